This is an optimization exercise on Yosys and OpenROAD, whose aim is small area, a short achievable clock period and few clock cycles, not a production implementation.
The RTL was checked by simulation tests, not by an equivalence proof against the original design.
The runs stand in the order in which they began. Some may have run side by side, so a run need not build on the results above it, and the first need not be the original design.
Some runs may be left out. An edit can pass the tests and still lose a function that they never use.
Power is estimated from default activity; no workload was simulated.

==> design/flow/constraint.sdc <==
create_clock -name core_clock -period 12.0 [get_ports {clk}]
set_input_delay 2.4000 -clock core_clock [delete_from_list [all_inputs] [get_ports {clk}]]
set_output_delay 2.4000 -clock core_clock [all_outputs]
set_load 0.01 [all_outputs]
==> design/flow/design.v <==
module htcore_ct_rom (
    input  wire [9:0]  addr,    
    output reg  [31:0] data
);
    always @(*) begin
        case (addr)
            10'h000: data = 32'h55c636e2;
            10'h001: data = 32'h02be0170;
            10'h002: data = 32'h584b71d4;
            10'h003: data = 32'h2984f00e;
            10'h004: data = 32'hb682c809;
            10'h005: data = 32'h91cf876b;
            10'h006: data = 32'h775a9c24;
            10'h007: data = 32'h597d5ca5;
            10'h008: data = 32'h5a1afeb2;
            10'h009: data = 32'hd3e9ce0d;
            10'h00a: data = 32'h32cdcdf8;
            10'h00b: data = 32'hb18201cd;
            10'h00c: data = 32'h3cce05ce;
            10'h00d: data = 32'ha55d13be;
            10'h00e: data = 32'hbb0afe71;
            10'h00f: data = 32'h9376ab33;
            10'h010: data = 32'h848f645e;
            10'h011: data = 32'h87e45a45;
            10'h012: data = 32'h45b86017;
            10'h013: data = 32'h5e656ca8;
            10'h014: data = 32'h1b851a95;
            10'h015: data = 32'h2542dbd7;
            10'h016: data = 32'hab4df9e4;
            10'h017: data = 32'h5976ae9b;
            10'h018: data = 32'h6c317e7d;
            10'h019: data = 32'hcddd2f94;
            10'h01a: data = 32'h3c3c13e5;
            10'h01b: data = 32'h335b1371;
            10'h01c: data = 32'h31a592ca;
            10'h01d: data = 32'h51e4fc4c;
            10'h01e: data = 32'hf7db5b2f;
            10'h01f: data = 32'h8abdbe41;
            10'h020: data = 32'h8beaa674;
            10'h021: data = 32'h20d6b319;
            10'h022: data = 32'hde6c9a9d;
            10'h023: data = 32'hc5ac84e5;
            10'h024: data = 32'h445a5feb;
            10'h025: data = 32'h94958cb0;
            10'h026: data = 32'h1e7d3847;
            10'h027: data = 32'hf35d29b0;
            10'h028: data = 32'hca5cceda;
            10'h029: data = 32'hb732c8b5;
            10'h02a: data = 32'hfdcc41dd;
            10'h02b: data = 32'h0edcec16;
            10'h02c: data = 32'h9d01feae;
            10'h02d: data = 32'h1165d38e;
            10'h02e: data = 32'h9ee193c8;
            10'h02f: data = 32'hbf33b13c;
            10'h030: data = 32'h61bc0dfc;
            10'h031: data = 32'hef3e7be9;
            10'h032: data = 32'hf8d4d4c5;
            10'h033: data = 32'hc79b7694;
            10'h034: data = 32'h5a255943;
            10'h035: data = 32'h0b3dd20a;
            10'h036: data = 32'h9d1ab5a3;
            10'h037: data = 32'hcfa8ba57;
            10'h038: data = 32'h5e6d7069;
            10'h039: data = 32'hcb89b731;
            10'h03a: data = 32'h3dc0d15b;
            10'h03b: data = 32'h0d4d7e7e;
            10'h03c: data = 32'h97e37f2b;
            10'h03d: data = 32'hfefc2bb1;
            10'h03e: data = 32'hf95b16b5;
            10'h03f: data = 32'h27a55b93;
            10'h040: data = 32'h45f22729;
            10'h041: data = 32'h4c986630;
            10'h042: data = 32'h7c666862;
            10'h043: data = 32'h5fa40847;
            10'h044: data = 32'ha3f16205;
            10'h045: data = 32'h791b7764;
            10'h046: data = 32'h386b36d6;
            10'h047: data = 32'h6e6c3fef;
            10'h048: data = 32'hc75855db;
            10'h049: data = 32'h4abc7dc7;
            10'h04a: data = 32'h4a328f9b;
            10'h04b: data = 32'hcef20c0f;
            10'h04c: data = 32'h60b88f07;
            10'h04d: data = 32'hf7bb4b8f;
            10'h04e: data = 32'h830b5192;
            10'h04f: data = 32'h94f711ec;
            10'h050: data = 32'h20250752;
            10'h051: data = 32'h399d21a3;
            10'h052: data = 32'he5c0840d;
            10'h053: data = 32'he76cffa5;
            10'h054: data = 32'h624fab29;
            10'h055: data = 32'h5df133e6;
            10'h056: data = 32'h83e0b9b8;
            10'h057: data = 32'hc5796bfb;
            10'h058: data = 32'h4a7ab2d0;
            10'h059: data = 32'hba59a821;
            10'h05a: data = 32'h03a81e4c;
            10'h05b: data = 32'hcd3adfdb;
            10'h05c: data = 32'h32b26b8c;
            10'h05d: data = 32'h8e35c533;
            10'h05e: data = 32'h9e6300e9;
            10'h05f: data = 32'h8cf92ac5;
            10'h060: data = 32'h880d18eb;
            10'h061: data = 32'h131a53b3;
            10'h062: data = 32'h2ed2dc64;
            10'h063: data = 32'hb23257c1;
            10'h064: data = 32'ha06450c1;
            10'h065: data = 32'h1b92cb8e;
            10'h066: data = 32'h72ed730e;
            10'h067: data = 32'h19a685f0;
            10'h068: data = 32'h82836483;
            10'h069: data = 32'h42d94e8a;
            10'h06a: data = 32'hee9bd6f6;
            10'h06b: data = 32'h556d0b6a;
            10'h06c: data = 32'hba65589a;
            10'h06d: data = 32'hde24cce4;
            10'h06e: data = 32'h53329f6c;
            10'h06f: data = 32'hc754fe8b;
            10'h070: data = 32'h503d2dc7;
            10'h071: data = 32'h10027ba4;
            10'h072: data = 32'hd3b60a8b;
            10'h073: data = 32'h68e68d83;
            10'h074: data = 32'h0a9128a9;
            10'h075: data = 32'h595fa35f;
            10'h076: data = 32'h0b03b5be;
            10'h077: data = 32'h150a45c4;
            10'h078: data = 32'hb1629cce;
            10'h079: data = 32'he5f7497b;
            10'h07a: data = 32'h8a7098a4;
            10'h07b: data = 32'hb8233e69;
            10'h07c: data = 32'h8ea0f978;
            10'h07d: data = 32'h5b579970;
            10'h07e: data = 32'heab14318;
            10'h07f: data = 32'h4b28b263;
            10'h080: data = 32'hb6766cef;
            10'h081: data = 32'h06782877;
            10'h082: data = 32'h155c6dd0;
            10'h083: data = 32'hc711333c;
            10'h084: data = 32'hf819cedf;
            10'h085: data = 32'h00eb1d68;
            10'h086: data = 32'hd6fffa6e;
            10'h087: data = 32'h439e5962;
            10'h088: data = 32'hd765d6db;
            10'h089: data = 32'hcb0bcee9;
            10'h08a: data = 32'h6d3c5647;
            10'h08b: data = 32'h965466f3;
            10'h08c: data = 32'h0ca983c9;
            10'h08d: data = 32'h74ecc1ce;
            10'h08e: data = 32'hfc0563b6;
            10'h08f: data = 32'h42b08fee;
            10'h090: data = 32'hc5b38853;
            10'h091: data = 32'hfe502ceb;
            10'h092: data = 32'h7b432faf;
            10'h093: data = 32'hc309e610;
            10'h094: data = 32'h2c3997d8;
            10'h095: data = 32'h43774654;
            10'h096: data = 32'h15bd9d2c;
            10'h097: data = 32'hed6a420d;
            10'h098: data = 32'hc7ff520c;
            10'h099: data = 32'hb8a97fd1;
            10'h09a: data = 32'h5e4d60cc;
            10'h09b: data = 32'hb9738d11;
            10'h09c: data = 32'hda2181ff;
            10'h09d: data = 32'h73ac2597;
            10'h09e: data = 32'h3a8eec8d;
            10'h09f: data = 32'hac85e779;
            10'h0a0: data = 32'hf3f975d6;
            10'h0a1: data = 32'hb9fe7b91;
            10'h0a2: data = 32'h0f155d1e;
            10'h0a3: data = 32'h2860b6dd;
            10'h0a4: data = 32'h835977cb;
            10'h0a5: data = 32'hb0607436;
            10'h0a6: data = 32'h9cab7f6b;
            10'h0a7: data = 32'h8ab91186;
            10'h0a8: data = 32'hc12b51e9;
            10'h0a9: data = 32'h20084e8b;
            10'h0aa: data = 32'h44ba8ead;
            10'h0ab: data = 32'ha542b130;
            10'h0ac: data = 32'h82bcd5c4;
            10'h0ad: data = 32'hcc747f4e;
            10'h0ae: data = 32'h0f1909d8;
            10'h0af: data = 32'hda242e1c;
            10'h0b0: data = 32'h6f7d1aa0;
            10'h0b1: data = 32'hd2626486;
            10'h0b2: data = 32'h88d0781e;
            10'h0b3: data = 32'hab695ccd;
            10'h0b4: data = 32'hfa569145;
            10'h0b5: data = 32'hb4feb55c;
            10'h0b6: data = 32'hbe47e896;
            10'h0b7: data = 32'he70a7a88;
            10'h0b8: data = 32'hd56185a2;
            10'h0b9: data = 32'hacf4c871;
            10'h0ba: data = 32'h09282332;
            10'h0bb: data = 32'h1ddeeaa8;
            10'h0bc: data = 32'h590c7adb;
            10'h0bd: data = 32'hf4a97667;
            10'h0be: data = 32'hbfd85705;
            10'h0bf: data = 32'h0ea77ccc;
            10'h0c0: data = 32'ha9f85364;
            10'h0c1: data = 32'h83195869;
            10'h0c2: data = 32'h8bfb041a;
            10'h0c3: data = 32'hdb842f5c;
            10'h0c4: data = 32'hd6f0f315;
            10'h0c5: data = 32'ha7756ea7;
            10'h0c6: data = 32'h0a51b439;
            10'h0c7: data = 32'ha9edf8a3;
            10'h0c8: data = 32'hd9084e2f;
            10'h0c9: data = 32'h827407f8;
            10'h0ca: data = 32'hd4ac8284;
            10'h0cb: data = 32'h09739d0d;
            10'h0cc: data = 32'hb3bb6cfc;
            10'h0cd: data = 32'hd539c77d;
            10'h0ce: data = 32'h6bbc9ac0;
            10'h0cf: data = 32'h35c641aa;
            10'h0d0: data = 32'h934c96b0;
            10'h0d1: data = 32'hd17af317;
            10'h0d2: data = 32'h29c6baef;
            10'h0d3: data = 32'hb275cdac;
            10'h0d4: data = 32'hd72662de;
            10'h0d5: data = 32'h9f5c2544;
            10'h0d6: data = 32'hc1a98f75;
            10'h0d7: data = 32'hd98e8f9a;
            10'h0d8: data = 32'h47bd5c86;
            10'h0d9: data = 32'h70c610a6;
            10'h0da: data = 32'hb5482ed4;
            10'h0db: data = 32'h23b9c68c;
            10'h0dc: data = 32'h3c1bae66;
            10'h0dd: data = 32'h69556e7f;
            10'h0de: data = 32'hd902f5e0;
            10'h0df: data = 32'h653d195b;
            10'h0e0: data = 32'hde6541fb;
            10'h0e1: data = 32'h07bcc6ac;
            10'h0e2: data = 32'hc6ee7788;
            10'h0e3: data = 32'h801534d4;
            10'h0e4: data = 32'h2c1f35c0;
            10'h0e5: data = 32'hd9de614d;
            10'h0e6: data = 32'hbdccac85;
            10'h0e7: data = 32'hb4d4a0da;
            10'h0e8: data = 32'h242d549b;
            10'h0e9: data = 32'h9d964796;
            10'h0ea: data = 32'hb9ceb982;
            10'h0eb: data = 32'h59fa99a9;
            10'h0ec: data = 32'hd8986cc1;
            10'h0ed: data = 32'h9e90c1a1;
            10'h0ee: data = 32'h01bbd82f;
            10'h0ef: data = 32'hd7f1c5fd;
            10'h0f0: data = 32'hdd847eba;
            10'h0f1: data = 32'h883d305d;
            10'h0f2: data = 32'h25f13152;
            10'h0f3: data = 32'h4a92694d;
            10'h0f4: data = 32'h77f1e601;
            10'h0f5: data = 32'h8024e6e7;
            10'h0f6: data = 32'h02a5f53d;
            10'h0f7: data = 32'h9c3ef4d9;
            10'h0f8: data = 32'haf403ccc;
            10'h0f9: data = 32'he2ad03c0;
            10'h0fa: data = 32'h46edf6ec;
            10'h0fb: data = 32'h6f9bd3e6;
            10'h0fc: data = 32'hcc24ad7a;
            10'h0fd: data = 32'h47afab12;
            10'h0fe: data = 32'h82298df7;
            10'h0ff: data = 32'h708c9eec;
            10'h100: data = 32'h76f8c1b1;
            10'h101: data = 32'hb39459d2;
            10'h102: data = 32'h3f1e26d9;
            10'h103: data = 32'he1811be7;
            10'h104: data = 32'h56ed1c4d;
            10'h105: data = 32'hc9d18af8;
            10'h106: data = 32'he828060e;
            10'h107: data = 32'h91cada2e;
            10'h108: data = 32'h5ccbf9b7;
            10'h109: data = 32'hf1a552d4;
            10'h10a: data = 32'h3c9d4343;
            10'h10b: data = 32'he1008785;
            10'h10c: data = 32'h2adfeebf;
            10'h10d: data = 32'hf90240a0;
            10'h10e: data = 32'h3d08cce7;
            10'h10f: data = 32'h426e6fb0;
            10'h110: data = 32'h573c984f;
            10'h111: data = 32'h13a843ae;
            10'h112: data = 32'h406b7439;
            10'h113: data = 32'h636085d9;
            10'h114: data = 32'h5000ba9a;
            10'h115: data = 32'had4a47ab;
            10'h116: data = 32'haf001d8d;
            10'h117: data = 32'h419907ae;
            10'h118: data = 32'h185c8f96;
            10'h119: data = 32'he5e9ed4d;
            10'h11a: data = 32'h61764133;
            10'h11b: data = 32'hd3703d97;
            10'h11c: data = 32'hac98f0c6;
            10'h11d: data = 32'hdbc3a37c;
            10'h11e: data = 32'h85f010c4;
            10'h11f: data = 32'h90491e32;
            10'h120: data = 32'hf12e18bf;
            10'h121: data = 32'hc88c96e1;
            10'h122: data = 32'hd3fbd6d9;
            10'h123: data = 32'he3c28b08;
            10'h124: data = 32'hd5bf08cc;
            10'h125: data = 32'hb1e78859;
            10'h126: data = 32'h2546ddcf;
            10'h127: data = 32'hb030b200;
            10'h128: data = 32'haafd2811;
            10'h129: data = 32'h55b22d21;
            10'h12a: data = 32'hd38bf567;
            10'h12b: data = 32'h469c7a2b;
            10'h12c: data = 32'h5ad05792;
            10'h12d: data = 32'ha1a5981e;
            10'h12e: data = 32'h7dfb8384;
            10'h12f: data = 32'h34d1ca0a;
            10'h130: data = 32'h7eb0dbe0;
            10'h131: data = 32'hd61ce0f6;
            10'h132: data = 32'h398068b7;
            10'h133: data = 32'he6406d1f;
            10'h134: data = 32'h95ae6b47;
            10'h135: data = 32'he4281230;
            10'h136: data = 32'hb0843061;
            10'h137: data = 32'ha70a3a68;
            10'h138: data = 32'he340f625;
            10'h139: data = 32'h72dcbffd;
            10'h13a: data = 32'h8eb8afcd;
            10'h13b: data = 32'h18b6661f;
            10'h13c: data = 32'h17ef5a5c;
            10'h13d: data = 32'h000c5b22;
            10'h13e: data = 32'h6ba13836;
            10'h13f: data = 32'h6165e383;
            10'h140: data = 32'h74481c5b;
            10'h141: data = 32'he56f0711;
            10'h142: data = 32'ha26f5024;
            10'h143: data = 32'h5ff22e60;
            10'h144: data = 32'h31a5e829;
            10'h145: data = 32'ha1094bf0;
            10'h146: data = 32'hc680ec6c;
            10'h147: data = 32'h8cf327d7;
            10'h148: data = 32'hebf1348a;
            10'h149: data = 32'h6a227d2f;
            10'h14a: data = 32'h74065184;
            10'h14b: data = 32'h8df65112;
            10'h14c: data = 32'h2bbd05ee;
            10'h14d: data = 32'he4d00ed6;
            10'h14e: data = 32'h2980ee1a;
            10'h14f: data = 32'h6ae1da73;
            10'h150: data = 32'he84614da;
            10'h151: data = 32'h6c9906ab;
            10'h152: data = 32'hcf8e02db;
            10'h153: data = 32'hd3723e97;
            10'h154: data = 32'h92f66caf;
            10'h155: data = 32'hac8491c7;
            10'h156: data = 32'haec65696;
            10'h157: data = 32'hb98997cf;
            10'h158: data = 32'hfa16c762;
            10'h159: data = 32'h6d73c65f;
            10'h15a: data = 32'h205d22a6;
            10'h15b: data = 32'h4dd3aaa5;
            10'h15c: data = 32'h2deb6bc0;
            10'h15d: data = 32'h9f37686c;
            10'h15e: data = 32'h71a5282b;
            10'h15f: data = 32'h376bb9e0;
            10'h160: data = 32'h7fff2a1b;
            10'h161: data = 32'hde67982f;
            10'h162: data = 32'h9cbf33ce;
            10'h163: data = 32'h2e6dab37;
            10'h164: data = 32'h6e3424b9;
            10'h165: data = 32'h0ee143bc;
            10'h166: data = 32'h832a60d9;
            10'h167: data = 32'hbb6329e1;
            10'h168: data = 32'h13f6befd;
            10'h169: data = 32'h5965fb84;
            10'h16a: data = 32'hf60b233c;
            10'h16b: data = 32'h3d695183;
            10'h16c: data = 32'h433224a1;
            10'h16d: data = 32'hb5d9cae5;
            10'h16e: data = 32'h82459bab;
            10'h16f: data = 32'h9f21b311;
            10'h170: data = 32'haf6c5247;
            10'h171: data = 32'hb447b13a;
            10'h172: data = 32'h7b2676c3;
            10'h173: data = 32'hc38979cd;
            10'h174: data = 32'h8526ae25;
            10'h175: data = 32'hc550ad5b;
            10'h176: data = 32'h685099a7;
            10'h177: data = 32'h65e9c2bd;
            10'h178: data = 32'he5c6dc36;
            10'h179: data = 32'he10b37a9;
            10'h17a: data = 32'h88016878;
            10'h17b: data = 32'hce81d4e4;
            10'h17c: data = 32'h24d6fc80;
            10'h17d: data = 32'h4106152d;
            10'h17e: data = 32'h6d4f5f90;
            10'h17f: data = 32'hc4dc74be;
            10'h180: data = 32'hdb48676c;
            10'h181: data = 32'h6cb569b7;
            10'h182: data = 32'hf3bf598f;
            10'h183: data = 32'h042b08d9;
            10'h184: data = 32'h02ccb2de;
            10'h185: data = 32'hb1056f65;
            10'h186: data = 32'h47994af4;
            10'h187: data = 32'hfa141ba4;
            10'h188: data = 32'h9376ab2e;
            10'h189: data = 32'h07a76737;
            10'h18a: data = 32'h75e7e6fc;
            10'h18b: data = 32'h449d80a1;
            10'h18c: data = 32'h03b7259d;
            10'h18d: data = 32'hf6df358a;
            10'h18e: data = 32'h5a75d5b9;
            10'h18f: data = 32'h47286923;
            10'h190: data = 32'h3b1a30ef;
            10'h191: data = 32'heebe3d6a;
            10'h192: data = 32'h9db1aa00;
            10'h193: data = 32'h007a90d9;
            10'h194: data = 32'h24667071;
            10'h195: data = 32'h019c73cf;
            10'h196: data = 32'h69039bcd;
            10'h197: data = 32'h95900744;
            10'h198: data = 32'h6518b1eb;
            10'h199: data = 32'h6905f202;
            10'h19a: data = 32'hee3951b2;
            10'h19b: data = 32'he141fca9;
            10'h19c: data = 32'h797fa832;
            10'h19d: data = 32'h5a95e55b;
            10'h19e: data = 32'hd6263b15;
            10'h19f: data = 32'h5b61f394;
            10'h1a0: data = 32'h897acb1c;
            10'h1a1: data = 32'h005f83a9;
            10'h1a2: data = 32'h22420f71;
            10'h1a3: data = 32'hf495176e;
            10'h1a4: data = 32'h7e138f3d;
            10'h1a5: data = 32'h1392e384;
            10'h1a6: data = 32'h373bf7aa;
            10'h1a7: data = 32'h8e512816;
            10'h1a8: data = 32'ha960b3ca;
            10'h1a9: data = 32'h0474d74c;
            10'h1aa: data = 32'hffacd6d7;
            10'h1ab: data = 32'h2ef5ed9e;
            10'h1ac: data = 32'h60992aaa;
            10'h1ad: data = 32'h7e690e99;
            10'h1ae: data = 32'h23c0749d;
            10'h1af: data = 32'hd8e29105;
            10'h1b0: data = 32'h555d5909;
            10'h1b1: data = 32'h15631bfe;
            10'h1b2: data = 32'ha69c5a1c;
            10'h1b3: data = 32'h501017ca;
            10'h1b4: data = 32'h99438048;
            10'h1b5: data = 32'h38733ac7;
            10'h1b6: data = 32'he682e2c8;
            10'h1b7: data = 32'hd4655fd6;
            10'h1b8: data = 32'h956e4c04;
            10'h1b9: data = 32'h347df643;
            10'h1ba: data = 32'h2f4b177b;
            10'h1bb: data = 32'h93ed3aa4;
            10'h1bc: data = 32'ha77e1dd5;
            10'h1bd: data = 32'h7ae55702;
            10'h1be: data = 32'hd2a52fd9;
            10'h1bf: data = 32'hef8ba18c;
            10'h1c0: data = 32'hb7d3c1ee;
            10'h1c1: data = 32'h8078ba8d;
            10'h1c2: data = 32'hab5aaadb;
            10'h1c3: data = 32'h752be08f;
            10'h1c4: data = 32'h068b31c1;
            10'h1c5: data = 32'h078aae3c;
            10'h1c6: data = 32'haa5a8343;
            10'h1c7: data = 32'h123d9268;
            10'h1c8: data = 32'h2ceaee43;
            10'h1c9: data = 32'h8ebdb239;
            10'h1ca: data = 32'h650251f3;
            10'h1cb: data = 32'h04883648;
            10'h1cc: data = 32'h8c62e12e;
            10'h1cd: data = 32'h12b32167;
            10'h1ce: data = 32'he5112e9a;
            10'h1cf: data = 32'h10002548;
            10'h1d0: data = 32'h3e7a818d;
            10'h1d1: data = 32'h077e5327;
            10'h1d2: data = 32'hf140cc21;
            10'h1d3: data = 32'h6ce7d75d;
            10'h1d4: data = 32'h9b99f9a5;
            10'h1d5: data = 32'h3215741c;
            10'h1d6: data = 32'hb6aadbae;
            10'h1d7: data = 32'h738768dc;
            10'h1d8: data = 32'h82a3742f;
            10'h1d9: data = 32'h76517020;
            10'h1da: data = 32'hdd872ad8;
            10'h1db: data = 32'h9d0902b2;
            10'h1dc: data = 32'h7d1a6b04;
            10'h1dd: data = 32'h49381592;
            10'h1de: data = 32'h63a652a5;
            10'h1df: data = 32'h0c15e626;
            10'h1e0: data = 32'he22f70d6;
            10'h1e1: data = 32'h01e84385;
            10'h1e2: data = 32'hb29de134;
            10'h1e3: data = 32'h20c5000e;
            10'h1e4: data = 32'he961f443;
            10'h1e5: data = 32'h2d31662e;
            10'h1e6: data = 32'h3ce6bc28;
            10'h1e7: data = 32'h34f9dd94;
            10'h1e8: data = 32'hfa45de53;
            10'h1e9: data = 32'h497588bd;
            10'h1ea: data = 32'h9468215b;
            10'h1eb: data = 32'h0777fa5c;
            10'h1ec: data = 32'h6f7114c0;
            10'h1ed: data = 32'he0e82694;
            10'h1ee: data = 32'he4371986;
            10'h1ef: data = 32'h57112de2;
            10'h1f0: data = 32'he0cac289;
            10'h1f1: data = 32'hf2a3cee0;
            10'h1f2: data = 32'h6a41e1b9;
            10'h1f3: data = 32'hbfcea77d;
            10'h1f4: data = 32'hf927fd52;
            10'h1f5: data = 32'h69747d98;
            10'h1f6: data = 32'hbea76cdb;
            10'h1f7: data = 32'h8dd39557;
            10'h1f8: data = 32'h04db5ece;
            10'h1f9: data = 32'h2a0885c8;
            10'h1fa: data = 32'h3be4e8ee;
            10'h1fb: data = 32'h21d785dc;
            10'h1fc: data = 32'h09de7c0e;
            10'h1fd: data = 32'h3258ea33;
            10'h1fe: data = 32'h51922982;
            10'h1ff: data = 32'hee8dd024;
            10'h200: data = 32'h3df6965d;
            10'h201: data = 32'h30c1237b;
            10'h202: data = 32'hf7f6686a;
            10'h203: data = 32'h9faca186;
            10'h204: data = 32'h7c400076;
            10'h205: data = 32'h85acef8a;
            10'h206: data = 32'hf4b6d220;
            10'h207: data = 32'hddc3481c;
            10'h208: data = 32'h439eaec4;
            10'h209: data = 32'h717bbe63;
            10'h20a: data = 32'h8259faa7;
            10'h20b: data = 32'hd682bd68;
            10'h20c: data = 32'h932a8610;
            10'h20d: data = 32'h38bf0a7f;
            10'h20e: data = 32'h6212e2c7;
            10'h20f: data = 32'h88ee3168;
            10'h210: data = 32'hb3c27047;
            10'h211: data = 32'h6133cb1e;
            10'h212: data = 32'h15295506;
            10'h213: data = 32'h5ae66246;
            10'h214: data = 32'h1d208ddd;
            10'h215: data = 32'ha91d3dba;
            10'h216: data = 32'hc315968d;
            10'h217: data = 32'h6aa2664b;
            10'h218: data = 32'h716d0cca;
            10'h219: data = 32'h891f4956;
            10'h21a: data = 32'h80866bff;
            10'h21b: data = 32'hbd56c847;
            10'h21c: data = 32'h9093425a;
            10'h21d: data = 32'h28dd9e87;
            10'h21e: data = 32'h84ef3e08;
            10'h21f: data = 32'h690a49d6;
            10'h220: data = 32'h6a7eff82;
            10'h221: data = 32'habcfe400;
            10'h222: data = 32'h3d3be5ca;
            10'h223: data = 32'h381b650c;
            10'h224: data = 32'h4b7c8622;
            10'h225: data = 32'h3e0246f3;
            10'h226: data = 32'ha3561654;
            10'h227: data = 32'h9488865c;
            10'h228: data = 32'h3aef1bf2;
            10'h229: data = 32'h5e5d68a2;
            10'h22a: data = 32'hd32f1ddc;
            10'h22b: data = 32'h51972bf0;
            10'h22c: data = 32'h177a213b;
            10'h22d: data = 32'h469375c2;
            10'h22e: data = 32'h37640bd0;
            10'h22f: data = 32'hfc3324c8;
            10'h230: data = 32'h07091a09;
            10'h231: data = 32'h2d63d3fb;
            10'h232: data = 32'h2153f023;
            10'h233: data = 32'h48223875;
            10'h234: data = 32'h61a55826;
            10'h235: data = 32'h8c136538;
            10'h236: data = 32'h49f71d98;
            10'h237: data = 32'h84c7d51e;
            10'h238: data = 32'h85551a73;
            10'h239: data = 32'h13d604c5;
            10'h23a: data = 32'hd701a626;
            10'h23b: data = 32'h87b844ca;
            10'h23c: data = 32'h741eb29d;
            10'h23d: data = 32'h2a2c977c;
            10'h23e: data = 32'hc797ca03;
            10'h23f: data = 32'h6c4085d7;
            10'h240: data = 32'h2dacf79b;
            10'h241: data = 32'h734fa2eb;
            10'h242: data = 32'hcc290557;
            10'h243: data = 32'hfa1e75e4;
            10'h244: data = 32'h06b29a27;
            10'h245: data = 32'hbece2a7a;
            10'h246: data = 32'h70a4554b;
            10'h247: data = 32'hc935942e;
            10'h248: data = 32'ha764bbc1;
            10'h249: data = 32'h1fe391d6;
            10'h24a: data = 32'h7807f0c2;
            10'h24b: data = 32'h40606ed9;
            10'h24c: data = 32'he5153086;
            10'h24d: data = 32'he91d7dd2;
            10'h24e: data = 32'hed5d3ba9;
            10'h24f: data = 32'haa14b64a;
            10'h250: data = 32'h83b24dd9;
            10'h251: data = 32'hec1ff5cd;
            10'h252: data = 32'hba33ead3;
            10'h253: data = 32'he4ef735c;
            10'h254: data = 32'hbc062438;
            10'h255: data = 32'hd8bfd523;
            10'h256: data = 32'h473d1e04;
            10'h257: data = 32'h2007f8a7;
            10'h258: data = 32'hb02903ed;
            10'h259: data = 32'h86ea8ada;
            10'h25a: data = 32'h95ab69cf;
            10'h25b: data = 32'hfd1f9809;
            10'h25c: data = 32'h9cb3d8bb;
            10'h25d: data = 32'h51f45958;
            10'h25e: data = 32'h9cdd4276;
            10'h25f: data = 32'hc245865e;
            10'h260: data = 32'h8f0c836b;
            10'h261: data = 32'h4ee7dc07;
            10'h262: data = 32'hf6368d9d;
            10'h263: data = 32'hef2c1dc1;
            10'h264: data = 32'hee56b54b;
            10'h265: data = 32'hbd62ce2f;
            10'h266: data = 32'hf4916aad;
            10'h267: data = 32'hc81cb594;
            10'h268: data = 32'h41729f49;
            10'h269: data = 32'h24bef0a4;
            10'h26a: data = 32'hdef487a9;
            10'h26b: data = 32'h222e05b8;
            10'h26c: data = 32'h8d3bf5c6;
            10'h26d: data = 32'h11b55009;
            10'h26e: data = 32'had09d2b3;
            10'h26f: data = 32'h19db9fd1;
            10'h270: data = 32'hd7427085;
            10'h271: data = 32'h33dbfc8b;
            10'h272: data = 32'h526b9378;
            10'h273: data = 32'h790e1bc8;
            10'h274: data = 32'hb2998a00;
            10'h275: data = 32'ha5641703;
            10'h276: data = 32'h0676d249;
            10'h277: data = 32'h6b9185cc;
            10'h278: data = 32'h30e4348f;
            10'h279: data = 32'h82c52f65;
            10'h27a: data = 32'h57c7dc24;
            10'h27b: data = 32'h489c1ecd;
            10'h27c: data = 32'h9fcab02a;
            10'h27d: data = 32'h56d61117;
            10'h27e: data = 32'hfe869cac;
            10'h27f: data = 32'h55fc5140;
            10'h280: data = 32'h7fbbb382;
            10'h281: data = 32'h9e5afc79;
            10'h282: data = 32'h10047c99;
            10'h283: data = 32'hfc9f5984;
            10'h284: data = 32'h56587e2d;
            10'h285: data = 32'hb98193f0;
            10'h286: data = 32'h98fe5e8e;
            10'h287: data = 32'h29b15b6b;
            10'h288: data = 32'h9561f055;
            10'h289: data = 32'hbb0caa25;
            10'h28a: data = 32'h1e4ecc15;
            10'h28b: data = 32'h23f5393b;
            10'h28c: data = 32'h0845b458;
            10'h28d: data = 32'hceff67ca;
            10'h28e: data = 32'hb099900c;
            10'h28f: data = 32'h00b1564f;
            10'h290: data = 32'h39eef3d1;
            10'h291: data = 32'hfcc1bf84;
            10'h292: data = 32'hac8893b5;
            10'h293: data = 32'h6484bf0e;
            10'h294: data = 32'h91c02ab3;
            10'h295: data = 32'h8c0c0c70;
            10'h296: data = 32'h686fa8c6;
            10'h297: data = 32'he171bed6;
            10'h298: data = 32'hdfae37df;
            10'h299: data = 32'hd5a1a4e7;
            10'h29a: data = 32'he3eb49a1;
            10'h29b: data = 32'h5e6014e0;
            10'h29c: data = 32'h205b21ac;
            10'h29d: data = 32'hfd58b3da;
            10'h29e: data = 32'h2e7c07cd;
            10'h29f: data = 32'hef2cc85a;
            10'h2a0: data = 32'hd7587b46;
            10'h2a1: data = 32'hf417847d;
            10'h2a2: data = 32'h8a30cec1;
            10'h2a3: data = 32'h70984f6c;
            10'h2a4: data = 32'hf0b63388;
            10'h2a5: data = 32'hc220c98d;
            10'h2a6: data = 32'hede62936;
            10'h2a7: data = 32'h92c0a7b3;
            10'h2a8: data = 32'h1ef371e8;
            10'h2a9: data = 32'h2005f7af;
            10'h2aa: data = 32'h91a47265;
            10'h2ab: data = 32'hb0cf5504;
            10'h2ac: data = 32'hd500aba8;
            10'h2ad: data = 32'hcb5c4bd3;
            10'h2ae: data = 32'h9b3bcbc3;
            10'h2af: data = 32'hcf6644b5;
            10'h2b0: data = 32'hce9488ef;
            10'h2b1: data = 32'h003fc96e;
            10'h2b2: data = 32'haa42222f;
            10'h2b3: data = 32'h4844f3d0;
            10'h2b4: data = 32'h4db89d77;
            10'h2b5: data = 32'h08681aae;
            10'h2b6: data = 32'h662f3a28;
            10'h2b7: data = 32'h761552db;
            10'h2b8: data = 32'h1df7a17a;
            10'h2b9: data = 32'h93feed9a;
            10'h2ba: data = 32'hcc496a4f;
            10'h2bb: data = 32'ha217cfcd;
            10'h2bc: data = 32'h3ba3c930;
            10'h2bd: data = 32'h268f7e77;
            10'h2be: data = 32'h0797b4a1;
            10'h2bf: data = 32'h8bebfc51;
            10'h2c0: data = 32'h068930c4;
            10'h2c1: data = 32'h16c874e2;
            10'h2c2: data = 32'hc242da24;
            10'h2c3: data = 32'hfb229f76;
            10'h2c4: data = 32'ha0795b02;
            10'h2c5: data = 32'h689fc036;
            10'h2c6: data = 32'h17a73732;
            10'h2c7: data = 32'hd21aec00;
            10'h2c8: data = 32'hac00a692;
            10'h2c9: data = 32'h5b217f18;
            10'h2ca: data = 32'hae421624;
            10'h2cb: data = 32'h2bc05cc0;
            10'h2cc: data = 32'h48c1db7a;
            10'h2cd: data = 32'h4f4e63b4;
            10'h2ce: data = 32'h1667f04e;
            10'h2cf: data = 32'h34020f94;
            10'h2d0: data = 32'h972b2555;
            10'h2d1: data = 32'h9a07355b;
            10'h2d2: data = 32'h01665970;
            10'h2d3: data = 32'h7db60c6f;
            10'h2d4: data = 32'h3ad7103b;
            10'h2d5: data = 32'h5c3d09c0;
            10'h2d6: data = 32'heea3dada;
            10'h2d7: data = 32'h88c21c10;
            10'h2d8: data = 32'h102436d7;
            10'h2d9: data = 32'h6a3b3400;
            10'h2da: data = 32'heb523c4c;
            10'h2db: data = 32'hfb97d896;
            10'h2dc: data = 32'h964cb86b;
            10'h2dd: data = 32'hdd878038;
            10'h2de: data = 32'h0529da4d;
            10'h2df: data = 32'h0b1468a5;
            10'h2e0: data = 32'h18739ac8;
            10'h2e1: data = 32'hf7f26668;
            10'h2e2: data = 32'hf64f4471;
            10'h2e3: data = 32'h5c14f5c3;
            10'h2e4: data = 32'h44a081fb;
            10'h2e5: data = 32'h39ac7e37;
            10'h2e6: data = 32'h8a17c26b;
            10'h2e7: data = 32'h868f5e67;
            10'h2e8: data = 32'h3931978d;
            10'h2e9: data = 32'h6edf7817;
            10'h2ea: data = 32'h4951cc67;
            10'h2eb: data = 32'h943407f3;
            10'h2ec: data = 32'hcc5e748f;
            10'h2ed: data = 32'h2b7ee729;
            10'h2ee: data = 32'hcbb320f0;
            10'h2ef: data = 32'h11fec8e7;
            10'h2f0: data = 32'hfccfc658;
            10'h2f1: data = 32'h03454354;
            10'h2f2: data = 32'h373aa1ec;
            10'h2f3: data = 32'h1d58fe9a;
            10'h2f4: data = 32'h064710ae;
            10'h2f5: data = 32'ha88aa0ba;
            10'h2f6: data = 32'hd183a23e;
            10'h2f7: data = 32'h40d150a3;
            10'h2f8: data = 32'hf531b8d1;
            10'h2f9: data = 32'ha7d99f85;
            10'h2fa: data = 32'h11838cd5;
            10'h2fb: data = 32'hb19e64b3;
            10'h2fc: data = 32'h3d67a5e9;
            10'h2fd: data = 32'hb02c5ac6;
            10'h2fe: data = 32'h99b9b9e8;
            10'h2ff: data = 32'h4c202b7a;
            default: data = 32'h00000000;
        endcase
    end
endmodule
module htcore (
    input  wire       clk,
    input  wire       rst,         
    input  wire [7:0] cmd_data,
    input  wire       cmd_valid,
    output wire       cmd_ready,
    output wire [7:0] rsp_data,
    output wire       rsp_valid,
    input  wire       rsp_ready
);
    localparam NTAB       = 2;
    localparam SLOT_DEPTH = 16;
    localparam MODK       = 8;       
    localparam FDEPTH     = 8;       
    localparam FAW        = 3;       
    localparam OP_GENERATE = 4'd1, OP_HASH = 4'd2, OP_CREATE = 4'd3, OP_PUT = 4'd4,
               OP_GET = 4'd5, OP_GETINDEX = 4'd6, OP_DEL = 4'd7, OP_LEN = 4'd8,
               OP_RELEASE = 4'd9;
    localparam ST_OK = 4'd0, ST_NOT_FOUND = 4'd1, ST_CAP = 4'd2, ST_INV_IDX = 4'd3,
               ST_BAD_TABLE = 4'd4, ST_FAULT = 4'd5;
    localparam FC_SIZE = 32'd1, FC_DEPTH = 32'd2, FC_BAD_TABLE = 32'd3, FC_TABLE_LIVE = 32'd4,
               FC_NOT_GENERATED = 32'd5, FC_ILLEGAL = 32'd6;
    localparam K_RESP = 3'd0,    
               K_CREATE = 3'd1, K_LEN = 3'd2, K_REL = 3'd3, K_GIDX = 3'd4,
               K_PUT = 3'd5, K_GET = 3'd6, K_DEL = 3'd7;
    reg        cmd_ready_r;
    reg [7:0]  ib;
    reg        ibv;
    assign cmd_ready = cmd_ready_r;
    always @(posedge clk) begin
        ib  <= cmd_data;
        ibv <= !rst && cmd_valid && cmd_ready_r;
    end
    wire [31:0] ctw [0:2];
    genvar gi;
    generate
        for (gi = 0; gi < 3; gi = gi + 1) begin : g_rom
            htcore_ct_rom u_rom (
                .addr ({gi[1:0], ib}),
                .data (ctw[gi])
            );
        end
    endgenerate
    reg [31:0] ct [0:2];
    reg [7:0]  kb;
    reg        kbv;
    always @(posedge clk) begin
        ct[0] <= ctw[0];
        ct[1] <= ctw[1];
        ct[2] <= ctw[2];
        kb    <= ib;
        kbv   <= !rst && ibv;
    end
    localparam R_HDR = 2'd0, R_ARG = 2'd1, R_KEY = 2'd2, R_DEAD = 2'd3;
    reg [1:0]  rs;
    reg [1:0]  rb;             
    reg [23:0] rh;             
    reg [31:0] ra;             
    reg [3:0]  r_op;
    reg        r_t;
    reg [1:0]  r_ch;
    reg        gen_done;
    reg [NTAB-1:0] live;
    reg [4:0]  rsize [0:NTAB-1];
    reg [31:0] s1 [0:2];
    reg [31:0] s2 [0:2];
    reg [31:0] sp [0:2];
    wire [31:0] s1_nx [0:2];
    wire [31:0] s2_nx [0:2];
    wire [31:0] sp_nx [0:2];
    generate
        for (gi = 0; gi < 3; gi = gi + 1) begin : g_lane
            assign s1_nx[gi] = ct[gi] ^ sp[gi];
            assign s2_nx[gi] = s1_nx[gi] + s2[gi] + {s2[gi][26:0], 5'd0} + {24'd0, kb} + 32'd3;
            assign sp_nx[gi] = {s1_nx[gi][30:0], 1'b0} + s2[gi] + {s2[gi][26:0], 5'd0} + {24'd0, kb} + 32'd3;
        end
    endgenerate
    wire [31:0] hfull = {kb, rh};
    wire [3:0]  h_op  = hfull[3:0];
    wire [2:0]  h_ch  = hfull[6:4];
    wire        h_cb  = hfull[7];
    wire [7:0]  h_tid = hfull[15:8];
    wire        h_tok = (h_tid[7:1] == 7'd0);
    wire        h_t   = h_tid[0];
    wire        h_live = h_tok && live[h_t];
    wire h_illegal = !((h_op >= OP_GENERATE) && (h_op <= OP_RELEASE))
                  || (hfull[31:16] != 16'd0)
                  || (h_ch != 3'd0 && h_op != OP_HASH)
                  || (h_op == OP_HASH && h_ch > 3'd2)
                  || (h_cb && h_op != OP_RELEASE)
                  || (h_tid != 8'd0 && (h_op == OP_GENERATE || h_op == OP_HASH));
    wire h_needs_ct = (h_op == OP_HASH) || (h_op == OP_PUT) || (h_op == OP_GET) || (h_op == OP_DEL);
    wire [31:0] afull = {kb, ra[31:8]};
    wire        a_gidx_bad = (afull[31:5] != 27'd0) || (afull[4:0] >= rsize[r_t]);
    reg         p_v;
    reg [2:0]   p_kind;
    reg         p_t;
    reg [3:0]   p_st;
    reg [31:0]  p_w;
    always @(*) begin
        p_v    = 1'b0;
        p_kind = K_RESP;
        p_t    = r_t;
        p_st   = ST_OK;
        p_w    = 32'd0;
        if (kbv) begin
            case (rs)
            R_HDR: if (rb == 2'd3) begin
                p_t = h_t;
                if (h_illegal) begin
                    p_v = 1'b1; p_st = ST_FAULT; p_w = FC_ILLEGAL;
                end else if (h_needs_ct && !gen_done) begin
                    p_v = 1'b1; p_st = ST_FAULT; p_w = FC_NOT_GENERATED;
                end else begin
                    case (h_op)
                    OP_GENERATE: p_v = 1'b1;
                    OP_CREATE: begin
                        if (!h_tok) begin
                            p_v = 1'b1; p_st = ST_FAULT; p_w = FC_BAD_TABLE;
                        end else if (live[h_t]) begin
                            p_v = 1'b1; p_st = ST_FAULT; p_w = FC_TABLE_LIVE;
                        end
                    end
                    OP_LEN: begin
                        p_v = 1'b1;
                        if (h_live) p_kind = K_LEN;
                        else begin p_st = ST_BAD_TABLE; p_w = 32'hFFFFFFFF; end
                    end
                    OP_PUT, OP_GET, OP_GETINDEX, OP_DEL, OP_RELEASE: begin
                        if (!h_live) begin
                            p_v = 1'b1; p_st = ST_FAULT; p_w = FC_BAD_TABLE;
                        end else if (h_op == OP_RELEASE) begin
                            p_v = 1'b1;
                            if (h_cb) p_kind = K_REL;
                        end
                    end
                    default: ;
                    endcase
                end
            end
            R_ARG: if (rb == 2'd3) begin
                p_v = 1'b1;
                if (r_op == OP_CREATE) begin
                    if (afull == 32'd0 || afull[31]) begin
                        p_st = ST_FAULT; p_w = FC_SIZE;
                    end else if (afull > SLOT_DEPTH) begin
                        p_st = ST_FAULT; p_w = FC_DEPTH;
                    end else begin
                        p_kind = K_CREATE; p_w = {31'd0, r_t};
                    end
                end else if (r_op == OP_GETINDEX) begin
                    if (a_gidx_bad) p_st = ST_INV_IDX;
                    else begin p_kind = K_GIDX; p_w = afull; end
                end else
                    p_v = 1'b0;      
            end
            R_KEY: if (kb == 8'd0) begin
                p_v = 1'b1;
                case (r_op)
                OP_HASH: p_w = s1[r_ch];
                OP_PUT:  begin p_kind = K_PUT; p_w = ra; end
                OP_GET:  p_kind = K_GET;
                default: p_kind = K_DEL;
                endcase
            end
            default: ;
            endcase
        end
    end
    integer i;
    always @(posedge clk) begin
        if (rst) begin
            rs       <= R_HDR;
            rb       <= 2'd0;
            gen_done <= 1'b0;
            live     <= {NTAB{1'b0}};
        end else if (kbv) begin
            case (rs)
            R_HDR: begin
                rh <= {kb, rh[23:8]};
                rb <= rb + 2'd1;
                if (rb == 2'd3) begin
                    r_op <= h_op;
                    r_t  <= h_t;
                    r_ch <= h_ch[1:0];
                    for (i = 0; i < 3; i = i + 1) begin
                        s1[i] <= 32'h7FED7FED;
                        s2[i] <= 32'hEEEEEEEE;
                        sp[i] <= 32'h6EDC6EDB;
                    end
                    if (p_v && p_st == ST_FAULT)
                        rs <= R_DEAD;
                    else begin
                        case (h_op)
                        OP_GENERATE: gen_done <= 1'b1;
                        OP_HASH, OP_GET, OP_DEL: rs <= R_KEY;
                        OP_CREATE, OP_PUT, OP_GETINDEX: rs <= R_ARG;
                        OP_RELEASE: live[h_t] <= 1'b0;
                        default: ;
                        endcase
                    end
                end
            end
            R_ARG: begin
                ra <= afull;
                rb <= rb + 2'd1;
                if (rb == 2'd3) begin
                    if (p_v && p_st == ST_FAULT)
                        rs <= R_DEAD;
                    else if (r_op == OP_PUT)
                        rs <= R_KEY;
                    else begin
                        rs <= R_HDR;
                        if (r_op == OP_CREATE) begin
                            live[r_t]  <= 1'b1;
                            rsize[r_t] <= afull[4:0];
                        end
                    end
                end
            end
            R_KEY: begin
                if (kb == 8'd0)
                    rs <= R_HDR;
                else begin
                    for (i = 0; i < 3; i = i + 1) begin
                        s1[i] <= s1_nx[i];
                        s2[i] <= s2_nx[i];
                        sp[i] <= sp_nx[i];
                    end
                end
            end
            default: ;   
            endcase
        end
    end
    reg         q0_v, q1_v;
    reg [2:0]   q0_kind, q1_kind;
    reg         q0_t, q1_t;
    reg [3:0]   q0_st, q1_st;
    reg [31:0]  q0_w, q1_w;
    reg [31:0]  q0_ha, q1_ha;
    reg [31:0]  q0_hb, q1_hb;
    reg [31:0]  q0_hid, q1_hid;
    reg [4:0]   q0_n, q1_n;
    wire        x_pop;                  
    wire        x_shift;                
    wire [31:0] q0_hid_sh = q0_hid << MODK;
    wire [1:0]  q_cnt = {1'b0, q0_v} + {1'b0, q1_v};
    wire [1:0]  q_cnt_nx = q_cnt + {1'b0, p_v} - {1'b0, x_pop};
    always @(posedge clk) begin
        if (rst) begin
            q0_v <= 1'b0;
            q1_v <= 1'b0;
            cmd_ready_r <= 1'b1;
        end else begin
            cmd_ready_r <= (q_cnt_nx <= 2'd1);
            if (!q0_v || x_pop) begin
                if (q1_v) begin
                    q0_v <= 1'b1; q0_kind <= q1_kind; q0_t <= q1_t; q0_st <= q1_st;
                    q0_w <= q1_w; q0_ha <= q1_ha; q0_hb <= q1_hb; q0_hid <= q1_hid; q0_n <= q1_n;
                end else begin
                    q0_v <= p_v; q0_kind <= p_kind; q0_t <= p_t; q0_st <= p_st;
                    q0_w <= p_w; q0_ha <= s1[1]; q0_hb <= s1[2]; q0_hid <= s1[0]; q0_n <= rsize[r_t];
                end
            end else if (x_shift)
                q0_hid <= q0_hid_sh;
            if (q1_v && (!q0_v || x_pop))
                q1_v <= 1'b0;
            if (p_v && q0_v && !x_pop) begin
                q1_v <= 1'b1; q1_kind <= p_kind; q1_t <= p_t; q1_st <= p_st;
                q1_w <= p_w; q1_ha <= s1[1]; q1_hb <= s1[2]; q1_hid <= s1[0]; q1_n <= rsize[r_t];
            end else if (p_v && q1_v) begin
                q1_v <= 1'b1; q1_kind <= p_kind; q1_t <= p_t; q1_st <= p_st;
                q1_w <= p_w; q1_ha <= s1[1]; q1_hb <= s1[2]; q1_hid <= s1[0]; q1_n <= rsize[r_t];
            end
        end
    end
    localparam X_IDLE = 3'd0, X_MOD = 3'd1, X_SEL = 3'd2, X_ACT = 3'd3,
               X_RFIND = 3'd4, X_RPUSH = 3'd5;
    reg [2:0]  xs;
    reg [3:0]  xrem;
    reg [2:0]  xcnt;
    reg [15:0] occv, matv;
    reg [3:0]  xslot;
    reg        xfound;
    reg [4:0]  xpos;
    reg                 occ   [0:NTAB*SLOT_DEPTH-1];
    reg [31:0]          hash_a[0:NTAB*SLOT_DEPTH-1];
    reg [31:0]          hash_b[0:NTAB*SLOT_DEPTH-1];
    reg [31:0]          value [0:NTAB*SLOT_DEPTH-1];
    reg [4:0]           tlen  [0:NTAB-1];
    reg [36:0]  fmem [0:FDEPTH-1];       
    reg [FAW-1:0] fwp, frp;
    reg [FAW:0] fcnt;
    wire        f_room = (fcnt != FDEPTH);
    reg [3:0] mod_r;
    reg [4:0] mod_t;
    always @(*) begin
        mod_r = xrem;
        for (i = 0; i < MODK; i = i + 1) begin
            mod_t = {mod_r, q0_hid[31 - i]};
            mod_r = (mod_t >= q0_n) ? (mod_t - q0_n) : mod_t[3:0];
        end
    end
    reg [15:0] cmp_occ, cmp_mat;
    always @(*) begin
        for (i = 0; i < SLOT_DEPTH; i = i + 1) begin
            cmp_occ[i] = occ[{q0_t, i[3:0]}];
            cmp_mat[i] = (hash_a[{q0_t, i[3:0]}] == q0_ha) && (hash_b[{q0_t, i[3:0]}] == q0_hb);
        end
    end
    reg [15:0] cand, cand_hi;
    reg [3:0]  sel_lo, sel_hi;
    reg        any_lo, any_hi;
    always @(*) begin
        for (i = 0; i < SLOT_DEPTH; i = i + 1) begin
            cand[i]    = (i < q0_n) && (!occv[i] || (q0_kind != K_PUT && matv[i]));
            cand_hi[i] = cand[i] && (i >= xrem);
        end
        sel_lo = 4'd0; any_lo = 1'b0;
        sel_hi = 4'd0; any_hi = 1'b0;
        for (i = SLOT_DEPTH - 1; i >= 0; i = i - 1) begin
            if (cand[i])    begin sel_lo = i[3:0]; any_lo = 1'b1; end
            if (cand_hi[i]) begin sel_hi = i[3:0]; any_hi = 1'b1; end
        end
    end
    wire [3:0] sel = any_hi ? sel_hi : sel_lo;
    reg [3:0] rel_sel;
    reg       rel_any;
    always @(*) begin
        rel_sel = 4'd0; rel_any = 1'b0;
        for (i = SLOT_DEPTH - 1; i >= 0; i = i - 1)
            if (occ[{q0_t, i[3:0]}] && (i >= xpos)) begin rel_sel = i[3:0]; rel_any = 1'b1; end
    end
    wire [4:0]  rd_idx = (xs == X_IDLE) ? {q0_t, q0_w[3:0]} : {q0_t, xslot};
    wire [31:0] rd_val = value[rd_idx];
    wire        rd_occ = occ[rd_idx];
    reg         f_push;
    reg [36:0]  f_data;
    reg         xp;
    always @(*) begin
        f_push = 1'b0;
        f_data = 37'd0;
        xp     = 1'b0;
        case (xs)
        X_IDLE: if (q0_v && f_room) begin
            case (q0_kind)
            K_RESP:   begin f_push = 1'b1; f_data = {1'b0, q0_st, q0_w}; xp = 1'b1; end
            K_CREATE: begin f_push = 1'b1; f_data = {1'b0, ST_OK, q0_w}; xp = 1'b1; end
            K_LEN:    begin f_push = 1'b1; f_data = {1'b0, ST_OK, 27'd0, tlen[q0_t]}; xp = 1'b1; end
            K_REL:    begin f_push = 1'b1; f_data = {1'b0, ST_OK, 27'd0, tlen[q0_t]}; end
            K_GIDX:   begin
                f_push = 1'b1;
                f_data = rd_occ ? {1'b0, ST_OK, rd_val} : {1'b0, ST_NOT_FOUND, 32'd0};
                xp = 1'b1;
            end
            default: ;
            endcase
        end
        X_ACT: if (f_room) begin
            f_push = 1'b1;
            xp     = 1'b1;
            if (q0_kind == K_PUT)
                f_data = xfound ? {1'b0, ST_OK, 28'd0, xslot} : {1'b0, ST_CAP, 32'd0};
            else
                f_data = xfound ? {1'b0, ST_OK, rd_val} : {1'b0, ST_NOT_FOUND, 32'd0};
        end
        X_RFIND: if (!rel_any) xp = 1'b1;
        X_RPUSH: if (f_room) begin
            f_push = 1'b1;
            f_data = {1'b1, 4'd0, rd_val};
        end
        default: ;
        endcase
    end
    assign x_pop   = xp;
    assign x_shift = (xs == X_MOD);
    always @(posedge clk) begin
        if (rst) begin
            xs <= X_IDLE;
        end else begin
            case (xs)
            X_IDLE: if (q0_v) begin
                case (q0_kind)
                K_CREATE: if (f_room) begin
                    tlen[q0_t] <= 5'd0;
                    for (i = 0; i < SLOT_DEPTH; i = i + 1)
                        occ[{q0_t, i[3:0]}] <= 1'b0;
                end
                K_REL: if (f_room) begin
                    xpos <= 5'd0;
                    xs   <= X_RFIND;
                end
                K_PUT, K_GET, K_DEL: begin
                    occv <= cmp_occ;
                    matv <= cmp_mat;
                    xrem <= 4'd0;
                    xcnt <= 3'd0;
                    xs   <= X_MOD;
                end
                default: ;
                endcase
            end
            X_MOD: begin
                xrem <= mod_r;
                xcnt <= xcnt + 3'd1;
                if (xcnt == 32 / MODK - 1)
                    xs <= X_SEL;
            end
            X_SEL: begin
                xslot  <= sel;
                xfound <= (any_hi || any_lo) && (q0_kind == K_PUT || occv[sel]);
                xs     <= X_ACT;
            end
            X_ACT: if (f_room) begin
                if (xfound) begin
                    if (q0_kind == K_PUT) begin
                        occ[{q0_t, xslot}]    <= 1'b1;
                        hash_a[{q0_t, xslot}] <= q0_ha;
                        hash_b[{q0_t, xslot}] <= q0_hb;
                        value[{q0_t, xslot}]  <= q0_w;
                        tlen[q0_t]            <= tlen[q0_t] + 5'd1;
                    end else if (q0_kind == K_DEL) begin
                        occ[{q0_t, xslot}]    <= 1'b0;
                        tlen[q0_t]            <= tlen[q0_t] - 5'd1;
                    end
                end
                xs <= X_IDLE;
            end
            X_RFIND: begin
                xslot <= rel_sel;
                xs    <= rel_any ? X_RPUSH : X_IDLE;
            end
            X_RPUSH: if (f_room) begin
                xpos <= {1'b0, xslot} + 5'd1;
                xs   <= X_RFIND;
            end
            default: xs <= X_IDLE;
            endcase
        end
    end
    reg [63:0] sr;
    reg [3:0]  sn;
    reg        b0v, b1v;
    reg [7:0]  b0d, b1d;
    wire        inc_v  = (sn != 4'd0) && !b1v;
    wire        s_load = (sn == 4'd0) || (sn == 4'd1 && inc_v);
    wire        f_pop  = s_load && (fcnt != 0);
    wire [36:0] f_head = fmem[frp];
    always @(posedge clk) begin
        if (f_push)
            fmem[fwp] <= f_data;
        if (rst) begin
            fwp  <= {FAW{1'b0}};
            frp  <= {FAW{1'b0}};
            fcnt <= {(FAW+1){1'b0}};
            sn   <= 4'd0;
        end else begin
            if (f_push) fwp <= fwp + 1'b1;
            if (f_pop)  frp <= frp + 1'b1;
            fcnt <= fcnt + {{FAW{1'b0}}, f_push} - {{FAW{1'b0}}, f_pop};
            if (f_pop) begin
                if (f_head[36]) begin
                    sr <= {32'd0, f_head[31:0]};
                    sn <= 4'd4;
                end else begin
                    sr <= {f_head[31:0], 28'd0, f_head[35:32]};
                    sn <= 4'd8;
                end
            end else if (inc_v) begin
                sr <= {8'd0, sr[63:8]};
                sn <= sn - 4'd1;
            end
        end
    end
    wire take = rsp_ready && b0v;
    always @(posedge clk) begin
        if (rst) begin
            b0v <= 1'b0;
            b1v <= 1'b0;
        end else if (!b0v) begin
            b0v <= inc_v;
            b0d <= sr[7:0];
        end else if (!b1v) begin
            if (take) begin
                b0v <= inc_v;
                b0d <= sr[7:0];
            end else if (inc_v) begin
                b1v <= 1'b1;
                b1d <= sr[7:0];
            end
        end else if (take) begin
            b0d <= b1d;
            b1v <= 1'b0;
        end
    end
    assign rsp_valid = b0v;
    assign rsp_data  = b0d;
endmodule
==> design/flow/run.sh <==
#!/bin/bash
# synth_recipe.tcl (not shown) runs the flow's synth.tcl, then flattens the netlist and writes it again
# the make line also repeats each setting of config.mk as NAME=value (left out here)
make -C /OpenROAD-flow-scripts/flow DESIGN_CONFIG=/design/flow/config.mk WORK_HOME=/design/flow/orfs CLKGATE_MAP_FILE= SYNTH_SCRIPT=/design/flow/synth_recipe.tcl finish
==> design/flow/config.mk <==
export PLATFORM = sky130hd
export DESIGN_NAME = htcore
export DESIGN_NICKNAME = htcore
export VERILOG_FILES = /design/flow/design.v
export SDC_FILE = /design/flow/constraint.sdc
export NUM_CORES = 4
export LEC_CHECK = 0
export CAP_MARGIN = 40
export CELL_PAD_IN_SITES_DETAIL_PLACEMENT = 2
export CELL_PAD_IN_SITES_GLOBAL_PLACEMENT = 3
export CORE_MARGIN = 2
export CORE_UTILIZATION = 25
export PLACE_DENSITY = 0.35
export SLEW_MARGIN = 40
export SYNTH_MEMORY_MAX_BITS = 65536
==> results_dict.tcl, run 1 <==
set metrics [dict create \
    grt-ovfl-total 0 \
    drive_above_1_share_pct 17.5 \
    syn_inst 15700 \
    dr.max_layer_used "met5" \
    port_buffers 21 \
    route.vias.total 154000 \
    violatedChecks "setup timing" \
    die_y_um 921 \
    clkTransAtPathRegs_ns 0.06 \
    crit_path_start_kind "flop" \
    ys_seq_area_share_pct 61.1 \
    synth-async-reset-ratio_pct 0 \
    skew_ns 0.104 \
    grt_pass1_wl_um 1640000 \
    fin_area_um2 251000 \
    dieArea_um2 847000 \
    relSlewSlack_pct 25.5 \
    cts_max_level 6 \
    cts_tree "done" \
    grt_max_degree 99 \
    worst_path_largest_cell_delay_ns 0.40 \
    timing.final.crit_share_pct 100 \
    synthTopCellsByArea "edfxtp_1 60%, mux2i_1 5.4%, xnor2_1 5.1%, mux4_2 3.6%, ha_1 2.7%" \
    core_um2 837000 \
    ys_ff_latch 4320 \
    arrival_ns 12.85 \
    clock-sinks 4320 \
    first_pass_iters 6 \
    synth_nets 16400 \
    synth-warning-count 10 \
    start_util_pct 25.1 \
    cp.required_ns 12.80 \
    area_delta_synth_final_pct 19.7 \
    synth_ff_type "edfxtp_1" \
    p_leak_nw 84.0 \
    worst_slew_pin_slew_ns 1.11 \
    setup_viol 3 \
    dp_slack_ns -0.492 \
    gp_congestion 1.07 \
    crit_type "reg2reg" \
    status "failed layout checks" \
    ctsRootBufferMaster "clkbuf_16" \
    slowest_stage "edfxtp_1" \
    yosysTopAreaCellShare_pct 59.7 \
    min_path_type "reg2reg" \
    rsz0062_at_grt "true" \
    met1_length_um 535000 \
    hold_viol_final 0 \
    clock_path_buffers 4 \
    drc_errors 0 \
    wl_per_cell_um 44.6 \
    nNetsFinal 17100 \
    drt_iter0_drc 15400 \
    dpl.hpwl_um 891000 \
    synth_area_um2 210000 \
    cp_max_fo 4 \
    synth_edf_count 4172 \
    ant_nets 0 \
    cp-end-kind "flop" \
    grt_use_total_pct 29.0 \
    vias_per_cell 5.45 \
    final_max_slew_viol_count 0 \
    antenna_found_initial 281 \
    wl_met2_um 560000 \
    post-route-min-period_ns 12.05 \
    max_cap_violations 0 \
    postSynthAreaPerCell_um2 13.3 \
    total_power_mw 43.6 \
    placementRows 336 \
    synthDistinctLibCells 102 \
    cts_made_buffers 543 \
    crit_path_frequent_cell "a21o_1" \
    fin_ws_ns -0.0499 \
    routed_wl_um 1260000 \
    p_per_area_nw_per_um2 174 \
    clkLatencyLatePin_ns 1.14 \
    irDropWorstVdd_mv 0.218 \
    max_freq_ghz 0.0830 \
    route.met3.wl_um 83600 \
    grt_pass1_vias 158000 \
    die_w_um 921 \
    io_pins 22 \
    yosys.area.top_type "edfxtp_1" \
    dpl_cell_area_um2 233000 \
]
==> report_power, final <==
group / internal [mW] / switching (mW)
clock: 9.11 / 6.77
combinational: 4.00 / 6.87
sequential: 16.7 / 0.188
==> flip-flops by register name, summed over array words and instances (netlist names), 64 cells and up, named ones only <==
register,flops
hash_a,1024
hash_b,1024
value,1024
fmem,288
ct,96
s1,96
s2,96
sp,96
sr,64
==> stage by stage <==
step / hold slack, ns / std cells / util (%) / TNS, ns
after global routing: 0.459 / 28000 / 30.0 / -2.32
final: 0.449 / 28200 / 30.0 / -0.102
after CTS: 0.446 / 28000 / 29.9 / -1.02
after global placement: 0.431 / 26900 / 27.5 / -3.70
after detailed placement: 0.437 / 27000 / 27.8 / -1.82
after floorplan: 0.329 / 15700 / - / -0.850
==> Yosys cell counts (48+ instances only) <==
cell type,n
edfxtp_1,4172
a211oi_1,66
nor3_1,246
and3_1,72
inv_1,578
nand4_1,114
ha_1,446
nand2b_1,95
xor2_1,96
nor4_1,310
nand2_1,1296
mux2_2,121
a21oi_1,619
dfxtp_1,148
nor2b_1,82
xnor2_1,1214
nor2_1,805
o211ai_1,73
nand3_1,306
a21o_1,98
o21ai_0,827
mux2i_1,1127
and2_1,48
o221ai_1,48
o31ai_1,133
buf_1,212
clkbuf_1,728
fa_1,213
a31oi_1,144
mux4_2,340
o21a_1,49
o311ai_0,133
a311oi_1,115
==> placed cells by master (no fill, tap or decap), types with 56 or more instances in the layout <==
cell	synthesis	routed
edfxtp_1	4172	4172
nand2_1	1296	1236
xnor2_1	1214	1197
mux2i_1	1127	1117
buf_4	4	940
o21ai_0	827	736
a21oi_1	619	594
nor2_1	805	586
inv_1	578	571
clkbuf_16	0	552
ha_1	446	429
mux4_2	340	340
nand3_1	306	302
nor4_1	310	278
diode_2	0	233
nor3_1	246	231
fa_1	213	213
dfxtp_1	148	135
clkbuf_1	728	135
a31oi_1	144	134
o31ai_1	133	119
mux2_2	121	115
nor2_4	0	115
nand4_1	114	114
o311ai_0	133	110
a311oi_1	115	109
nor2_2	0	104
clkinv_1	2	100
xor2_1	96	96
a21o_1	98	96
nand2b_1	95	84
clkinv_2	0	74
o211ai_1	73	73
buf_12	0	71
and3_1	72	70
nor2b_1	82	64
a211oi_1	66	61
o21ai_1	7	56
==> metal layers <==
metal,global-route usage (%),vias to the layer above
met5,0,-
met3,7.37,2558
li1,-,61200
met2,44.5,6886
met1,37.3,83000
met4,16.1,40
==> timing repair <==
item | in CTS | in global routing
pin swaps | 24 | 27
cloned | 0 | 0
hold buffers | 0 | 0
setup buffers | 23 | 13
setup endpoints to repair | 4 | 4
resized for setup | 11 | 28
==> path summary, 6_finish.rpt <==
path                              start      end  slack, ns  cells past startpoint
worst min register to register   rh[19]   rh[11]       0.45                      0
worst min-delay path             rh[19]   rh[11]       0.45                      0
worst max-delay path            q0_n[1]  xrem[2]      -0.05                     62
worst max register to register  q0_n[1]  xrem[2]      -0.05                     62
==> final cells by class <==
type | count | area [µm²]
fillers | 86900 | 586000
flip-flops and latches | 4320 | 128000
multi-input cells | 9851 | 79200
clock buffers | 695 | 14400
well taps | 11200 | 14000
repair buffers | 1124 | 10200
clock inverters | 260 | 2590
inverters | 582 | 2200
diodes | 233 | 583
==> logic make-up after synthesis <==
family	Yosys count	share of synthesized area (%)
flip-flops	4320	61.1
AND/OR/NAND/NOR	3507	7.69
AO/OA/AOI/OAI	2787	8.58
multiplexers	1588	9.67
buffers and inverters	1569	2.84
XOR/XNOR	1310	5.46
adder cells (fa/ha/maj)	659	4.69
==> worst max-delay path: cells and delay by family (launching register included) <==
kind / cells / cell delay, ns
adder cells (fa/ha/maj): 8 / 2.01
flip-flops: 1 / 0.40
buffers and inverters: 7 / 0.80
AND/OR/NAND/NOR: 4 / 0.37
multiplexers: 6 / 1.65
AO/OA/AOI/OAI: 37 / 6.55
Testbench counts, summed over its fixed seeds: cycles 46,818.
==> inputs of run 2 (changes only) <==
--- a/design/flow/design.v
+++ b/design/flow/design.v
@@ -790,5 +790,8 @@
     localparam SLOT_DEPTH = 16;
-    localparam MODK       = 8;       
-    localparam FDEPTH     = 8;       
-    localparam FAW        = 3;       
+    localparam MODK       = 2;       
+    localparam MODC       = (32 + MODK - 1) / MODK;    
+    localparam HW         = MODK * MODC;               
+    localparam QD         = 4;       
+    localparam FDEPTH     = 4;       
+    localparam FAW        = 2;       
     localparam OP_GENERATE = 4'd1, OP_HASH = 4'd2, OP_CREATE = 4'd3, OP_PUT = 4'd4,
@@ -803,2 +806,3 @@
                K_PUT = 3'd5, K_GET = 3'd6, K_DEL = 3'd7;
+    integer i;
     reg        cmd_ready_r;
@@ -807,2 +811,5 @@
     assign cmd_ready = cmd_ready_r;
+    reg        srst;
+    always @(posedge clk)
+        srst <= rst;
     always @(posedge clk) begin
@@ -842,6 +849,5 @@
     reg [4:0]  rsize [0:NTAB-1];
-    reg [31:0] s1 [0:2];
     reg [31:0] s2 [0:2];
     reg [31:0] sp [0:2];
-    wire [31:0] s1_nx [0:2];
+    wire [31:0] s1 [0:2];
     wire [31:0] s2_nx [0:2];
@@ -850,5 +856,6 @@
         for (gi = 0; gi < 3; gi = gi + 1) begin : g_lane
-            assign s1_nx[gi] = ct[gi] ^ sp[gi];
-            assign s2_nx[gi] = s1_nx[gi] + s2[gi] + {s2[gi][26:0], 5'd0} + {24'd0, kb} + 32'd3;
-            assign sp_nx[gi] = {s1_nx[gi][30:0], 1'b0} + s2[gi] + {s2[gi][26:0], 5'd0} + {24'd0, kb} + 32'd3;
+            wire [31:0] s1n = ct[gi] ^ sp[gi];
+            assign s1[gi]    = sp[gi] - s2[gi];
+            assign s2_nx[gi] = s1n + s2[gi] + {s2[gi][26:0], 5'd0} + {24'd0, kb} + 32'd3;
+            assign sp_nx[gi] = {s1n[30:0], 1'b0} + s2[gi] + {s2[gi][26:0], 5'd0} + {24'd0, kb} + 32'd3;
         end
@@ -947,5 +954,4 @@
     end
-    integer i;
     always @(posedge clk) begin
-        if (rst) begin
+        if (srst) begin
             rs       <= R_HDR;
@@ -964,5 +970,4 @@
                     for (i = 0; i < 3; i = i + 1) begin
-                        s1[i] <= 32'h7FED7FED;
                         s2[i] <= 32'hEEEEEEEE;
-                        sp[i] <= 32'h6EDC6EDB;
+                        sp[i] <= 32'h6EDC6EDB;       
                     end
@@ -1003,3 +1008,2 @@
                     for (i = 0; i < 3; i = i + 1) begin
-                        s1[i] <= s1_nx[i];
                         s2[i] <= s2_nx[i];
@@ -1013,41 +1017,81 @@
     end
-    reg         q0_v, q1_v;
-    reg [2:0]   q0_kind, q1_kind;
-    reg         q0_t, q1_t;
-    reg [3:0]   q0_st, q1_st;
-    reg [31:0]  q0_w, q1_w;
-    reg [31:0]  q0_ha, q1_ha;
-    reg [31:0]  q0_hb, q1_hb;
-    reg [31:0]  q0_hid, q1_hid;
-    reg [4:0]   q0_n, q1_n;
+    reg [2:0]   qkind[0:QD-1];
+    reg         qt   [0:QD-1];
+    reg [3:0]   qst  [0:QD-1];
+    reg [31:0]  qw   [0:QD-1];
+    reg [31:0]  qha  [0:QD-1];
+    reg [31:0]  qhb  [0:QD-1];
+    reg [HW-1:0] qhid [0:QD-1];
+    reg [4:0]   qn   [0:QD-1];
+    reg [3:0]   qrem [0:QD-1];
+    reg [4:0]   qmc  [0:QD-1];         
+    function [3:0] mod_steps;
+        input [3:0]  r0;
+        input [MODK-1:0] bits;
+        input [4:0]  n;
+        reg   [3:0]  r;
+        reg   [4:0]  t;
+        integer k;
+        begin
+            r = r0;
+            for (k = MODK - 1; k >= 0; k = k - 1) begin
+                t = {r, bits[k]};
+                r = (t >= n) ? (t - n) : t[3:0];
+            end
+            mod_steps = r;
+        end
+    endfunction
+    reg [HW-1:0] qhid_s [0:QD-1];
+    reg [3:0]   qrem_s [0:QD-1];
+    reg [4:0]   qmc_s  [0:QD-1];
+    always @(*) begin
+        for (i = 0; i < QD; i = i + 1) begin
+            if (qmc[i] == MODC) begin
+                qhid_s[i] = qhid[i]; qrem_s[i] = qrem[i]; qmc_s[i] = qmc[i];
+            end else begin
+                qhid_s[i] = qhid[i] << MODK;
+                qrem_s[i] = mod_steps(qrem[i], qhid[i][HW-1:HW-MODK], qn[i]);
+                qmc_s[i]  = qmc[i] + 5'd1;
+            end
+        end
+    end
+    reg [1:0]   qwp, qrp;
+    reg [2:0]   q_cnt;
+    wire        q0_v    = (q_cnt != 3'd0);
+    wire [2:0]  q0_kind = qkind[qrp];
+    wire        q0_t    = qt[qrp];
+    wire [3:0]  q0_st   = qst[qrp];
+    wire [31:0] q0_w    = qw[qrp];
+    wire [31:0] q0_ha   = qha[qrp];
+    wire [31:0] q0_hb   = qhb[qrp];
+    wire [4:0]  q0_n    = qn[qrp];
+    wire [3:0]  q0_rem  = qrem[qrp];
+    wire        q0_md   = (qmc[qrp] == MODC);
     wire        x_pop;                  
-    wire        x_shift;                
-    wire [31:0] q0_hid_sh = q0_hid << MODK;
-    wire [1:0]  q_cnt = {1'b0, q0_v} + {1'b0, q1_v};
-    wire [1:0]  q_cnt_nx = q_cnt + {1'b0, p_v} - {1'b0, x_pop};
+    wire [4:0]  n_new    = rsize[r_t];
+    wire        n_pow2   = (n_new & (n_new - 5'd1)) == 5'd0;
+    wire [3:0]  n_mask   = n_new[3:0] - 4'd1;
     always @(posedge clk) begin
-        if (rst) begin
-            q0_v <= 1'b0;
-            q1_v <= 1'b0;
+        if (rst || srst)
             cmd_ready_r <= 1'b1;
+        else
+            cmd_ready_r <= ({1'b0, q_cnt} + {3'd0, p_v} <= QD - 1);
+        if (srst) begin
+            qwp   <= 2'd0;
+            qrp   <= 2'd0;
+            q_cnt <= 3'd0;
         end else begin
-            cmd_ready_r <= (q_cnt_nx <= 2'd1);
-            if (!q0_v || x_pop) begin
-                if (q1_v) begin
-                    q0_v <= 1'b1; q0_kind <= q1_kind; q0_t <= q1_t; q0_st <= q1_st;
-                    q0_w <= q1_w; q0_ha <= q1_ha; q0_hb <= q1_hb; q0_hid <= q1_hid; q0_n <= q1_n;
-                end else begin
-                    q0_v <= p_v; q0_kind <= p_kind; q0_t <= p_t; q0_st <= p_st;
-                    q0_w <= p_w; q0_ha <= s1[1]; q0_hb <= s1[2]; q0_hid <= s1[0]; q0_n <= rsize[r_t];
-                end
-            end else if (x_shift)
-                q0_hid <= q0_hid_sh;
-            if (q1_v && (!q0_v || x_pop))
-                q1_v <= 1'b0;
-            if (p_v && q0_v && !x_pop) begin
-                q1_v <= 1'b1; q1_kind <= p_kind; q1_t <= p_t; q1_st <= p_st;
-                q1_w <= p_w; q1_ha <= s1[1]; q1_hb <= s1[2]; q1_hid <= s1[0]; q1_n <= rsize[r_t];
-            end else if (p_v && q1_v) begin
-                q1_v <= 1'b1; q1_kind <= p_kind; q1_t <= p_t; q1_st <= p_st;
-                q1_w <= p_w; q1_ha <= s1[1]; q1_hb <= s1[2]; q1_hid <= s1[0]; q1_n <= rsize[r_t];
+            if (p_v)   qwp <= qwp + 2'd1;
+            if (x_pop) qrp <= qrp + 2'd1;
+            q_cnt <= q_cnt + {2'd0, p_v} - {2'd0, x_pop};
+        end
+        for (i = 0; i < QD; i = i + 1) begin
+            if (p_v && qwp == i) begin
+                qkind[i] <= p_kind; qt[i] <= p_t; qst[i] <= p_st;
+                qw[i] <= p_w; qha[i] <= s1[1]; qhb[i] <= s1[2]; qn[i] <= n_new;
+                qhid[i] <= s1[0];
+                qrem[i] <= n_pow2 ? (s1[0][3:0] & n_mask) : 4'd0;
+                qmc[i]  <= n_pow2 ? MODC : 5'd0;
+            end else begin
+                qhid[i] <= qhid_s[i]; qrem[i] <= qrem_s[i]; qmc[i] <= qmc_s[i];
             end
@@ -1055,8 +1099,13 @@
     end
-    localparam X_IDLE = 3'd0, X_MOD = 3'd1, X_SEL = 3'd2, X_ACT = 3'd3,
-               X_RFIND = 3'd4, X_RPUSH = 3'd5;
+    reg [3:0]    rot;
+    reg [1535:0] ring0, ring1;         
+    reg [15:0]   occ0, occ1;           
+    reg [4:0]    tlen [0:NTAB-1];
+    wire [15:0]   occ_t  = q0_t ? occ1 : occ0;
+    localparam X_IDLE = 3'd0, X_SEL = 3'd1, X_ACT = 3'd2, X_RFIND = 3'd3, X_RPUSH = 3'd4,
+               X_ROT = 3'd5;
     reg [2:0]  xs;
-    reg [3:0]  xrem;
-    reg [2:0]  xcnt;
-    reg [15:0] occv, matv;
+    reg [15:0] matp;                   
+    reg [15:0] xskip;                  
+    reg [3:0]  xrot;                   
     reg [3:0]  xslot;
@@ -1064,27 +1113,18 @@
     reg [4:0]  xpos;
-    reg                 occ   [0:NTAB*SLOT_DEPTH-1];
-    reg [31:0]          hash_a[0:NTAB*SLOT_DEPTH-1];
-    reg [31:0]          hash_b[0:NTAB*SLOT_DEPTH-1];
-    reg [31:0]          value [0:NTAB*SLOT_DEPTH-1];
-    reg [4:0]           tlen  [0:NTAB-1];
     reg [36:0]  fmem [0:FDEPTH-1];       
     reg [FAW-1:0] fwp, frp;
-    reg [FAW:0] fcnt;
-    wire        f_room = (fcnt != FDEPTH);
-    reg [3:0] mod_r;
-    reg [4:0] mod_t;
-    always @(*) begin
-        mod_r = xrem;
-        for (i = 0; i < MODK; i = i + 1) begin
-            mod_t = {mod_r, q0_hid[31 - i]};
-            mod_r = (mod_t >= q0_n) ? (mod_t - q0_n) : mod_t[3:0];
-        end
-    end
-    reg [15:0] cmp_occ, cmp_mat;
+    reg [FAW:0] fcnt;                    
+    reg [FAW:0] fall;                    
+    reg         fw_v;                    
+    reg [36:0]  fw_d;
+    wire        f_room = (fall != FDEPTH);
+    reg [15:0] cmp0, cmp1;
     always @(*) begin
         for (i = 0; i < SLOT_DEPTH; i = i + 1) begin
-            cmp_occ[i] = occ[{q0_t, i[3:0]}];
-            cmp_mat[i] = (hash_a[{q0_t, i[3:0]}] == q0_ha) && (hash_b[{q0_t, i[3:0]}] == q0_hb);
+            cmp0[i] = (ring0[96*i+64 +: 32] == q0_ha);
+            cmp1[i] = (ring1[96*i+64 +: 32] == q0_ha);
         end
     end
+    wire [15:0] cmp_mat = q0_t ? cmp1 : cmp0;
+    reg [15:0] matl;                   
     reg [15:0] cand, cand_hi;
@@ -1094,4 +1134,4 @@
         for (i = 0; i < SLOT_DEPTH; i = i + 1) begin
-            cand[i]    = (i < q0_n) && (!occv[i] || (q0_kind != K_PUT && matv[i]));
-            cand_hi[i] = cand[i] && (i >= xrem);
+            cand[i]    = (i < q0_n) && (!occ_t[i] || (q0_kind != K_PUT && matl[i] && !xskip[i]));
+            cand_hi[i] = cand[i] && (i >= q0_rem);
         end
@@ -1110,7 +1150,14 @@
         for (i = SLOT_DEPTH - 1; i >= 0; i = i - 1)
-            if (occ[{q0_t, i[3:0]}] && (i >= xpos)) begin rel_sel = i[3:0]; rel_any = 1'b1; end
+            if (occ_t[i] && (i >= xpos)) begin rel_sel = i[3:0]; rel_any = 1'b1; end
     end
-    wire [4:0]  rd_idx = (xs == X_IDLE) ? {q0_t, q0_w[3:0]} : {q0_t, xslot};
-    wire [31:0] rd_val = value[rd_idx];
-    wire        rd_occ = occ[rd_idx];
+    wire [3:0]  rd_slot = (xs == X_IDLE) ? q0_w[3:0] : xslot;
+    wire        rd_hi   = (rot[3] != rd_slot[3]);
+    wire [31:0] rd_val  = q0_t ? (rd_hi ? ring1[96*8 +: 32] : ring1[31:0])
+                               : (rd_hi ? ring0[96*8 +: 32] : ring0[31:0]);
+    wire [31:0] rd_hb   = q0_t ? (rd_hi ? ring1[96*8+32 +: 32] : ring1[63:32])
+                               : (rd_hi ? ring0[96*8+32 +: 32] : ring0[63:32]);
+    wire        rd_occ  = occ_t[rd_slot];
+    wire        b_miss  = (q0_kind != K_PUT) && xfound && (rd_hb != q0_hb);
+    wire        put_now = (rot[2:0] == xslot[2:0]);
+    wire        act_go  = f_room && (!xfound || put_now);
     reg         f_push;
@@ -1129,3 +1176,3 @@
             K_REL:    begin f_push = 1'b1; f_data = {1'b0, ST_OK, 27'd0, tlen[q0_t]}; end
-            K_GIDX:   begin
+            K_GIDX:   if (rot[2:0] == q0_w[2:0]) begin
                 f_push = 1'b1;
@@ -1137,3 +1184,3 @@
         end
-        X_ACT: if (f_room) begin
+        X_ACT: if (act_go && !b_miss) begin
             f_push = 1'b1;
@@ -1146,3 +1193,3 @@
         X_RFIND: if (!rel_any) xp = 1'b1;
-        X_RPUSH: if (f_room) begin
+        X_RPUSH: if (f_room && put_now) begin
             f_push = 1'b1;
@@ -1153,6 +1200,24 @@
     end
-    assign x_pop   = xp;
-    assign x_shift = (xs == X_MOD);
+    assign x_pop = xp;
+    wire put_wr = (xs == X_ACT) && act_go && xfound && (q0_kind == K_PUT);
+    wire [95:0] put_word = {q0_ha, q0_hb, q0_w};
+    always @(posedge clk) begin
+        if (srst)
+            rot <= 4'd0;
+        else
+            rot <= rot + 4'd1;
+        ring0 <= {ring0[95:0], ring0[1535:96]};
+        ring1 <= {ring1[95:0], ring1[1535:96]};
+        if (put_wr) begin
+            if (!q0_t) begin
+                if (rot[3] == xslot[3]) ring0[1535:1440] <= put_word;
+                else                    ring0[767:672]   <= put_word;
+            end else begin
+                if (rot[3] == xslot[3]) ring1[1535:1440] <= put_word;
+                else                    ring1[767:672]   <= put_word;
+            end
+        end
+    end
     always @(posedge clk) begin
-        if (rst) begin
+        if (srst) begin
             xs <= X_IDLE;
@@ -1164,4 +1229,3 @@
                     tlen[q0_t] <= 5'd0;
-                    for (i = 0; i < SLOT_DEPTH; i = i + 1)
-                        occ[{q0_t, i[3:0]}] <= 1'b0;
+                    if (q0_t) occ1 <= 16'd0; else occ0 <= 16'd0;
                 end
@@ -1172,7 +1236,6 @@
                 K_PUT, K_GET, K_DEL: begin
-                    occv <= cmp_occ;
-                    matv <= cmp_mat;
-                    xrem <= 4'd0;
-                    xcnt <= 3'd0;
-                    xs   <= X_MOD;
+                    matp  <= cmp_mat;
+                    xskip <= 16'd0;
+                    xrot <= rot;
+                    xs   <= X_ROT;
                 end
@@ -1181,24 +1244,23 @@
             end
-            X_MOD: begin
-                xrem <= mod_r;
-                xcnt <= xcnt + 3'd1;
-                if (xcnt == 32 / MODK - 1)
-                    xs <= X_SEL;
+            X_ROT: begin
+                for (i = 0; i < SLOT_DEPTH; i = i + 1)
+                    matl[i] <= matp[(i - xrot) & 15];
+                xs <= X_SEL;
             end
-            X_SEL: begin
+            X_SEL: if (q0_md) begin
                 xslot  <= sel;
-                xfound <= (any_hi || any_lo) && (q0_kind == K_PUT || occv[sel]);
+                xfound <= (any_hi || any_lo) && (q0_kind == K_PUT || occ_t[sel]);
                 xs     <= X_ACT;
             end
-            X_ACT: if (f_room) begin
+            X_ACT: if (act_go && b_miss) begin
+                xskip[xslot] <= 1'b1;
+                xs <= X_SEL;
+            end else if (act_go) begin
                 if (xfound) begin
                     if (q0_kind == K_PUT) begin
-                        occ[{q0_t, xslot}]    <= 1'b1;
-                        hash_a[{q0_t, xslot}] <= q0_ha;
-                        hash_b[{q0_t, xslot}] <= q0_hb;
-                        value[{q0_t, xslot}]  <= q0_w;
-                        tlen[q0_t]            <= tlen[q0_t] + 5'd1;
+                        if (q0_t) occ1[xslot] <= 1'b1; else occ0[xslot] <= 1'b1;
+                        tlen[q0_t] <= tlen[q0_t] + 5'd1;
                     end else if (q0_kind == K_DEL) begin
-                        occ[{q0_t, xslot}]    <= 1'b0;
-                        tlen[q0_t]            <= tlen[q0_t] - 5'd1;
+                        if (q0_t) occ1[xslot] <= 1'b0; else occ0[xslot] <= 1'b0;
+                        tlen[q0_t] <= tlen[q0_t] - 5'd1;
                     end
@@ -1211,3 +1273,3 @@
             end
-            X_RPUSH: if (f_room) begin
+            X_RPUSH: if (f_room && put_now) begin
                 xpos <= {1'b0, xslot} + 5'd1;
@@ -1219,14 +1281,17 @@
     end
-    reg [63:0] sr;
-    reg [3:0]  sn;
+    reg [2:0]  bi;
     reg        b0v, b1v;
     reg [7:0]  b0d, b1d;
-    wire        inc_v  = (sn != 4'd0) && !b1v;
-    wire        s_load = (sn == 4'd0) || (sn == 4'd1 && inc_v);
-    wire        f_pop  = s_load && (fcnt != 0);
     wire [36:0] f_head = fmem[frp];
+    wire [2:0]  b_idx  = {bi[2] | f_head[36], bi[1:0]};
+    wire        inc_v  = (fcnt != 0) && !b1v;
+    wire [7:0]  inc_d  = b_idx[2] ? f_head[8*b_idx[1:0] +: 8]
+                                  : ((b_idx[1:0] == 2'd0) ? {4'd0, f_head[35:32]} : 8'd0);
+    wire        f_pop  = inc_v && (b_idx == 3'd7);
     always @(posedge clk) begin
-        if (f_push)
-            fmem[fwp] <= f_data;
-        if (rst) begin
+        fw_d <= f_data;
+        if (fw_v)
+            fmem[fwp] <= fw_d;
+        if (srst) begin
+            fw_v <= 1'b0;
             fwp  <= {FAW{1'b0}};
@@ -1234,19 +1299,14 @@
             fcnt <= {(FAW+1){1'b0}};
-            sn   <= 4'd0;
+            fall <= {(FAW+1){1'b0}};
+            bi   <= 3'd0;
         end else begin
-            if (f_push) fwp <= fwp + 1'b1;
+            fw_v <= f_push;
+            if (fw_v)   fwp <= fwp + 1'b1;
             if (f_pop)  frp <= frp + 1'b1;
-            fcnt <= fcnt + {{FAW{1'b0}}, f_push} - {{FAW{1'b0}}, f_pop};
-            if (f_pop) begin
-                if (f_head[36]) begin
-                    sr <= {32'd0, f_head[31:0]};
-                    sn <= 4'd4;
-                end else begin
-                    sr <= {f_head[31:0], 28'd0, f_head[35:32]};
-                    sn <= 4'd8;
-                end
-            end else if (inc_v) begin
-                sr <= {8'd0, sr[63:8]};
-                sn <= sn - 4'd1;
-            end
+            fcnt <= fcnt + {{FAW{1'b0}}, fw_v} - {{FAW{1'b0}}, f_pop};
+            fall <= fall + {{FAW{1'b0}}, f_push} - {{FAW{1'b0}}, f_pop};
+            if (f_pop)
+                bi <= 3'd0;
+            else if (inc_v)
+                bi <= bi + 3'd1;
         end
@@ -1255,3 +1315,3 @@
     always @(posedge clk) begin
-        if (rst) begin
+        if (rst || srst) begin
             b0v <= 1'b0;
@@ -1260,3 +1320,3 @@
             b0v <= inc_v;
-            b0d <= sr[7:0];
+            b0d <= inc_d;
         end else if (!b1v) begin
@@ -1264,6 +1324,6 @@
                 b0v <= inc_v;
-                b0d <= sr[7:0];
+                b0d <= inc_d;
             end else if (inc_v) begin
                 b1v <= 1'b1;
-                b1d <= sr[7:0];
+                b1d <= inc_d;
             end
==> design/flow/config.mk (replaced) <==
export PLATFORM = sky130hd
export DESIGN_NAME = htcore
export DESIGN_NICKNAME = htcore
export VERILOG_FILES = /design/flow/design.v
export SDC_FILE = /design/flow/constraint.sdc
export NUM_CORES = 4
export LEC_CHECK = 0
export ABC_CLOCK_PERIOD_IN_PS = 3000
export CAP_MARGIN = 20
export CELL_PAD_IN_SITES_DETAIL_PLACEMENT = 1
export CELL_PAD_IN_SITES_GLOBAL_PLACEMENT = 2
export CORE_MARGIN = 2
export CORE_UTILIZATION = 45
export PLACE_DENSITY = 0.55
export SETUP_SLACK_MARGIN = 5
export SLEW_MARGIN = 20
export SYNTH_MEMORY_MAX_BITS = 65536
==> run 2 against run 1 <==
  * The flow now stops in global routing (5_1_grt)
  * Synthesized cell count fell by 0.55%
  * Synthesized area is 18% lower
==> results_dict.tcl, run 2 <==
set metrics [dict create \
    synthDistinctLibCells 99 \
    synth_edf_count 1125 \
    haltStage "global routing (5_1_grt)" \
    port_buffers 21 \
    die_w_um 624 \
    dpl_cell_area_um2 183000 \
    synth_common_cells "3,264 x dfxtp_1, 1,531 x nand2_1, 1,168 x o21ai_0" \
    ctsRootBufferMaster "clkbuf_16" \
    cts_max_level 5 \
    crit_endpoint "ring1[730]$_DFF_P_/D" \
    yosysTopAreaCellShare_pct 37.8 \
    placementRows 227 \
    dpl.hpwl_um 714000 \
    error_line "[ERROR GRT-0232] Routing congestion too high. Check the congestion heatmap in the GUI." \
    postSynthAreaPerCell_um2 11.0 \
    hold_buffers 0 \
    gp_congestion 1.28 \
    worst-ep-kind "sequential cell input" \
    die_y_um 624 \
    status "stopped before the end" \
    yosysMostFrequentCell "dfxtp_1" \
    ys_ff_latch 4389 \
    clock_path_buffers 4 \
    grt-ovfl-total 34 \
    syn_inst 15700 \
    cts_made_buffers 420 \
    place_inst 20500 \
    clock-sinks 4389 \
    yosys.area.top_type "dfxtp_1" \
    grt_use_total_pct 67.9 \
    synth_area_um2 173000 \
    synth_ff_type "dfxtp_1" \
    synth_nets 16400 \
    io_pins 22 \
    dp_slack_ns 4.56 \
    synthTopCellsByArea "dfxtp_1 38%, edfxtp_1 20%, ha_1 4.1%, xnor2_1 3.9%, mux2i_1 3.6%" \
    synth-async-reset-ratio_pct 0 \
    grt_max_degree 129 \
    synth-warning-count 34 \
    start_util_pct 45.2 \
    ys_seq_area_share_pct 57.4 \
]
run 2: cell count changes after synthesis, moves of 199 or more:
cell	change
a21oi_1	+199
dfxtp_1	+3116
edfxtp_1	-3047
mux2i_1	-510
mux4_2	-240
nand2_1	+235
o21ai_0	+341
xnor2_1	-441
run 2: power groups by stage:
stage | clock, mW | sequential [mW] | combinational, mW
after floorplan | 0 | 16.2 | 6.56
after global placement | 0 | 16.5 | 10.7
after detailed placement | 0 | 16.5 | 11.2
after CTS | 14.3 | 16.3 | 11.9
run 2: cells by family after synthesis:
group / share of synthesized area [%]
DFF: 57.4
and+or+nand+nor: 9.70
AOI/OAI and AO/OA: 12.4
buffers and inverters: 3.28
xor gates and xnor gates: 4.77
muxes: 5.86
adders and majority gates: 6.62
run 2: how the worst max path moves through the flow:
stage | slack [ns] | to | from
floorplan | 5.44 | s2[0][0] | rs[0]
global placement | 4.41 | fall[2] | qrp[0]
detailed placement | 4.56 | fall[2] | qrp[0]
CTS | 5.08 | matp[10] | qrp[0]
run 2: repair_timing:
item                                    in CTS
endpoints found under the hold margin        0
gates resized for setup                      8
pin swaps                                    1
endpoints found under the setup margin      65
setup buffers                                1
run 2: per-layer routing:
layer  overflow  track usage (%)
met1          0             68.3
met2          3             86.9
met3         14             48.1
met4         16             68.3
met5          1             23.5
Testbench counts for the RTL of run 2, summed over its fixed seeds: cycles 47,405.
==> inputs of run 3 (changes only) <==
--- a/design/flow/design.v
+++ b/design/flow/design.v
@@ -793,3 +793,3 @@
     localparam HW         = MODK * MODC;               
-    localparam QD         = 4;       
+    localparam QD         = 3;       
     localparam FDEPTH     = 4;       
@@ -830,2 +830,3 @@
     reg [7:0]  kb;
+    reg [8:0]  kb3;            
     reg        kbv;
@@ -836,2 +837,3 @@
         kb    <= ib;
+        kb3   <= {1'b0, ib} + 9'd3;
         kbv   <= !rst && ibv;
@@ -857,5 +859,15 @@
             wire [31:0] s1n = ct[gi] ^ sp[gi];
+            wire [31:0] qa  = s2[gi];
+            wire [31:0] qb  = {s2[gi][26:0], 5'd0};
+            wire [31:0] qc  = {23'd0, kb3};
+            wire [31:0] qs  = qa ^ qb ^ qc;                                    
+            wire [31:0] qk  = {((qa[30:0] & qb[30:0]) | (qa[30:0] & qc[30:0]) | (qb[30:0] & qc[30:0])), 1'b0};
+            wire [31:0] s1d = {s1n[30:0], 1'b0};
+            wire [31:0] us  = s1n ^ qs ^ qk;                                   
+            wire [31:0] uk  = {((s1n[30:0] & qs[30:0]) | (s1n[30:0] & qk[30:0]) | (qs[30:0] & qk[30:0])), 1'b0};
+            wire [31:0] vs  = s1d ^ qs ^ qk;                                   
+            wire [31:0] vk  = {((s1d[30:0] & qs[30:0]) | (s1d[30:0] & qk[30:0]) | (qs[30:0] & qk[30:0])), 1'b0};
             assign s1[gi]    = sp[gi] - s2[gi];
-            assign s2_nx[gi] = s1n + s2[gi] + {s2[gi][26:0], 5'd0} + {24'd0, kb} + 32'd3;
-            assign sp_nx[gi] = {s1n[30:0], 1'b0} + s2[gi] + {s2[gi][26:0], 5'd0} + {24'd0, kb} + 32'd3;
+            assign s2_nx[gi] = us + uk;
+            assign sp_nx[gi] = vs + vk;
         end
@@ -1058,14 +1070,9 @@
     reg [1:0]   qwp, qrp;
-    reg [2:0]   q_cnt;
-    wire        q0_v    = (q_cnt != 3'd0);
-    wire [2:0]  q0_kind = qkind[qrp];
-    wire        q0_t    = qt[qrp];
-    wire [3:0]  q0_st   = qst[qrp];
-    wire [31:0] q0_w    = qw[qrp];
-    wire [31:0] q0_ha   = qha[qrp];
-    wire [31:0] q0_hb   = qhb[qrp];
-    wire [4:0]  q0_n    = qn[qrp];
-    wire [3:0]  q0_rem  = qrem[qrp];
-    wire        q0_md   = (qmc[qrp] == MODC);
+    reg [1:0]   q_cnt;
+    wire [1:0]  qwp_nx = (qwp == QD - 1) ? 2'd0 : qwp + 2'd1;
+    wire [1:0]  qrp_nx = (qrp == QD - 1) ? 2'd0 : qrp + 2'd1;
     wire        x_pop;                  
+    reg         xv;                     
+    wire        x_load = (x_pop || !xv);
+    wire        q_take = x_load && (q_cnt != 2'd0);
     wire [4:0]  n_new    = rsize[r_t];
@@ -1077,3 +1084,3 @@
         else
-            cmd_ready_r <= ({1'b0, q_cnt} + {3'd0, p_v} <= QD - 1);
+            cmd_ready_r <= ({1'b0, q_cnt} + {2'd0, p_v} <= QD - 1);
         if (srst) begin
@@ -1081,7 +1088,8 @@
             qrp   <= 2'd0;
-            q_cnt <= 3'd0;
+            q_cnt <= 2'd0;
         end else begin
-            if (p_v)   qwp <= qwp + 2'd1;
-            if (x_pop) qrp <= qrp + 2'd1;
-            q_cnt <= q_cnt + {2'd0, p_v} - {2'd0, x_pop};
+            if (p_v)    qwp <= qwp_nx;
+            if (q_take) qrp <= qrp_nx;
+            if (p_v && !q_take)      q_cnt <= q_cnt + 2'd1;
+            else if (!p_v && q_take) q_cnt <= q_cnt - 2'd1;
         end
@@ -1099,2 +1107,36 @@
     end
+    reg [2:0]   xkind;
+    reg         xt;
+    reg [3:0]   xst;
+    reg [31:0]  xw, xha, xhb;
+    reg [4:0]   xn;
+    reg [HW-1:0] xhid;
+    reg [3:0]   xrem;
+    reg [4:0]   xmc;
+    wire        xmd = (xmc == MODC);
+    always @(posedge clk) begin
+        if (srst)
+            xv <= 1'b0;
+        else if (x_load)
+            xv <= (q_cnt != 2'd0);
+        if (q_take) begin
+            xkind <= qkind[qrp]; xt <= qt[qrp]; xst <= qst[qrp];
+            xw <= qw[qrp]; xha <= qha[qrp]; xhb <= qhb[qrp]; xn <= qn[qrp];
+            xhid <= qhid_s[qrp]; xrem <= qrem_s[qrp]; xmc <= qmc_s[qrp];
+        end else if (!xmd) begin
+            xhid <= xhid << MODK;
+            xrem <= mod_steps(xrem, xhid[HW-1:HW-MODK], xn);
+            xmc  <= xmc + 5'd1;
+        end
+    end
+    wire        q0_v    = xv;
+    wire [2:0]  q0_kind = xkind;
+    wire        q0_t    = xt;
+    wire [3:0]  q0_st   = xst;
+    wire [31:0] q0_w    = xw;
+    wire [31:0] q0_ha   = xha;
+    wire [31:0] q0_hb   = xhb;
+    wire [4:0]  q0_n    = xn;
+    wire [3:0]  q0_rem  = xrem;
+    wire        q0_md   = xmd;
     reg [3:0]    rot;
@@ -1156,8 +1198,17 @@
                                : (rd_hi ? ring0[96*8 +: 32] : ring0[31:0]);
-    wire [31:0] rd_hb   = q0_t ? (rd_hi ? ring1[96*8+32 +: 32] : ring1[63:32])
-                               : (rd_hi ? ring0[96*8+32 +: 32] : ring0[63:32]);
     wire        rd_occ  = occ_t[rd_slot];
-    wire        b_miss  = (q0_kind != K_PUT) && xfound && (rd_hb != q0_hb);
+    wire [3:0]  rot_nx  = rot + 4'd1;
+    wire        nx_hi   = (rot_nx[3] != xslot[3]);
+    wire [31:0] nx_hb   = q0_t ? (nx_hi ? ring1[96*9+32 +: 32] : ring1[96+32 +: 32])
+                               : (nx_hi ? ring0[96*9+32 +: 32] : ring0[96+32 +: 32]);
+    reg         x_fresh;           
+    reg         x_tap;             
+    reg         x_beq;             
+    always @(posedge clk) begin
+        x_tap <= (rot_nx[2:0] == xslot[2:0]);
+        x_beq <= (nx_hb == q0_hb);
+    end
     wire        put_now = (rot[2:0] == xslot[2:0]);
-    wire        act_go  = f_room && (!xfound || put_now);
+    wire        act_go  = f_room && (!xfound || (!x_fresh && x_tap));
+    wire        b_miss  = (q0_kind != K_PUT) && xfound && !x_beq;
     reg         f_push;
@@ -1253,17 +1304,21 @@
                 xs     <= X_ACT;
+                x_fresh <= 1'b1;
             end
-            X_ACT: if (act_go && b_miss) begin
-                xskip[xslot] <= 1'b1;
-                xs <= X_SEL;
-            end else if (act_go) begin
-                if (xfound) begin
-                    if (q0_kind == K_PUT) begin
-                        if (q0_t) occ1[xslot] <= 1'b1; else occ0[xslot] <= 1'b1;
-                        tlen[q0_t] <= tlen[q0_t] + 5'd1;
-                    end else if (q0_kind == K_DEL) begin
-                        if (q0_t) occ1[xslot] <= 1'b0; else occ0[xslot] <= 1'b0;
-                        tlen[q0_t] <= tlen[q0_t] - 5'd1;
+            X_ACT: begin
+                x_fresh <= 1'b0;
+                if (act_go && b_miss) begin
+                    xskip[xslot] <= 1'b1;
+                    xs <= X_SEL;
+                end else if (act_go) begin
+                    if (xfound) begin
+                        if (q0_kind == K_PUT) begin
+                            if (q0_t) occ1[xslot] <= 1'b1; else occ0[xslot] <= 1'b1;
+                            tlen[q0_t] <= tlen[q0_t] + 5'd1;
+                        end else if (q0_kind == K_DEL) begin
+                            if (q0_t) occ1[xslot] <= 1'b0; else occ0[xslot] <= 1'b0;
+                            tlen[q0_t] <= tlen[q0_t] - 5'd1;
+                        end
                     end
+                    xs <= X_IDLE;
                 end
-                xs <= X_IDLE;
             end
@@ -1305,4 +1360,6 @@
             if (f_pop)  frp <= frp + 1'b1;
-            fcnt <= fcnt + {{FAW{1'b0}}, fw_v} - {{FAW{1'b0}}, f_pop};
-            fall <= fall + {{FAW{1'b0}}, f_push} - {{FAW{1'b0}}, f_pop};
+            if (fw_v && !f_pop)      fcnt <= fcnt + 1'b1;
+            else if (!fw_v && f_pop) fcnt <= fcnt - 1'b1;
+            if (f_push && !f_pop)      fall <= fall + 1'b1;
+            else if (!f_push && f_pop) fall <= fall - 1'b1;
             if (f_pop)
==> design/flow/flow/run.sh (new file) <==
#!/bin/bash
set -euo pipefail
bash standard.sh SETUP_SLACK_MARGIN=7.2 finish > standard_flow.log 2>&1
==> design/flow/standard.sh (new file) <==
#!/bin/bash
# synth_recipe.tcl (not shown) runs the flow's synth.tcl, then flattens the netlist and writes it again
# the make line also repeats each setting of config.mk as NAME=value (left out here)
make -C /OpenROAD-flow-scripts/flow DESIGN_CONFIG=/design/flow/config.mk WORK_HOME=/design/flow/orfs CLKGATE_MAP_FILE= SYNTH_SCRIPT=/design/flow/synth_recipe.tcl "${@:-finish}"
--- a/design/flow/config.mk
+++ b/design/flow/config.mk
@@ -14,3 +14,2 @@
 export PLACE_DENSITY = 0.55
-export SETUP_SLACK_MARGIN = 5
 export SLEW_MARGIN = 20
removed: design/flow/run.sh
==> run 3 against run 2 <==
  * The run again fails in global routing (5_1_grt)
  * Synthesized area is 0.80% lower
  * Synthesized cell count decreased by 4.6%
==> results_dict.tcl, run 3 <==
set metrics [dict create \
    postSynthAreaPerCell_um2 11.5 \
    die_y_um 621 \
    synth_ff_type "dfxtp_1" \
    grt_pass1_wl_um 1710000 \
    clock-sinks 4402 \
    hold_buffers 0 \
    io_pins 22 \
    port_buffers 21 \
    synth_edf_count 1003 \
    status "stopped before the end" \
    synthDistinctLibCells 109 \
    syn_inst 14900 \
    grt-ovfl-total 717 \
    clock_path_buffers 4 \
    synthTopCellsByArea "dfxtp_1 40%, edfxtp_1 18%, mux2i_1 4.1%, xnor2_1 3.5%, ha_1 3.5%" \
    yosysTopAreaCellShare_pct 39.7 \
    cts_max_level 5 \
    ys_seq_area_share_pct 57.3 \
    synth_common_cells "3,399 x dfxtp_1, 1,046 x nor2_1, 1,034 x a21oi_1" \
    cts_made_buffers 421 \
    start_util_pct 45.2 \
    grt_pass1_vias 171000 \
    grt_max_degree 115 \
    ys_ff_latch 4402 \
    placementRows 226 \
    synth_area_um2 171000 \
    dpl.hpwl_um 698000 \
    synth-warning-count 34 \
    ctsRootBufferMaster "clkbuf_16" \
    haltStage "global routing (5_1_grt)" \
    die_w_um 621 \
    gp_congestion 1.35 \
    error_line "[ERROR GRT-0116] Global routing finished with congestion. Check the congestion regions in the DRC Viewer." \
    grt_use_total_pct 64.0 \
    synth-async-reset-ratio_pct 0 \
    yosysMostFrequentCell "dfxtp_1" \
    yosys.area.top_type "dfxtp_1" \
    synth_nets 15600 \
]
-- run 3: changes by cell type after synthesis, sizes merged, moves of 89 or more --
cell	delta
inv	-240
dfxtp	+135
nor2	+112
ha	-89
o21ai	-485
a222oi	-109
mux2	+302
edfxtp	-122
a21oi	+214
nand2	-618
a22oi	+108
mux2i	+89
-- run 3: worst min path at each step --
stage          startpoint    endpoint  slack, ns
4_1_cts        ring1[491]  ring1[395]       0.25
3_5_place_dp   ring0[206]  ring0[110]       0.31
2_1_floorplan   ring0[96]    ring0[0]       0.31
3_3_place_gp   ring0[876]  ring0[780]       0.31
-- run 3: power groups by stage --
stage,clock (mW),combinational (mW),sequential [mW]
2_1_floorplan,0,6.17,16.5
3_3_place_gp,0,9.26,17.1
3_5_place_dp,0,9.61,17.2
4_1_cts,14.5,10.2,16.9
-- run 3: logic make-up after synthesis --
family,after synthesis,share of synthesized area (%)
flops,4402,57.3
compound gates,3217,11.9
simple gates,3171,8.44
mux,1296,8.91
buf+inv,1223,2.71
xor+xnor,941,4.81
fa+ha+maj,687,5.94
-- run 3: per-stage QoR --
step                      cell area [µm²]  setup WS (ns)  hold WS [ns]  cells
after global placement             180000           5.65         0.310  19700
after floorplan                    171000           7.81         0.310  14900
after detailed placement           181000           5.88         0.313  19700
after CTS                          196000           7.13         0.245  20500
-- run 3: what timing repair did --
| action | CTS |
|---|---|
| gates cloned | 1 |
| gates resized for setup | 139 |
| hold endpoints to repair | 0 |
| endpoints found under the setup margin | 535 |
| pin swaps | 9 |
| setup buffers | 23 |
-- run 3: routing by layer --
metal	GRT overflow	GRT usage, %
met5	1	17.7
met4	307	56.6
met3	13	42.4
met2	388	84.3
met1	8	67.7
Testbench counts for the RTL of run 3, summed over its fixed seeds: cycles 47,495.
==> inputs of run 4 (changes only) <==
--- a/design/flow/design.v
+++ b/design/flow/design.v
@@ -793,2 +793,3 @@
     localparam HW         = MODK * MODC;               
+    localparam CMPW       = 6;       
     localparam QD         = 3;       
@@ -1146,8 +1147,5 @@
     wire [15:0]   occ_t  = q0_t ? occ1 : occ0;
-    localparam X_IDLE = 3'd0, X_SEL = 3'd1, X_ACT = 3'd2, X_RFIND = 3'd3, X_RPUSH = 3'd4,
-               X_ROT = 3'd5;
+    localparam X_IDLE = 3'd0, X_SEL = 3'd1, X_ACT = 3'd2, X_RFIND = 3'd3, X_RPUSH = 3'd4;
     reg [2:0]  xs;
-    reg [15:0] matp;                   
     reg [15:0] xskip;                  
-    reg [3:0]  xrot;                   
     reg [3:0]  xslot;
@@ -1165,4 +1163,4 @@
         for (i = 0; i < SLOT_DEPTH; i = i + 1) begin
-            cmp0[i] = (ring0[96*i+64 +: 32] == q0_ha);
-            cmp1[i] = (ring1[96*i+64 +: 32] == q0_ha);
+            cmp0[i] = (ring0[96*i+64 +: CMPW] == q0_ha[CMPW-1:0]);
+            cmp1[i] = (ring1[96*i+64 +: CMPW] == q0_ha[CMPW-1:0]);
         end
@@ -1201,4 +1199,4 @@
     wire        nx_hi   = (rot_nx[3] != xslot[3]);
-    wire [31:0] nx_hb   = q0_t ? (nx_hi ? ring1[96*9+32 +: 32] : ring1[96+32 +: 32])
-                               : (nx_hi ? ring0[96*9+32 +: 32] : ring0[96+32 +: 32]);
+    wire [63:0] nx_hab  = q0_t ? (nx_hi ? ring1[96*9+32 +: 64] : ring1[96+32 +: 64])
+                               : (nx_hi ? ring0[96*9+32 +: 64] : ring0[96+32 +: 64]);
     reg         x_fresh;           
@@ -1208,6 +1206,6 @@
         x_tap <= (rot_nx[2:0] == xslot[2:0]);
-        x_beq <= (nx_hb == q0_hb);
+        x_beq <= (nx_hab == {q0_ha, q0_hb});
     end
     wire        put_now = (rot[2:0] == xslot[2:0]);
-    wire        act_go  = f_room && (!xfound || (!x_fresh && x_tap));
+    wire        act_go  = f_room && (!xfound || ((q0_kind == K_PUT) ? put_now : (!x_fresh && x_tap)));
     wire        b_miss  = (q0_kind != K_PUT) && xfound && !x_beq;
@@ -1287,6 +1285,6 @@
                 K_PUT, K_GET, K_DEL: begin
-                    matp  <= cmp_mat;
+                    for (i = 0; i < SLOT_DEPTH; i = i + 1)
+                        matl[i] <= cmp_mat[(i - rot) & 15];
                     xskip <= 16'd0;
-                    xrot <= rot;
-                    xs   <= X_ROT;
+                    xs   <= X_SEL;
                 end
@@ -1295,7 +1293,2 @@
             end
-            X_ROT: begin
-                for (i = 0; i < SLOT_DEPTH; i = i + 1)
-                    matl[i] <= matp[(i - xrot) & 15];
-                xs <= X_SEL;
-            end
             X_SEL: if (q0_md) begin
==> design/flow/run.sh (new file) <==
#!/bin/bash
# synth_recipe.tcl (not shown) runs the flow's synth.tcl, then flattens the netlist and writes it again
# the make line also repeats each setting of config.mk as NAME=value (left out here)
make -C /OpenROAD-flow-scripts/flow DESIGN_CONFIG=/design/flow/config.mk WORK_HOME=/design/flow/orfs CLKGATE_MAP_FILE= SYNTH_SCRIPT=/design/flow/synth_recipe.tcl finish
--- a/design/flow/config.mk
+++ b/design/flow/config.mk
@@ -12,4 +12,5 @@
 export CORE_MARGIN = 2
-export CORE_UTILIZATION = 45
-export PLACE_DENSITY = 0.55
+export CORE_UTILIZATION = 30
+export PLACE_DENSITY = 0.4
+export SETUP_SLACK_MARGIN = 5
 export SLEW_MARGIN = 20
removed: design/flow/flow/run.sh
removed: design/flow/standard.sh
==> run 4 against run 3 <==
  * The run now finishes clean
  * Synthesized cell count shrank 6.6%
  * Synthesized area shrank 4.9%
==> results_dict.tcl, run 4 <==
set metrics [dict create \
    drive_above_1_share_pct 17.7 \
    synth_nets 14700 \
    tns_ns 0 \
    rsz0062_at_grt "false" \
    wl_per_cell_um 47.5 \
    max_cap_violations 0 \
    clock-sinks 4382 \
    vias_per_cell 5.96 \
    synthDistinctLibCells 103 \
    grt_max_degree 141 \
    clock_path_buffers 4 \
    timing.final.crit_share_pct 58.6 \
    relSlewSlack_pct 3.38 \
    hold_buffers 0 \
    p_leak_nw 74.4 \
    grt_pass1_vias 127000 \
    synth-warning-count 34 \
    drt_iter0_drc 15900 \
    synth_ff_type "dfxtp_1" \
    mostFrequentLayoutCells "3,385 x dfxtp_1, 983 x edfxtp_1, 932 x a21oi_1" \
    postSynthAreaPerCell_um2 11.7 \
    first_pass_iters 9 \
    final_common_cell "dfxtp_1" \
    dpl.hpwl_um 752000 \
    grt_use_total_pct 38.6 \
    yosys.area.top_type "dfxtp_1" \
    synth_edf_count 983 \
    crit_path_start_kind "flop" \
    die_w_um 741 \
    setup_viol 0 \
    max_freq_ghz 0.142 \
    ctsRootBufferMaster "clkbuf_16" \
    ys_ff_latch 4382 \
    port_buffers 21 \
    area_delta_synth_final_pct 19.3 \
    cp.required_ns 12.96 \
    ys_seq_area_share_pct 59.9 \
    ant_nets 0 \
    irDropWorstVdd_mv 0.174 \
    synth-async-reset-ratio_pct 0 \
    syn_inst 14000 \
    num-fill-cells 57500 \
    placementRows 270 \
    clkTransAtPathRegs_ns 0.07 \
    whs_ns 0.190 \
    cts_max_level 5 \
    cts_resized 0 \
    grt_pass1_wl_um 1380000 \
    antenna_found_initial 323 \
    p_per_area_nw_per_um2 203 \
    yosysMostFrequentCell "dfxtp_1" \
    synth_area_um2 163000 \
    cp_max_fo 17 \
    cp-end-kind "flop" \
    routed_wl_um 1060000 \
    clkLatencyLatePin_ns 1.13 \
    utilization_pct 35.9 \
    core_um2 541000 \
    grt-ovfl-total 0 \
    yosysTopAreaCellShare_pct 41.7 \
    cts_tree "done" \
    worst_slew_pin_slew_ns 1.44 \
    drc_errors 0 \
    reg_top3 "ring0 x1536, ring1 x1536, fmem x144" \
    status "complete, no violations" \
    start_util_pct 30.1 \
    route.vias.total 133000 \
    cts_setup_buffers 0 \
    total_power_mw 39.6 \
    hold_viol_final 0 \
    synth_common_cells "3,399 x dfxtp_1, 1,054 x nor2_1, 983 x edfxtp_1" \
    crit_type "reg2reg" \
    min_path_type "reg2reg" \
    nNetsFinal 15100 \
    final_max_slew_viol_count 0 \
    io_pins 22 \
    skew_ns 0.186 \
    arrival_ns 7.99 \
    post-route-min-period_ns 7.03 \
    die_y_um 741 \
    synthTopCellsByArea "dfxtp_1 42%, edfxtp_1 18%, ha_1 3.6%, mux2_2 3.2%, a21oi_1 2.9%" \
    dieArea_um2 549000 \
    cts_made_buffers 445 \
    gp_congestion 1.18 \
]
-- run 4: cell count changes after synthesis, moves of 30 or more --
cell	delta
buf_2	+60
o21ai_0	+48
nand2_1	-45
nand4_1	-33
mux2i_1	-391
nor4_1	-107
nor3_1	+30
xnor2_1	-420
xor2_1	+34
clkbuf_1	-123
a21oi_1	-78
-- run 4: final timing paths --
| kind | from | endpoint | slack [ns] | cells after the start |
|---|---|---|---|---|
| max reg2reg | ib[0] | ct[2][28] | 4.97 | 12 |
| max | ib[0] | ct[2][28] | 4.97 | 12 |
| min reg2reg | ring1[531] | ring1[435] | 0.19 | 0 |
| min | ring1[531] | ring1[435] | 0.19 | 0 |
-- run 4: power by group --
part | internal (mW) | switching [mW] | total (mW)
clock network | 8.15 | 6.24 | 14.4
logic | 2.44 | 6.06 | 8.50
registers | 15.8 | 0.869 | 16.7
-- run 4: kinds of logic after synthesis --
kind of cell / Yosys count / synth area share (%)
DFF: 4382 / 59.9
AOI/OAI and AO/OA: 3234 / 12.7
and+or+nand+nor: 3024 / 8.34
buffers and inverters: 1147 / 2.74
muxes: 927 / 7.18
adders and majority gates: 686 / 6.24
xor gates and xnor gates: 555 / 2.98
-- run 4: stage by stage --
stage	cell area [µm²]	setup slack [ns]	std cells
floorplan	163000	6.03	14000
global placement	176000	5.57	21100
detailed placement	177000	5.88	21100
CTS	192000	5.84	22000
global route	194000	5.37	22100
finish	194000	4.97	22400
-- run 4: layout make-up --
| class | instances | area [µm²] | share of cell area [%] |
|---|---|---|---|
| sequential | 4382 | 97600 | 50.2 |
| multi-input combinational | 8426 | 63500 | 32.7 |
| clock buffer | 645 | 13100 | 6.74 |
| tap | 7208 | 9020 | 4.64 |
| timing repair buffer | 758 | 6520 | 3.35 |
| clock inverter | 178 | 2240 | 1.15 |
| inverter | 410 | 1560 | 0.804 |
| antenna | 346 | 866 | 0.445 |
-- run 4: metal layers --
metal  global-route usage (%)  share of wire, %  up-vias
met5                     4.48              0.23        -
met4                     30.9                10      112
met3                     20.0                10     3902
met2                     52.6                40     9148
met1                     44.7                39    68400
li1                         -                 -    51700
-- run 4: worst max-delay path, cell delays in order, from the launching register on --
cell and delay [ns]:
dfxtp_2 0.34, buf_4 0.22, clkinv_1 0.25, buf_4 0.34, ha_2 1.02, nand2_1 0.60, nand2_2 1.05, nand2_1 1.01
a32oi_1 0.87, nand2_1 0.22, o2111ai_1 0.19, o311ai_0 0.35, o21ai_0 0.28
Testbench counts for the RTL of run 4, summed over its fixed seeds: cycles 47,442.

-- re-timing with driven ports --
The flow's constraints put no driver on any port. The routed layouts listed below were extracted and timed again, unchanged, in two steps.
Step 1 assumes that a clkbuf_16 drives the clock port and a buf_2 every other input.
Step 2 times the ports against the registers' clock, not the clock port: input delays grow and output delays shrink by t, the midpoint of the rising clock arrivals with the driver on.
a / b / c = ideal / step 1 / step 2; a / b = the first two.
run	t, ns	setup slack, ns	latest minus earliest clock arrival (ns)
run 1	1.222	-0.050 / -0.050 / -0.050	0.119 / 0.118
run 4	1.175	4.972 / 4.972 / 4.972	0.188 / 0.187
